From an optimization exercise on the open Yosys and OpenROAD flow, aimed at small area, a short achievable clock period and few clock cycles; shortcuts taken in it are not production practice. The RTL was checked by simulation tests, not by an equivalence proof against the original design. Runs are listed by start time; runs that overlapped did not see each other's results, and the first one shown may already differ from the original design. Some runs may be left out. An edit can pass the tests and still lose a function that they never use.

==> flow/design.v <==
module kbpe_rx #(
    parameter [10:0] RX_TIMEOUT = 11'd1024,   
    parameter [8:0]  MIN_FRAME_LEN = 9'd10
) (
    input             clk,
    input             rst,           
    input      [15:0] my_addr,
    input             in_valid,
    input      [7:0]  in_data,
    output            in_ready,
    output            frm_valid,
    output     [15:0] frm_src,
    output     [15:0] frm_dst,
    output     [7:0]  frm_type,
    output     [7:0]  frm_seq,
    output     [7:0]  frm_len,
    input      [7:0]  pl_addr,
    output reg [7:0]  pl_data,
    input             frm_done,
    output reg        ev_valid,
    output reg [2:0]  ev_code,
    output reg [7:0]  last_seq
);
    localparam [2:0] EV_DELIVERED = 3'd0,
                     EV_OTHER     = 3'd1,
                     EV_TOO_SHORT = 3'd2,
                     EV_BAD_SUM   = 3'd3,
                     EV_ABORT     = 3'd4;
    localparam [1:0] S_IDLE = 2'd0,
                     S_READ = 2'd1,
                     S_HOLD = 2'd2;
    reg [1:0]  state;
    reg [7:0]  rxbuf [0:257];
    reg [8:0]  count;           
    reg [15:0] acc;             
    reg [7:0]  ck_lo;           
    reg [10:0] tmr;             
    wire       take = in_valid && in_ready;
    wire [7:0] len  = rxbuf[0];
    wire [8:0] total = {1'b0, len} + 9'd3;
    assign in_ready  = (state != S_HOLD);
    assign frm_valid = (state == S_HOLD);
    assign frm_src   = {rxbuf[2], rxbuf[1]};
    assign frm_dst   = {rxbuf[4], rxbuf[3]};
    assign frm_type  = rxbuf[5];
    assign frm_seq   = rxbuf[6];
    assign frm_len   = len - 8'd6;
    wire last_byte = (state == S_READ) && take && (count + 9'd1 == total);
    wire [15:0] cksum     = {in_data, ck_lo};
    wire        too_short = (total < MIN_FRAME_LEN);
    wire        sum_ok    = ((acc + cksum) == 16'hFFFF);
    wire [15:0] dst       = {rxbuf[4], rxbuf[3]};
    wire        addr_match = (dst == my_addr) || (dst == 16'hFFFF) ||
                             (dst == {my_addr[15:8], 8'hFF});
    wire [8:0]  rd_idx = {1'b0, pl_addr} + 9'd7;
    always @(posedge clk) begin
        if (rst) begin
            state    <= S_IDLE;
            count    <= 9'd0;
            acc      <= 16'd0;
            ck_lo    <= 8'd0;
            tmr      <= 11'd0;
            ev_valid <= 1'b0;
            ev_code  <= 3'd0;
            last_seq <= 8'd0;
        end else begin
            ev_valid <= 1'b0;
            case (state)
                S_IDLE: begin
                    if (take) begin
                        count <= 9'd1;
                        acc   <= {8'd0, in_data};
                        tmr   <= 11'd1;
                        state <= S_READ;
                    end
                end
                S_READ: begin
                    if (tmr < RX_TIMEOUT)
                        tmr <= tmr + 11'd1;
                    if (take) begin
                        count <= count + 9'd1;
                        if (count <= {1'b0, len})
                            acc <= acc + {8'd0, in_data};
                        if (count == {1'b0, len} + 9'd1)
                            ck_lo <= in_data;
                        if (last_byte) begin
                            state    <= S_IDLE;
                            count    <= 9'd0;
                            ev_valid <= 1'b1;
                            if (too_short) begin
                                ev_code <= EV_TOO_SHORT;
                            end else if (!sum_ok) begin
                                ev_code <= EV_BAD_SUM;
                            end else begin
                                if (!rxbuf[5][7])
                                    last_seq <= rxbuf[6];
                                if (addr_match) begin
                                    ev_code <= EV_DELIVERED;
                                    state   <= S_HOLD;
                                end else begin
                                    ev_code <= EV_OTHER;
                                end
                            end
                        end
                    end else if (!in_valid && tmr >= RX_TIMEOUT) begin
                        state    <= S_IDLE;
                        count    <= 9'd0;
                        ev_valid <= 1'b1;
                        ev_code  <= EV_ABORT;
                    end
                end
                S_HOLD: begin
                    if (frm_done)
                        state <= S_IDLE;
                end
                default: state <= S_IDLE;
            endcase
        end
    end
    always @(posedge clk) begin
        if (take && state == S_IDLE)
            rxbuf[0] <= in_data;
        else if (take && state == S_READ)
            rxbuf[count] <= in_data;
    end
    always @(posedge clk) begin
        if (rd_idx < 9'd258)
            pl_data <= rxbuf[rd_idx];
        else
            pl_data <= 8'd0;
    end
endmodule
==> flow/run.sh <==
#!/bin/bash
# synth_recipe.tcl (not shown) runs the flow's synth.tcl, then flattens the netlist and writes it again
# the make line also repeats each setting of config.mk as NAME=value (left out here)
make -C /OpenROAD-flow-scripts/flow DESIGN_CONFIG=/design/flow/config.mk WORK_HOME=/design/flow/orfs CLKGATE_MAP_FILE= SYNTH_SCRIPT=/design/flow/synth_recipe.tcl finish
==> flow/config.mk <==
export PLATFORM = sky130hd
export DESIGN_NAME = kbpe_rx
export DESIGN_NICKNAME = kbpe_rx
export VERILOG_FILES = /design/flow/design.v
export SDC_FILE = /design/flow/constraint.sdc
export NUM_CORES = 4
export LEC_CHECK = 0
export CAP_MARGIN = 20
export CORE_MARGIN = 2
export CORE_UTILIZATION = 40
export SLEW_MARGIN = 20
==> flow/constraint.sdc <==
create_clock -name core_clock -period 10.0 [get_ports {clk}]
set_input_delay 2.0000 -clock core_clock [delete_from_list [all_inputs] [get_ports {clk}]]
set_output_delay 2.0000 -clock core_clock [all_outputs]
set_load 0.01 [all_outputs]
==> results of run 1 <==
-- cell usage in the layout (no fill, tap or decap), drive strengths merged, types with 32 or more instances in the layout --
master and instances:
a21oi 53, dfxtp 66, clkdlybuf4s50 104, edfxtp 2080, ha 38, mux4 631, clkinv 111, xor2 40
inv 32, nand3 74, o21ai 34, nand2 174, nor2 329, clkbuf 262, buf 85
-- registers in the layout, summed over array words and instances, names as in the netlist --
signal / flops
acc: 16
ck_lo: 8
count: 9
ev_code: 3
ev_valid: 1
last_seq: 8
pl_data: 8
rxbuf: 2080
state: 2
tmr: 11
-- cell usage after synthesis, types with 22 or more instances --
cell type  count  area [sq um]
edfxtp_1    2080         62460
mux4_2       631         14210
nor2_1       329          1235
nand2_1      174         653.1
clkbuf_1     125         469.2
nand3_1       74         370.4
dfxtp_1       66          1321
buf_2         64         320.3
a21oi_1       53         265.3
xor2_1        40         350.3
ha_1          38         475.5
o21ai_0       33         165.2
xnor2_1       31         271.5
inv_1         28         105.1
and3_1        26         162.7
a31oi_1       25         156.4
a22oi_1       24         180.2
buf_1         24         90.09
nor3_1        24         120.1
nand4_1       22         137.6
-- metrics by stage --
step / worst slack, ns / instance area, sq um
finish: 4.282 / 96460
global route: 4.286 / 96450
CTS: 4.390 / 96430
detailed placement: 3.492 / 89900
global placement: 3.401 / 89830
floorplan: 3.616 / 85300
-- worst max-delay path by stage --
| stage | startpoint | end | cells past startpoint | slack, ns |
|---|---|---|---|---|
| 3_5_place_dp | pl_addr[1] | pl_data[0] | 10 | 3.49 |
| 5_1_grt | pl_addr[1] | pl_data[2] | 12 | 4.29 |
| 6_report | pl_addr[1] | pl_data[2] | 12 | 4.28 |
| 3_3_place_gp | pl_addr[1] | pl_data[2] | 12 | 3.40 |
| 2_1_floorplan | pl_addr[0] | pl_data[0] | 17 | 3.62 |
| 4_1_cts | pl_addr[1] | pl_data[2] | 12 | 4.39 |
-- layout make-up --
type	count	area (sq um)	area share (%)
clock buffers	262	5492	5.693
flip-flops and latches	2146	63780	66.12
inverters	29	108.9	0.1129
diodes	5	12.51	0.01297
repair buffers	189	1916	1.986
clock inverters	129	1037	1.075
well taps	2821	3530	3.659
multi-input cells	1725	20580	21.34
-- critical path, stage by stage --
cell	delay, ns
clkdlybuf4s50_1	0.74
inv_1	0.15
ha_4	0.68
buf_12	0.50
mux4_2	0.34
mux2_2	0.23
a21oi_1	0.06
a2111oi_0	0.97
a22oi_1	0.29
o211ai_1	0.20
nand2_1	0.08
nand4_1	0.13
-- routing by layer --
| metal | share of wire (%) | wire length (microns) |
|---|---|---|
| met1 | 42 | 92200 |
| met2 | 48 | 104500 |
| met3 | 7.8 | 17060 |
| met4 | 2.7 | 5954 |
| met5 | 0.015 | 34 |
-- cells by family (layout without fill, tap and decap cells) --
kind of cell,Yosys count,after routing
flops,2146,2146
compound gates,233,233
fa+ha+maj,40,40
mux,650,650
buf+inv,258,609
xor+xnor,73,73
other cells,0,5
simple gates,729,729
==> impl_metrics.yaml, run 1 <==
cells_and_area:
  drive_gt1_share_pct: 23.42
  num-nets-final: 4377
  nFillCells: 17710
  final_cells: 7306
  fin_util_pct: 45.48
  area_growth_pct: 13.08
floorplanning:
  dieHeight_microns: 465.8
  die_w_microns: 465.8
  ioPinCount: 114
  initial_core_util_pct: 40.22
  rows: 169
  die_area_sq_um: 217000
  core_area_sq_um: 212100
route:
  vias_per_cell: 5.799
  vias: 42370
  wl_per_cell_microns: 30.08
  dr.pass1.iters: 6
  drcViolationCount: 0
  drtIter0Drc: 5106
  routed_wl_mm: 219.8
  antenna_left: 0
worst_setup_path:
  timing.rr.end: "rxbuf[84][7]"
  required_ns: 10.78
  reg2reg_depth: 5
  startpoint_type: "primary input"
  cp.arrival_ns: 6.50
  cp-end-kind: "flip-flop"
  worstReg2RegStart: "state[0]"
  criticalPathCategory: "primary input to flip-flop"
  worstPathMaxFanout: 97
  reg2reg_setup_slack_ns: 5.22
min_path:
  hold_depth: 2
  hp-start: "last_seq[4]"
  hold_path_class: "flip-flop to flip-flop"
  hold-path-endpoint: "last_seq[4]"
clock_tree:
  post-cts-setup-buffers: 0
  cts_buffers: 210
  cts_resized: 0
  clockBufferDepth: 3
  cts_sinks: 2146
  cts-root-buf: "clkbuf_16"
  clkLatencyLatePin_ns: 0.86
  hold_buffers: 0
  cts_tree: "built"
  clk_pin_slew_ns: 0.06
  h-tree-depth: 4
grt:
  top_usage_layer: "met2"
  use_met1_pct: 28.92
  grt.overflow.total: 0
  grt_pass1_vias: 42370
  grt_antenna_before_repair: 7
  grt_pass1_wl_mm: 314.2
  track_usage_pct: 20.13
  met2_usage_pct: 31.60
  gr-usage-met3_pct: 3.800
  grt_max_degree: 177
logic_synthesis:
  synthAdderAreaFrac_pct: 0.6043
  synth_seq_cells: 2146
  synth_area_per_cell_sq_um: 20.66
  synthXorXnorAreaFrac_pct: 0.7818
  synthArstFlopShare_pct: 0
  synth_edf_count: 2080
  synth-compound-area-share_pct: 1.844
  ys_types: 66
  yosys_most_used_dff: "edfxtp_1"
  synth_comb_area_leader: "multiplexers"
  syn_inst: 4129
  yosysWarnings: 1
  yosys.area_share.simple_pct: 3.802
  yosysSeqAreaShare_pct: 74.77
  synthMuxAreaShare_pct: 16.89
  synth_area_sq_um: 85300
timing:
  setup_viol: 0
  finClkSkew_ns: 0.04362
  setup_tns_ns: 0
  period_needed_ns: 5.718
  fmax_mhz: 174.9
  whs_ns: 0.4779
  worst_pin_slew_ns: 1.158
  hold_violations: 0
  timing.final.crit_share_pct: 57.18
  slew_violations: 0
  rsz0062_at_grt: "no"
  slew_headroom_pct: 22.50
placement:
  place_hpwl_mm: 132.3
  placed_cells: 6910
  globalplace.congestion: 0.8183
  io_buffer_count: 113
outcome:
  status: "complete, no violations"
run:
  maxCapViolations: 0
Testbench counts, summed over its fixed seeds: cycles 19,706.
Power of run 1 is not shown: the default activity estimate is doubtful for this run.
==> run 2, diff against run 1 <==
==> flow/design.v (replaced) <==
module kbpe_rx #(
    parameter [10:0] RX_TIMEOUT = 11'd1024,   
    parameter [8:0]  MIN_FRAME_LEN = 9'd10
) (
    input             clk,
    input             rst,           
    input      [15:0] my_addr,
    input             in_valid,
    input      [7:0]  in_data,
    output            in_ready,
    output            frm_valid,
    output     [15:0] frm_src,
    output     [15:0] frm_dst,
    output     [7:0]  frm_type,
    output     [7:0]  frm_seq,
    output     [7:0]  frm_len,
    input      [7:0]  pl_addr,
    output     [7:0]  pl_data,
    input             frm_done,
    output reg        ev_valid,
    output reg [2:0]  ev_code,
    output reg [7:0]  last_seq
);
    localparam [2:0] EV_DELIVERED = 3'd0,
                     EV_OTHER     = 3'd1,
                     EV_TOO_SHORT = 3'd2,
                     EV_BAD_SUM   = 3'd3,
                     EV_ABORT     = 3'd4;
    reg        rx_act;          
    reg  [8:0] rem;             
    reg  [2:0] hidx;            
    reg  [10:0] tmr;            
    reg        rx_short;        
    reg  [7:0] ring [0:255];
    reg  [8:0] wptr;            
    reg  [8:0] wbase;           
    localparam Q = 4;
    localparam QW = 56;
    reg  [QW-1:0] qe [0:Q-1];
    reg  [2:0]    q_cnt;
    reg  [8:0]    h_base;           
    wire          q_h = (q_cnt != 3'd0);
    wire       q_full  = (q_cnt == Q);
    wire       nx_pay  = rx_act && (hidx == 3'd7) && (rem >= 9'd3);
    wire       nx_last = rx_act && (rem == 9'd1);
    wire [8:0] used    = wptr - h_base;
    wire       ring_full = q_h && used[8];
    assign in_ready = !(nx_last && q_full) && !(nx_pay && ring_full);
    wire take = in_valid && in_ready;
    reg        s_v;
    reg  [7:0] s_d;
    reg  [2:0] s_hidx;          
    reg        s_sum;           
    reg        s_last;
    reg        s_pay;
    reg  [7:0] s_wa;
    reg [15:0] acc;
    reg [15:0] r_src, r_dst;
    reg  [7:0] r_type, r_seq, r_len;
    wire rel = q_h && frm_done;
    wire sum_ok = (acc[7:0] == 8'hFF) && (s_d == ~acc[15:8]);
    wire addr_match = (r_dst == my_addr) || (r_dst == 16'hFFFF) ||
                      (r_dst == {my_addr[15:8], 8'hFF});
    wire judge   = s_v && s_last;
    wire deliver = judge && !rx_short && sum_ok && addr_match;
    always @(posedge clk) begin
        if (rst) begin
            rx_act   <= 1'b0;
            rem      <= 9'd0;
            hidx     <= 3'd0;
            tmr      <= 11'd0;
            rx_short <= 1'b0;
            wptr     <= 9'd0;
            wbase    <= 9'd0;
            s_v      <= 1'b0;
            s_last   <= 1'b0;
            s_pay    <= 1'b0;
            ev_valid <= 1'b0;
            ev_code  <= 3'd0;
            last_seq <= 8'd0;
            q_cnt    <= 3'd0;
            h_base   <= 9'd0;
        end else begin
            s_v    <= take;
            s_d    <= in_data;
            s_hidx <= rx_act ? hidx : 3'd0;
            s_sum  <= rem >= 9'd2 || !rx_act;
            s_last <= rx_act && rem == 9'd1;
            s_pay  <= take && nx_pay;
            s_wa   <= wptr[7:0];
            ev_valid <= 1'b0;
            if (!rx_act) begin
                if (take) begin
                    rx_act   <= 1'b1;
                    rem      <= {1'b0, in_data} + 9'd2;
                    hidx     <= 3'd1;
                    tmr      <= 11'd1;
                    rx_short <= in_data < 8'd7;
                end
            end else begin
                if (tmr < RX_TIMEOUT)
                    tmr <= tmr + 11'd1;
                if (take) begin
                    rem <= rem - 9'd1;
                    if (hidx != 3'd7)
                        hidx <= hidx + 3'd1;
                    if (nx_pay)
                        wptr <= wptr + 9'd1;
                    if (rem == 9'd1)
                        rx_act <= 1'b0;
                end else if (!in_valid && tmr >= RX_TIMEOUT) begin
                    rx_act   <= 1'b0;
                    wptr     <= wbase;
                    ev_valid <= 1'b1;
                    ev_code  <= EV_ABORT;
                end
            end
            if (s_v) begin
                if (s_hidx == 3'd0)
                    acc <= {8'd0, s_d};
                else if (s_sum)
                    acc <= acc + {8'd0, s_d};
                case (s_hidx)
                    3'd0: r_len       <= s_d - 8'd6;
                    3'd1: r_src[7:0]  <= s_d;
                    3'd2: r_src[15:8] <= s_d;
                    3'd3: r_dst[7:0]  <= s_d;
                    3'd4: r_dst[15:8] <= s_d;
                    3'd5: r_type      <= s_d;
                    3'd6: r_seq       <= s_d;
                    default: ;
                endcase
            end
            if (judge) begin
                ev_valid <= 1'b1;
                if (rx_short) begin
                    ev_code <= EV_TOO_SHORT;
                end else if (!sum_ok) begin
                    ev_code <= EV_BAD_SUM;
                end else begin
                    if (!r_type[7])
                        last_seq <= r_seq;
                    ev_code <= addr_match ? EV_DELIVERED : EV_OTHER;
                end
                if (deliver)
                    wbase <= wptr;
                else
                    wptr <= wbase;
            end
            if (rel)
                h_base <= h_base + {1'b0, qe[0][7:0]};
            else if (!q_h)
                h_base <= wbase;
            q_cnt <= q_cnt + {2'd0, deliver} - {2'd0, rel};
        end
    end
    wire [QW-1:0] r_ent = {r_src, r_dst, r_type, r_seq, r_len};
    integer i;
    always @(posedge clk)
        for (i = 0; i < Q; i = i + 1)
            if (deliver && (rel ? q_cnt == i + 1 : q_cnt == i))
                qe[i] <= r_ent;
            else if (rel && i + 1 < Q)
                qe[i] <= qe[i + 1];
    always @(posedge clk)
        if (s_pay)
            ring[s_wa] <= s_d;
    reg [7:0] ra;
    always @(posedge clk)
        ra <= h_base[7:0] + pl_addr;
    assign pl_data = ring[ra];
    assign frm_valid = q_h;
    assign {frm_src, frm_dst, frm_type, frm_seq, frm_len} = qe[0];
endmodule
==> impl_metrics.yaml, run 2 <==
outcome:
  status: "complete, no violations"
route:
  drtIter0Drc: 4906
  wl_per_cell_microns: 27.93
  dr.pass1.iters: 5
  wl_met3_mm: 18.90
  drcViolationCount: 0
  highest_layer: "met5"
  vias_per_cell: 5.599
  wl_met2_mm: 105.4
  wl_met1_mm: 96.96
  vias: 45550
  routed_wl_mm: 227.3
  antenna_left: 0
logic_synthesis:
  synth_edf_count: 2364
  synth_area_sq_um: 96000
  yosysSeqAreaShare_pct: 75.58
  synth.most_common_cell: "edfxtp_1"
  netlist.top_cell.by_area: "edfxtp_1"
  ys_top_cells_by_area: "edfxtp_1 (74%), mux4_2 (15%), mux2_2 (1.7%)"
  synth_top_area_share_pct: 73.95
  synth_area_per_cell_sq_um: 20.99
  synth_seq_cells: 2442
  syn_inst: 4574
  yosys_most_used_dff: "edfxtp_1"
  ys_types: 65
  synthArstFlopShare_pct: 0
  synthTopCellsByCount: "edfxtp_1 (2364), mux4_2 (625), nor2_1 (353)"
  yosysWarnings: 2
clock_tree:
  h-tree-depth: 4
  clk_pin_slew_ns: 0.06
  hold_buffers: 0
  cts_tree: "built"
  post-cts-setup-buffers: 0
  cts-root-buf: "clkbuf_16"
  cts_resized: 0
  cts_buffers: 234
  cts_sinks: 2442
  clockBufferDepth: 3
  clkLatencyLatePin_ns: 0.89
cells_and_area:
  drive_gt1_share_pct: 24.11
  fin_util_pct: 45.49
  largestRegisters: "ring: 2048 flops, qe: 224 flops"
  area_growth_pct: 12.92
  largest_register_ffs: 2048
  final_cells: 8136
  layout_commonest_cell: "edfxtp_1"
  largest_register: "ring"
  layout_common_cells: "edfxtp_1 (2364), mux4_2 (625), nor2_1 (335)"
  num-nets-final: 4851
timing:
  setup_tns_ns: 0
  timing.final.crit_share_pct: 80.99
  worst_pin_slew_ns: 1.257
  slew_headroom_pct: 15.34
  period_needed_ns: 8.099
  hold_violations: 0
  fmax_mhz: 123.5
  rsz0062_at_grt: "no"
  slew_violations: 0
  finClkSkew_ns: 0.04222
  setup_viol: 0
floorplanning:
  dieHeight_microns: 493.9
  core_area_sq_um: 238300
  rows: 179
  die_w_microns: 493.9
  initial_core_util_pct: 40.28
  die_area_sq_um: 243900
  ioPinCount: 114
worst_setup_path:
  cp-end-kind: "primary output"
  criticalPathCategory: "flip-flop to primary output"
  cp.arrival_ns: 6.10
  worstPathMaxFanout: 70
  critPathMaxStageDelay_ns: 0.87
  crit_chain: "buf_12 > buf_4 > mux4_2 > mux4_2 > o22ai_1 > nor3_1 > o221ai_1 > nor3_1 > clkdlybuf4s50_1"
  slowest_stage: "dfxtp_4"
  required_ns: 8.00
  startpoint_type: "flip-flop"
placement:
  place_hpwl_mm: 131.7
  globalplace.congestion: 0.8187
  placed_cells: 7699
  io_buffer_count: 113
run:
  maxCapViolations: 0
grt:
  grt_pass1_vias: 46400
  grt_antenna_before_repair: 17
  grt_max_degree: 220
  grt_pass1_wl_mm: 329.8
  grt.overflow.total: 0
  track_usage_pct: 18.59
min_path:
  hold_path_class: "flip-flop to flip-flop"
-- run 2: cell types whose count changed in the layout (fill, tap and decap cells not counted), sizes merged, moves of 31 or more --
cell / before / now
clkbuf: 262 / 293
edfxtp: 2080 / 2364
mux2: 4 / 170
mux2i: 15 / 76
nand2: 174 / 77
nand3: 74 / 39
nor3: 25 / 64
o22ai: 2 / 39
-- run 2: cell type report --
type | instances | area (sq um)
Fill cell | 19970 | 129900
Sequential cell | 2442 | 72570
Multi-Input combinational cell | 1854 | 22370
Clock buffer | 293 | 6171
Tap cell | 3167 | 3963
Timing Repair Buffer | 199 | 1929
Clock inverter | 138 | 1239
Inverter | 38 | 142.6
Antenna cell | 5 | 12.51
-- run 2: stage by stage --
step,instance area (sq um),hold slack (ns),setup slack (ns)
3_3_place_gp,100900,0.4436,2.907
6_report,108400,0.4729,1.901
5_1_grt,108400,0.4957,1.817
3_5_place_dp,100900,0.4579,2.971
2_1_floorplan,96000,0.4301,0.1992
4_1_cts,108300,0.4666,2.046
-- run 2: cell families (layout without fill, tap and decap cells) --
family                   Yosys count  in the layout  synth area share [%]
buffers and inverters            278            668                 1.232
other                              0              5                     0
flip-flops                      2442           2442                 75.58
AO/OA/AOI/OAI                    208            208                 1.371
multiplexers                     871            871                 17.45
XOR/XNOR                          72             72                0.6569
AND/OR/NAND/NOR                  657            657                 3.084
adder cells (fa/ha/maj)           46             46                0.6308
-- run 2: per-layer routing --
| layer | GRT usage, % | vias up |
|---|---|---|
| met5 | 0.2153 | - |
| met4 | 5.125 | 22 |
| met3 | 4.931 | 356 |
| met2 | 28.54 | 1661 |
| met1 | 26.26 | 24200 |
| li1 | - | 19310 |
-- run 2: path summary, 6_finish.rpt --
kind              startpoint          to  slack (ns)  depth (start not counted)
setup reg to reg      s_d[4]   qe[0][34]        5.24                          9
setup / recovery   flip-flop  pl_data[2]        1.90                          9
hold / removal        s_last  ev_code[2]        0.47                          1
hold reg to reg       s_last  ev_code[2]        0.47                          1
-- run 2: worst max-delay path: cells and delay by family (launching register included) --
family                 cells  cell delay [ns]
flip-flops                 1             0.87
multiplexers               2             0.56
AO/OA/AOI/OAI              2             0.70
buffers and inverters      3             1.68
AND/OR/NAND/NOR            2             1.33
Testbench counts for the RTL of run 2, summed over its fixed seeds: cycles 14,194.
Power of run 2 is not shown: the default activity estimate is doubtful for this run.
==> run 3, diff against run 2 <==
--- a/flow/design.v
+++ b/flow/design.v
@@ -31,7 +31,12 @@
     reg  [2:0] hidx;            
     reg  [10:0] tmr;            
     reg        rx_short;        
-    reg  [7:0] ring [0:255];
+    reg  [2047:0] ring;
+    reg  [7:0] ntc;             
+    reg  [7:0] hbn;             
+    reg  [7:0] fq0, fq1, fq2, fq3;   
+    reg  [2:0] fcnt;
+    reg  [8:0] fslot;           
     reg  [8:0] wptr;            
     reg  [8:0] wbase;           
     localparam Q = 4;
@@ -47,22 +52,27 @@
     wire       ring_full = q_h && used[8];
     assign in_ready = !(nx_last && q_full) && !(nx_pay && ring_full);
     wire take = in_valid && in_ready;
+    wire rel;
+    wire flush;
+    wire [8:0] h_base_nx;
     reg        s_v;
     reg  [7:0] s_d;
     reg  [2:0] s_hidx;          
     reg        s_sum;           
     reg        s_last;
-    reg        s_pay;
-    reg  [7:0] s_wa;
     reg [15:0] acc;
     reg [15:0] r_src, r_dst;
     reg  [7:0] r_type, r_seq, r_len;
-    wire rel = q_h && frm_done;
+    assign rel = q_h && frm_done;
     wire sum_ok = (acc[7:0] == 8'hFF) && (s_d == ~acc[15:8]);
     wire addr_match = (r_dst == my_addr) || (r_dst == 16'hFFFF) ||
                       (r_dst == {my_addr[15:8], 8'hFF});
     wire judge   = s_v && s_last;
     wire deliver = judge && !rx_short && sum_ok && addr_match;
+    wire abort   = rx_act && !take && !in_valid && tmr >= RX_TIMEOUT;
+    assign flush = abort || (judge && !deliver);
+    assign h_base_nx = rel ? h_base + {1'b0, qe[0][7:0]} :
+                       q_h ? h_base : wbase;
     always @(posedge clk) begin
         if (rst) begin
             rx_act   <= 1'b0;
@@ -74,7 +84,9 @@
             wbase    <= 9'd0;
             s_v      <= 1'b0;
             s_last   <= 1'b0;
-            s_pay    <= 1'b0;
+            ntc      <= 8'hFF;
+            fcnt     <= 3'd0;
+            fslot    <= 9'd0;
             ev_valid <= 1'b0;
             ev_code  <= 3'd0;
             last_seq <= 8'd0;
@@ -86,8 +98,13 @@
             s_hidx <= rx_act ? hidx : 3'd0;
             s_sum  <= rem >= 9'd2 || !rx_act;
             s_last <= rx_act && rem == 9'd1;
-            s_pay  <= take && nx_pay;
-            s_wa   <= wptr[7:0];
+            ntc    <= ntc - 8'd1;
+            hbn    <= h_base_nx[7:0] + ntc - 8'd1;
+            fcnt   <= flush ? 3'd0 : fcnt + {2'd0, push} - {2'd0, pop};
+            if (flush)
+                fslot <= wbase;
+            else if (pop)
+                fslot <= fslot + 9'd1;
             ev_valid <= 1'b0;
             if (!rx_act) begin
                 if (take) begin
@@ -147,10 +164,7 @@
                 else
                     wptr <= wbase;
             end
-            if (rel)
-                h_base <= h_base + {1'b0, qe[0][7:0]};
-            else if (!q_h)
-                h_base <= wbase;
+            h_base <= h_base_nx;
             q_cnt <= q_cnt + {2'd0, deliver} - {2'd0, rel};
         end
     end
@@ -162,13 +176,39 @@
                 qe[i] <= r_ent;
             else if (rel && i + 1 < Q)
                 qe[i] <= qe[i + 1];
+    wire push = take && nx_pay;
+    wire [7:0] wplace = fslot[7:0] + ntc;
+    wire pop = (fcnt != 3'd0) && (wplace[1:0] == 2'd0);
+    wire [2:0] fpos = fcnt - {2'd0, pop};
+    always @(posedge clk) begin
+        if (pop) begin
+            fq0 <= fq1; fq1 <= fq2; fq2 <= fq3;
+        end
+        if (push) begin
+            if (fpos == 3'd0) fq0 <= in_data;
+            if (fpos == 3'd1) fq1 <= in_data;
+            if (fpos == 3'd2) fq2 <= in_data;
+            if (fpos == 3'd3) fq3 <= in_data;
+        end
+    end
+    wire [2047:0] ring_nx;
+    genvar p;
+    generate
+        for (p = 0; p < 256; p = p + 1) begin : g_ring
+            if (p % 4 == 0) begin : g_port
+                assign ring_nx[8*p +: 8] = (pop && wplace[7:2] == p / 4) ?
+                                           fq0 : ring[8*((p + 1) % 256) +: 8];
+            end else begin : g_pass
+                assign ring_nx[8*p +: 8] = ring[8*((p + 1) % 256) +: 8];
+            end
+        end
+    endgenerate
     always @(posedge clk)
-        if (s_pay)
-            ring[s_wa] <= s_d;
+        ring <= ring_nx;
     reg [7:0] ra;
     always @(posedge clk)
-        ra <= h_base[7:0] + pl_addr;
-    assign pl_data = ring[ra];
+        ra <= hbn + pl_addr;
+    assign pl_data = ring[8*ra +: 8];
     assign frm_valid = q_h;
     assign {frm_src, frm_dst, frm_type, frm_seq, frm_len} = qe[0];
 endmodule
==> impl_metrics.yaml, run 3 <==
outcome:
  status: "complete, no violations"
worst_setup_path:
  slowest_stage: "dfxtp_4"
  worstReg2RegStart: "r_dst[7]"
  reg2reg_setup_slack_ns: 5.34
  required_ns: 8.00
  crit_chain: "buf_12 > buf_4 > mux4_2 > a22o_1 > a211oi_1 > a31oi_1 > and3_1 > a31oi_1 > a211oi_1 > clkdlybuf4s50_1"
  cp-end-kind: "primary output"
  worstPathMaxFanout: 45
  reg2reg_depth: 8
  timing.rr.end: "qe[0][43]"
  startpoint_type: "flip-flop"
  cp.arrival_ns: 5.70
  criticalPathCategory: "flip-flop to primary output"
  critPathMaxStageDelay_ns: 0.98
clock_tree:
  post-cts-setup-buffers: 0
  cts_buffers: 235
  cts_tree: "built"
  cts-root-buf: "clkbuf_16"
  h-tree-depth: 4
  hold_buffers: 0
  cts_sinks: 2492
  cts_resized: 0
  clk_pin_slew_ns: 0.07
  clkLatencyLatePin_ns: 0.88
  clockBufferDepth: 3
floorplanning:
  die_area_sq_um: 215300
  core_area_sq_um: 210000
  ioPinCount: 114
  die_w_microns: 464.0
  rows: 168
  initial_core_util_pct: 40.31
  dieHeight_microns: 464.0
grt:
  grt_antenna_before_repair: 15
  grt_max_degree: 101
  grt_pass1_vias: 47500
  grt.overflow.total: 0
  grt_pass1_wl_mm: 310.1
  track_usage_pct: 18.99
timing:
  worst_pin_slew_ns: 1.121
  period_needed_ns: 7.704
  timing.final.crit_share_pct: 77.04
  rsz0062_at_grt: "no"
  hold_violations: 0
  fmax_mhz: 129.8
  slew_violations: 0
  setup_viol: 0
  setup_tns_ns: 0
  postLayoutSetupSlackWorst_ns: 2.296
  finClkSkew_ns: 0.05327
  slew_headroom_pct: 24.71
route:
  vias: 45710
  vias_per_cell: 5.321
  routed_wl_mm: 207.4
  dr.pass1.iters: 7
  drcViolationCount: 0
  drtIter0Drc: 2883
  wl_per_cell_microns: 24.15
  antenna_left: 0
logic_synthesis:
  synthTopCellsByCount: "dfxtp_1 (2168), mux2_2 (625), mux4_2 (521)"
  synth_area_sq_um: 84640
  synth_top_area_share_pct: 51.27
  synth.most_common_cell: "dfxtp_1"
  netlist.top_cell.by_area: "dfxtp_1"
  ys_types: 76
  yosysWarnings: 2
  yosys_most_used_dff: "dfxtp_1"
  synthArstFlopShare_pct: 0
  syn_inst: 5464
  synth_area_per_cell_sq_um: 15.49
  synth_seq_cells: 2492
  ys_top_cells_by_area: "dfxtp_1 (51%), mux4_2 (14%), edfxtp_1 (11%)"
  synth_edf_count: 324
  yosysSeqAreaShare_pct: 62.77
placement:
  globalplace.congestion: 0.7995
  io_buffer_count: 113
  dp_slack_ns: 3.036
  place_hpwl_mm: 131.6
  dpl_cell_area_sq_um: 88630
cells_and_area:
  final_area_sq_um: 97040
  nFillCells: 18120
  largestRegisters: "ring: 2048 flops, qe: 224 flops"
  largest_register: "ring"
  multiInputGateArea_sq_um: 29830
  layout_commonest_cell: "dfxtp_1"
  largest_register_ffs: 2048
  num-nets-final: 5692
  drive_gt1_share_pct: 31.40
  area_growth_pct: 14.65
  register_area_sq_um: 53180
  layout_common_cells: "dfxtp_1 (2154), mux2_2 (625), mux4_2 (521)"
min_path:
  hold_depth: 0
  hold_path_class: "flip-flop to flip-flop"
  hp-start: "ring[1142]"
  hold-path-endpoint: "ring[1134]"
run:
  maxCapViolations: 0
==> run 3: changes by cell type in the layout (fill, tap and decap cells not counted), sizes merged, moves of 67 or more <==
cell    previous run  this run
dfxtp             78      2168
edfxtp          2364       324
mux2             170       693
nor2             354       127
a21oi             44       171
mux4             625       521
mux2i             76       164
a22oi              7        74
==> run 3: critical path: cells and delay by family (launching register included) <==
family | cells | cell delay, ns
AO/OA/AOI/OAI | 5 | 1.60
buffers and inverters | 3 | 1.52
flip-flops | 1 | 0.98
multiplexers | 1 | 0.40
AND/OR/NAND/NOR | 1 | 0.23
==> run 3: how the worst max path moves through the flow <==
stage,start,endpoint,slack [ns],depth (start not counted)
global placement,ra[0],pl_data[2],2.83,10
detailed placement,ra[0],pl_data[2],3.04,9
floorplan,frm_done,qe[3][0],4.45,4
global route,ra[0],pl_data[2],2.01,9
CTS,ra[0],pl_data[2],2.08,9
finish,ra[0],pl_data[1],2.30,10
==> run 3: through the flow <==
stage	cells	hold slack, ns	util (%)
floorplan	5464	0.3259	-
global placement	8146	0.3274	42.19
detailed placement	8146	0.3309	42.21
CTS	8582	0.3115	46.17
global route	8586	0.3109	46.21
finish	8590	0.3069	46.21
==> run 3: cell type report <==
class | count | area share (%)
sequential | 2492 | 54.80
multi-input combinational | 2587 | 30.74
clock buffer | 334 | 7.108
tap | 2805 | 3.617
timing repair buffer | 199 | 2.004
clock inverter | 102 | 1.463
inverter | 66 | 0.2553
antenna | 5 | 0.01289
==> run 3: metal layers <==
metal / GRT usage (%) / part of all wire, % / vias up
met5: 0 / 0.036 / -
met4: 5.473 / 2.4 / 12
met3: 3.284 / 4.8 / 296
met2: 30.44 / 47 / 955
met1: 26.39 / 46 / 23770
li1: - / - / 20680
==> run 3: cell families (layout without fill, tap and decap cells) <==
logic type	count (synthesis)	in the layout	share of synthesized area, %
flops	2492	2492	62.77
mux	1378	1378	25.32
compound gates	535	535	4.618
simple gates	499	499	2.934
buf+inv	385	701	2.151
xor+xnor	100	100	1.035
fa+ha+maj	75	75	1.171
other cells	0	5	0
Testbench counts for the RTL of run 3, summed over its fixed seeds: cycles 14,194.
Power of run 3 is not shown: the default activity estimate is doubtful for this run.
==> run 4, diff against run 3 <==
==> flow/design.v (replaced) <==
module kbpe_rx #(
    parameter [10:0] RX_TIMEOUT = 11'd1024,   
    parameter [8:0]  MIN_FRAME_LEN = 9'd10
) (
    input             clk,
    input             rst,           
    input      [15:0] my_addr,
    input             in_valid,
    input      [7:0]  in_data,
    output reg        in_ready,
    output            frm_valid,
    output     [15:0] frm_src,
    output     [15:0] frm_dst,
    output     [7:0]  frm_type,
    output     [7:0]  frm_seq,
    output     [7:0]  frm_len,
    input      [7:0]  pl_addr,
    output reg [7:0]  pl_data,
    input             frm_done,
    output reg        ev_valid,
    output reg [2:0]  ev_code,
    output reg [7:0]  last_seq
);
    localparam [2:0] EV_DELIVERED = 3'd0,
                     EV_OTHER     = 3'd1,
                     EV_TOO_SHORT = 3'd2,
                     EV_BAD_SUM   = 3'd3,
                     EV_ABORT     = 3'd4;
    localparam NP = 3;               
    reg        rx_act;               
    reg  [8:0] rem;                  
    reg  [2:0] hidx;                 
    reg [10:0] tmr;                  
    reg        rx_short;             
    reg [2047:0] ring;
    reg  [7:0] ntc;                  
    reg  [7:0] hbn;                  
    reg  [7:0] fq0, fq1, fq2, fq3;   
    reg  [2:0] fcnt;
    reg  [8:0] fslot;                
    reg  [8:0] wptr;                 
    reg  [8:0] wbase;                
    reg        h_v;
    reg [15:0] h_src, h_dst;
    reg  [7:0] h_type, h_seq, h_len;
    reg  [8:0] h_base;               
    reg  [2:0] p_n;                  
    reg [15:0] p_src  [0:NP-1];
    reg  [1:0] p_dc   [0:NP-1];
    reg  [7:0] p_type [0:NP-1];
    reg  [7:0] p_seq  [0:NP-1];
    reg  [7:0] p_len  [0:NP-1];
    reg [15:0] acc;
    reg [15:0] r_src;
    reg  [7:0] r_type, r_seq, r_len;
    reg        lo_me, lo_ff, hi_me, hi_ff;    
    wire       nx_pay    = rx_act && (hidx == 3'd7) && (rem >= 9'd3);
    wire       nx_last   = rx_act && (rem == 9'd1);
    wire [8:0] used      = wptr - h_base;
    wire take = in_valid && in_ready;
    reg        s_v;
    reg  [7:0] s_d;
    reg  [2:0] s_hidx;               
    reg        s_sum;                
    reg        s_last;
    wire       sum_ok  = (acc[7:0] == 8'hFF) && (s_d == ~acc[15:8]);
    wire       d_me    = lo_me && hi_me;
    wire       d_all   = lo_ff && hi_ff;
    wire       d_grp   = lo_ff && hi_me;
    wire [1:0] r_dc    = d_me ? 2'd0 : d_all ? 2'd1 : 2'd2;
    wire       judge   = s_v && s_last;
    wire       deliver = judge && !rx_short && sum_ok && (d_me || d_all || d_grp);
    wire       abort   = rx_act && !take && !in_valid && (tmr >= RX_TIMEOUT);
    wire       flush   = abort || (judge && !deliver);
    wire       rel     = h_v && frm_done;
    wire       h_from_p = rel && (p_n != 3'd0);      
    wire       h_from_r = deliver && (rel ? (p_n == 3'd0) : !h_v);
    wire [8:0] h_base_nx = rel ? h_base + {1'b0, h_len} : h_v ? h_base : wbase;
    wire [2:0] p_wr = p_n - {2'd0, h_from_p};
    wire       h_v_nx   = h_from_p || h_from_r || (h_v && !rel);
    wire [2:0] p_n_nx   = p_n + {2'd0, deliver && !h_from_r} - {2'd0, h_from_p};
    wire       last_nx  = rx_act && (take ? (rem == 9'd2) : (rem == 9'd1 && !abort));
    wire       pay_nx   = rx_act && !abort &&
                          (take ? (hidx >= 3'd6 && rem >= 9'd4) : (hidx == 3'd7 && rem >= 9'd3));
    wire       rfull_nx = h_v_nx && (used[8] || used[7:0] == 8'hFF);
    wire       rdy_nx   = !(last_nx && p_n_nx == NP) && !(pay_nx && rfull_nx);
    function [15:0] dst_of(input [1:0] dc);
        dst_of = (dc == 2'd0) ? my_addr :
                 (dc == 2'd1) ? 16'hFFFF : {my_addr[15:8], 8'hFF};
    endfunction
    always @(posedge clk) begin
        if (rst) begin
            rx_act   <= 1'b0;
            rem      <= 9'd0;
            hidx     <= 3'd0;
            tmr      <= 11'd0;
            rx_short <= 1'b0;
            wptr     <= 9'd0;
            wbase    <= 9'd0;
            s_v      <= 1'b0;
            s_last   <= 1'b0;
            ntc      <= 8'hFF;
            fcnt     <= 3'd0;
            fslot    <= 9'd0;
            ev_valid <= 1'b0;
            ev_code  <= 3'd0;
            last_seq <= 8'd0;
            h_v      <= 1'b0;
            p_n      <= 3'd0;
            in_ready <= 1'b1;
            h_base   <= 9'd0;
        end else begin
            s_v    <= take;
            s_d    <= in_data;
            s_hidx <= rx_act ? hidx : 3'd0;
            s_sum  <= (rem >= 9'd2) || !rx_act;
            s_last <= nx_last;
            ev_valid <= 1'b0;
            if (!rx_act) begin
                if (take) begin
                    rx_act   <= 1'b1;
                    rem      <= {1'b0, in_data} + 9'd2;
                    hidx     <= 3'd1;
                    tmr      <= 11'd1;
                    rx_short <= in_data < 8'd7;
                end
            end else begin
                if (tmr < RX_TIMEOUT)
                    tmr <= tmr + 11'd1;
                if (take) begin
                    rem <= rem - 9'd1;
                    if (hidx != 3'd7)
                        hidx <= hidx + 3'd1;
                    if (nx_pay)
                        wptr <= wptr + 9'd1;
                    if (nx_last)
                        rx_act <= 1'b0;
                end else if (abort) begin
                    rx_act   <= 1'b0;
                    wptr     <= wbase;
                    ev_valid <= 1'b1;
                    ev_code  <= EV_ABORT;
                end
            end
            if (judge) begin
                ev_valid <= 1'b1;
                if (rx_short) begin
                    ev_code <= EV_TOO_SHORT;
                end else if (!sum_ok) begin
                    ev_code <= EV_BAD_SUM;
                end else begin
                    if (!r_type[7])
                        last_seq <= r_seq;
                    ev_code <= deliver ? EV_DELIVERED : EV_OTHER;
                end
                if (deliver)
                    wbase <= wptr;
                else
                    wptr <= wbase;
            end
            ntc  <= ntc - 8'd1;
            hbn  <= h_base_nx[7:0] + ntc - 8'd1;
            fcnt <= flush ? 3'd0 : fcnt + {2'd0, push} - {2'd0, pop};
            if (flush)
                fslot <= wbase;
            else if (pop)
                fslot <= fslot + 9'd1;
            h_base <= h_base_nx;
            h_v      <= h_v_nx;
            p_n      <= p_n_nx;
            in_ready <= rdy_nx;
        end
    end
    always @(posedge clk)
        if (s_v) begin
            if (s_hidx == 3'd0)
                acc <= {8'd0, s_d};
            else if (s_sum)
                acc <= acc + {8'd0, s_d};
            case (s_hidx)
                3'd0: r_len       <= s_d - 8'd6;
                3'd1: r_src[7:0]  <= s_d;
                3'd2: r_src[15:8] <= s_d;
                3'd3: begin
                    lo_me <= (s_d == my_addr[7:0]);
                    lo_ff <= (s_d == 8'hFF);
                end
                3'd4: begin
                    hi_me <= (s_d == my_addr[15:8]);
                    hi_ff <= (s_d == 8'hFF);
                end
                3'd5: r_type      <= s_d;
                3'd6: r_seq       <= s_d;
                default: ;
            endcase
        end
    always @(posedge clk) begin
        if (h_from_p) begin
            h_src  <= p_src[0];
            h_dst  <= dst_of(p_dc[0]);
            h_type <= p_type[0];
            h_seq  <= p_seq[0];
            h_len  <= p_len[0];
        end else if (h_from_r) begin
            h_src  <= r_src;
            h_dst  <= dst_of(r_dc);
            h_type <= r_type;
            h_seq  <= r_seq;
            h_len  <= r_len;
        end
    end
    integer i;
    always @(posedge clk)
        for (i = 0; i < NP; i = i + 1)
            if (deliver && !h_from_r && p_wr == i) begin
                p_src[i]  <= r_src;
                p_dc[i]   <= r_dc;
                p_type[i] <= r_type;
                p_seq[i]  <= r_seq;
                p_len[i]  <= r_len;
            end else if (h_from_p && i + 1 < NP) begin
                p_src[i]  <= p_src[i + 1];
                p_dc[i]   <= p_dc[i + 1];
                p_type[i] <= p_type[i + 1];
                p_seq[i]  <= p_seq[i + 1];
                p_len[i]  <= p_len[i + 1];
            end
    wire       push   = take && nx_pay;
    wire [7:0] wplace = fslot[7:0] + ntc;
    wire       pop    = (fcnt != 3'd0) && (wplace[1:0] == 2'd0);
    wire [2:0] fpos   = fcnt - {2'd0, pop};
    always @(posedge clk) begin
        if (pop) begin
            fq0 <= fq1; fq1 <= fq2; fq2 <= fq3;
        end
        if (push) begin
            if (fpos == 3'd0) fq0 <= in_data;
            if (fpos == 3'd1) fq1 <= in_data;
            if (fpos == 3'd2) fq2 <= in_data;
            if (fpos == 3'd3) fq3 <= in_data;
        end
    end
    wire [2047:0] ring_nx;
    genvar p;
    generate
        for (p = 0; p < 256; p = p + 1) begin : g_ring
            if (p % 4 == 0) begin : g_port
                assign ring_nx[8*p +: 8] = (pop && wplace[7:2] == p / 4) ?
                                           fq0 : ring[8*((p + 1) % 256) +: 8];
            end else begin : g_pass
                assign ring_nx[8*p +: 8] = ring[8*((p + 1) % 256) +: 8];
            end
        end
    endgenerate
    always @(posedge clk)
        ring <= ring_nx;
    wire [7:0] ra = hbn + pl_addr;
    always @(posedge clk)
        pl_data <= ring_nx[8*ra +: 8];
    assign frm_valid = h_v;
    assign frm_src   = h_src;
    assign frm_dst   = h_dst;
    assign frm_type  = h_type;
    assign frm_seq   = h_seq;
    assign frm_len   = h_len;
endmodule
--- a/flow/config.mk
+++ b/flow/config.mk
@@ -7,5 +7,5 @@
 export LEC_CHECK = 0
 export CAP_MARGIN = 20
 export CORE_MARGIN = 2
-export CORE_UTILIZATION = 40
+export CORE_UTILIZATION = 60
 export SLEW_MARGIN = 20
==> impl_metrics.yaml, run 4 <==
placement:
  dp_slack_ns: 2.694
  io_buffer_count: 113
  place_hpwl_mm: 152.6
  globalplace.congestion: 0.8747
logic_synthesis:
  ys_top_cells_by_area: "dfxtp_1 (51%), edfxtp_1 (9.5%), mux2_2 (9.2%)"
  yosysWarnings: 6
  synth_seq_cells: 2440
  synthTopCellsByCount: "dfxtp_1 (2170), nand2_1 (697), mux2_2 (693)"
  ys_types: 101
  yosysSeqAreaShare_pct: 60.54
  synth_edf_count: 270
  yosys_most_used_dff: "dfxtp_1"
  synth_area_per_cell_sq_um: 11.52
  synth_area_sq_um: 85150
  synthArstFlopShare_pct: 0
  synth.most_common_cell: "dfxtp_1"
  syn_inst: 7392
  netlist.top_cell.by_area: "dfxtp_1"
  synth_top_area_share_pct: 51.02
outcome:
  status: "complete, no violations"
worst_setup_path:
  startpoint_type: "primary input"
  cp-end-kind: "flip-flop"
  criticalPathCategory: "primary input to flip-flop"
  required_ns: 10.74
  worstPathMaxFanout: 61
  cp.arrival_ns: 7.28
grt:
  grt_max_degree: 103
  grt_pass1_wl_mm: 365.4
  grt.overflow.total: 0
  grt_antenna_before_repair: 11
  grt_pass1_vias: 57410
  track_usage_pct: 32.82
cells_and_area:
  layout_common_cells: "dfxtp_1 (2162), nand2_1 (693), mux2_2 (693)"
  drive_gt1_share_pct: 18.30
  nFillCells: 10700
  register_area_sq_um: 51570
  multiInputGateArea_sq_um: 31550
  num-nets-final: 7540
  area_growth_pct: 13.20
  largest_register: "ring"
  layout_commonest_cell: "dfxtp_1"
  largest_register_ffs: 2048
  largestRegisters: "ring: 2048 flops, p_src: 48 flops"
timing:
  setup_tns_ns: 0
  fmax_mhz: 152.9
  hold_violations: 0
  slew_violations: 0
  finClkSkew_ns: 0.03144
  rsz0062_at_grt: "no"
  postLayoutSetupSlackWorst_ns: 3.462
  setup_viol: 0
  timing.final.crit_share_pct: 65.38
  worst_pin_slew_ns: 1.175
  period_needed_ns: 6.538
  slew_headroom_pct: 20.63
route:
  drtIter0Drc: 5473
  routed_wl_mm: 243.8
  antenna_left: 0
  drcViolationCount: 0
  vias: 58650
  wl_per_cell_microns: 25.60
  dr.pass1.iters: 5
  vias_per_cell: 6.158
floorplanning:
  initial_core_util_pct: 60.29
  rows: 138
  die_w_microns: 380.7
  die_area_sq_um: 144900
  dieHeight_microns: 380.7
  core_area_sq_um: 141200
  ioPinCount: 114
clock_tree:
  cts_resized: 0
  clockBufferDepth: 3
  hold_buffers: 0
  post-cts-setup-buffers: 0
  cts_sinks: 2440
  clk_pin_slew_ns: 0.06
  h-tree-depth: 4
  cts_buffers: 230
  cts-root-buf: "clkbuf_16"
  cts_tree: "built"
  clkLatencyLatePin_ns: 0.84
run:
  maxCapViolations: 0
min_path:
  hold_path_class: "flip-flop to flip-flop"
run 4: cell types whose count changed after synthesis, moves of 57 or more:
cell | previous run | this run
a21o_1 | 11 | 68
a21oi_1 | 137 | 469
a221oi_1 | 15 | 100
a31oi_1 | 18 | 87
buf_1 | 21 | 83
buf_2 | 91 | 33
clkbuf_1 | 149 | 351
mux2_2 | 625 | 693
mux2_4 | 64 | 0
mux2i_1 | 160 | 322
mux4_2 | 521 | 17
nand2_1 | 100 | 697
nor2_1 | 127 | 269
o21ai_0 | 44 | 380
run 4: path summary, 6_finish.rpt:
check	startpoint	end	slack (ns)	depth (start not counted)
setup reg to reg	fslot[0]	pl_data[5]	3.56	15
hold / removal	ring[636]	ring[628]	0.34	0
setup / recovery	pl_addr[0]	pl_data[5]	3.46	15
hold reg to reg	ring[636]	ring[628]	0.34	0
run 4: metrics by stage:
| stage | hold slack, ns | std cells | instance area [sq um] | utilization [%] |
|---|---|---|---|---|
| final | 0.3382 | 9524 | 96390 | 68.25 |
| after global routing | 0.3385 | 9520 | 96380 | 68.24 |
| after CTS | 0.3321 | 9520 | 96370 | 68.23 |
| after detailed placement | 0.3301 | 9083 | 88360 | 62.56 |
| after global placement | 0.3261 | 9083 | 88340 | 62.55 |
| after floorplan | 0.3226 | 7392 | 85150 | - |
run 4: area by class of cell:
class | count | share of cell area, %
Sequential cell | 2440 | 53.50
Antenna cell | 4 | 0.01038
Timing Repair Buffer | 276 | 2.567
Clock buffer | 342 | 7.133
Multi-Input combinational cell | 4371 | 32.73
Clock inverter | 95 | 1.181
Tap cell | 1890 | 2.453
Inverter | 106 | 0.4232
run 4: metal layers:
metal | routed length [microns] | track usage, % | up-vias
met2 | 106100 | 49.28 | 2212
met4 | 7545 | 10.45 | 2
met5 | 13 | 0 | -
li1 | - | - | 26750
met1 | 111700 | 48.32 | 29290
met3 | 18490 | 5.567 | 399
run 4: logic make-up after synthesis:
| logic type | synth area share [%] |
|---|---|
| buffers and inverters | 2.649 |
| AOI/OAI and AO/OA | 13.34 |
| and+or+nand+nor | 7.667 |
| adders and majority gates | 1.231 |
| DFF | 60.54 |
| xor gates and xnor gates | 1.070 |
| muxes | 13.51 |
run 4: worst max-delay path, stage by stage:
cell	delay (ns)
clkdlybuf4s50_1	0.45
ha_4	0.19
fa_4	1.01
inv_4	0.24
nor2_4	0.18
buf_12	0.29
buf_4	0.45
nand2_1	0.10
o211ai_1	0.16
a21oi_1	0.11
o21ai_0	0.17
o21ai_0	0.15
nor4_1	0.81
o2111ai_1	0.53
nor3_1	0.31
Testbench counts for the RTL of run 4, summed over its fixed seeds: cycles 14,199.
Power of run 4 is not shown: the default activity estimate is doubtful for this run.
==> run 5, diff against run 4 <==
--- a/flow/config.mk
+++ b/flow/config.mk
@@ -8,4 +8,5 @@
 export CAP_MARGIN = 20
 export CORE_MARGIN = 2
 export CORE_UTILIZATION = 60
+export SETUP_SLACK_MARGIN = 5
 export SLEW_MARGIN = 20
==> impl_metrics.yaml, run 5 <==
outcome:
  status: "complete, no violations"
clock_tree:
  cts_buffers: 231
  clockBufferDepth: 3
  clkLatencyLatePin_ns: 0.86
  h-tree-depth: 4
  cts_tree: "built"
  clk_pin_slew_ns: 0.07
  cts_sinks: 2440
  cts-root-buf: "clkbuf_16"
route:
  wl_per_cell_microns: 26.42
  routed_wl_mm: 254.4
  dr.pass1.iters: 6
  drcViolationCount: 0
  antenna_left: 0
  vias: 59910
  vias_per_cell: 6.220
  drtIter0Drc: 6098
floorplanning:
  core_area_sq_um: 141200
  dieHeight_microns: 380.7
  ioPinCount: 114
  die_area_sq_um: 144900
  die_w_microns: 380.7
  rows: 138
  initial_core_util_pct: 60.29
cells_and_area:
  layout_commonest_cell: "dfxtp_1"
  layout_common_cells: "dfxtp_1 (2162), mux2_2 (693), nand2_1 (676)"
  largest_register: "ring"
  area_growth_pct: 16.58
  nFillCells: 10410
  drive_gt1_share_pct: 20.98
  largest_register_ffs: 2048
  largestRegisters: "ring: 2048 flops, p_src: 48 flops"
  num-nets-final: 7651
logic_synthesis:
  synth_top_area_share_pct: 51.02
  synth_edf_count: 270
  yosysWarnings: 6
  yosys_most_used_dff: "dfxtp_1"
  synth_area_per_cell_sq_um: 11.52
  synth_seq_cells: 2440
  synth.most_common_cell: "dfxtp_1"
  syn_inst: 7392
  synthTopCellsByCount: "dfxtp_1 (2170), nand2_1 (697), mux2_2 (693)"
  netlist.top_cell.by_area: "dfxtp_1"
  synth_area_sq_um: 85150
  ys_types: 101
  yosysSeqAreaShare_pct: 60.54
  ys_top_cells_by_area: "dfxtp_1 (51%), edfxtp_1 (9.5%), mux2_2 (9.2%)"
  synthArstFlopShare_pct: 0
placement:
  globalplace.congestion: 0.8733
  place_hpwl_mm: 150.5
  io_buffer_count: 113
timing:
  worst_pin_slew_ns: 1.134
  finClkSkew_ns: 0.03415
  setup_tns_ns: 0
  slew_headroom_pct: 24.41
  fmax_mhz: 197.0
  rsz0062_at_grt: "yes"
  timing.final.crit_share_pct: 50.76
  period_needed_ns: 5.076
  setup_viol: 0
  hold_violations: 0
  slew_violations: 0
worst_setup_path:
  required_ns: 10.76
  cp.arrival_ns: 5.84
  setup.worst_path.start: "pl_addr[2]"
  worstReg2RegStart: "fslot[0]"
  criticalPathCategory: "primary input to flip-flop"
  startpoint_type: "primary input"
  cp-end-kind: "flip-flop"
  worstPathMaxFanout: 28
grt:
  grt_antenna_before_repair: 11
  track_usage_pct: 34.21
  grt_max_degree: 111
  grt.overflow.total: 0
  grt_pass1_vias: 59240
  grt_pass1_wl_mm: 378.5
min_path:
  hold_path_class: "flip-flop to flip-flop"
  hp-start: "ring[473]"
run:
  maxCapViolations: 0
==> run 5: cell families after synthesis <==
kind of cell / count (synthesis) / synth area share, %
buffers and inverters: 581 / 2.649
multiplexers: 1040 / 13.51
flip-flops: 2440 / 60.54
AO/OA/AOI/OAI: 1725 / 13.34
adder cells (fa/ha/maj): 79 / 1.231
AND/OR/NAND/NOR: 1423 / 7.667
XOR/XNOR: 104 / 1.070
==> run 5: worst paths after layout <==
path / endpoint / slack, ns / cells past startpoint
worst max register to register: pl_data[0] / 4.99 / 15
worst min register to register: ring[465] / 0.33 / 0
worst max-delay path: pl_data[7] / 4.92 / 12
worst min-delay path: ring[465] / 0.33 / 0
==> run 5: area by class of cell <==
| class | instances | area (sq um) | share of cell area, % |
|---|---|---|---|
| well taps | 1890 | 2365 | 2.382 |
| clock buffers | 336 | 6787 | 6.837 |
| repair inverters | 1 | 8.758 | 0.008823 |
| clock inverters | 96 | 1045 | 1.052 |
| multi-input cells | 4373 | 32580 | 32.82 |
| diodes | 6 | 15.01 | 0.01513 |
| inverters | 106 | 421.7 | 0.4248 |
| flip-flops and latches | 2440 | 51570 | 51.95 |
| repair buffers | 383 | 4471 | 4.504 |
==> run 5: critical path, stage by stage <==
cell and delay, ns:
dlygate4sd2_1 0.29, ha_4 0.32, o21ai_1 0.53, o21ai_4 0.19
buf_4 0.20, buf_4 0.26, nor2_1 0.24, buf_4 0.25
a211oi_1 0.14, o41ai_4 0.55, nand4_1 0.54, nor3_2 0.27
==> run 5: per-layer routing <==
| metal | routed length [microns] | vias to the layer above | GRT usage (%) | share of wire (%) |
|---|---|---|---|---|
| li1 | - | 27000 | - | - |
| met1 | 115300 | 29900 | 49.22 | 45 |
| met2 | 109800 | 2493 | 50.98 | 43 |
| met3 | 19540 | 513 | 6.152 | 7.7 |
| met4 | 9713 | 0 | 14.02 | 3.8 |
| met5 | 0 | - | 0 | 0 |
==> run 5: through the flow <==
step	hold slack, ns	std cells	cell area (sq um)	util [%]	setup WS [ns]
floorplan	0.3226	7392	85230	-	4.800
CTS	0.3160	9587	98460	69.71	5.001
global route	0.3230	9628	99260	70.27	4.875
finish	0.3258	9631	99260	70.28	4.924
detailed placement	0.3320	9071	88290	62.51	2.124
global placement	0.3279	9070	88260	62.49	2.004
==> run 5: repair_timing <==
item | in CTS | in global routing
gates resized for setup | 213 | 98
hold buffers | 0 | 0
setup buffers | 62 | 36
setup endpoints to repair | 93 | 77
pin swaps | 37 | 31
cloned | 22 | 2
Power of run 5 is not shown: the default activity estimate is doubtful for this run.
==> run 6, diff against run 5 <==
--- a/flow/design.v
+++ b/flow/design.v
@@ -73,12 +73,15 @@
     wire       abort   = rx_act && !take && !in_valid && (tmr >= RX_TIMEOUT);
     wire       flush   = abort || (judge && !deliver);
     wire       rel     = h_v && frm_done;
+    reg        dlv;
     wire       h_from_p = rel && (p_n != 3'd0);      
-    wire       h_from_r = deliver && (rel ? (p_n == 3'd0) : !h_v);
+    wire       h_from_r = dlv && (rel ? (p_n == 3'd0) : !h_v);
     wire [8:0] h_base_nx = rel ? h_base + {1'b0, h_len} : h_v ? h_base : wbase;
+    wire [7:0] hbn_rel  = h_base[7:0] + h_len + ntc;
+    wire [7:0] hbn_keep = (h_v ? h_base[7:0] : wbase[7:0]) + ntc;
     wire [2:0] p_wr = p_n - {2'd0, h_from_p};
     wire       h_v_nx   = h_from_p || h_from_r || (h_v && !rel);
-    wire [2:0] p_n_nx   = p_n + {2'd0, deliver && !h_from_r} - {2'd0, h_from_p};
+    wire [2:0] p_n_nx   = p_n + {2'd0, dlv && !h_from_r} - {2'd0, h_from_p};
     wire       last_nx  = rx_act && (take ? (rem == 9'd2) : (rem == 9'd1 && !abort));
     wire       pay_nx   = rx_act && !abort &&
                           (take ? (hidx >= 3'd6 && rem >= 9'd4) : (hidx == 3'd7 && rem >= 9'd3));
@@ -99,6 +102,7 @@
             wbase    <= 9'd0;
             s_v      <= 1'b0;
             s_last   <= 1'b0;
+            dlv      <= 1'b0;
             ntc      <= 8'hFF;
             fcnt     <= 3'd0;
             fslot    <= 9'd0;
@@ -116,6 +120,7 @@
             s_sum  <= (rem >= 9'd2) || !rx_act;
             s_last <= nx_last;
             ev_valid <= 1'b0;
+            dlv      <= deliver;
             if (!rx_act) begin
                 if (take) begin
                     rx_act   <= 1'b1;
@@ -153,13 +158,13 @@
                         last_seq <= r_seq;
                     ev_code <= deliver ? EV_DELIVERED : EV_OTHER;
                 end
-                if (deliver)
-                    wbase <= wptr;
-                else
+                if (!deliver)
                     wptr <= wbase;
             end
+            if (dlv)
+                wbase <= wptr;
             ntc  <= ntc - 8'd1;
-            hbn  <= h_base_nx[7:0] + ntc - 8'd1;
+            hbn  <= rel ? hbn_rel : hbn_keep;
             fcnt <= flush ? 3'd0 : fcnt + {2'd0, push} - {2'd0, pop};
             if (flush)
                 fslot <= wbase;
@@ -212,7 +217,7 @@
     integer i;
     always @(posedge clk)
         for (i = 0; i < NP; i = i + 1)
-            if (deliver && !h_from_r && p_wr == i) begin
+            if (dlv && !h_from_r && p_wr == i) begin
                 p_src[i]  <= r_src;
                 p_dc[i]   <= r_dc;
                 p_type[i] <= r_type;
@@ -245,8 +250,13 @@
     generate
         for (p = 0; p < 256; p = p + 1) begin : g_ring
             if (p % 4 == 0) begin : g_port
-                assign ring_nx[8*p +: 8] = (pop && wplace[7:2] == p / 4) ?
-                                           fq0 : ring[8*((p + 1) % 256) +: 8];
+                wire w  = pop && wplace[7:2] == p / 4;
+                wire wn = !w;
+                genvar k;
+                for (k = 0; k < 8; k = k + 1) begin : g_b
+                    kbpe_rx_ao22 u (.a(fq0[k]), .b(ring[8*((p + 1) % 256) + k]),
+                                    .sa(w), .sb(wn), .y(ring_nx[8*p + k]));
+                end
             end else begin : g_pass
                 assign ring_nx[8*p +: 8] = ring[8*((p + 1) % 256) +: 8];
             end
@@ -254,9 +264,45 @@
     endgenerate
     always @(posedge clk)
         ring <= ring_nx;
-    wire [7:0] ra = hbn + pl_addr;
-    always @(posedge clk)
-        pl_data <= ring_nx[8*ra +: 8];
+    wire [7:0]  ra  = hbn + pl_addr;
+    wire [15:0] rlo = 16'd1 << ra[3:0];
+    wire [15:0] rhi = 16'd1 << ra[7:4];
+    wire [257:0] sel;
+    genvar q, bt;
+    generate
+        for (q = 0; q < 256; q = q + 1) begin : g_sel
+            assign sel[q] = rhi[q / 16] & rlo[q % 16];
+        end
+        assign sel[257:256] = 2'b00;
+        for (bt = 0; bt < 8; bt = bt + 1) begin : g_bit
+            wire [85:0] t;
+            wire [257:0] d;
+            for (q = 0; q < 256; q = q + 1) begin : g_d
+                assign d[q] = ring[8*q + bt];
+            end
+            assign d[257:256] = 2'b00;
+            for (q = 0; q < 86; q = q + 1) begin : g_aoi
+                kbpe_rx_aoi3 u (.d(d[3*q +: 3]), .s(sel[3*q +: 3]), .y(t[q]));
+            end
+            wire [21:0] u1;
+            wire [87:0] tp = {2'b11, t};
+            for (q = 0; q < 22; q = q + 1) begin : g_l1
+                kbpe_rx_nand4 u (.a(tp[4*q +: 4]), .y(u1[q]));
+            end
+            wire [5:0] u2;
+            wire [23:0] u1p = {2'b00, u1};
+            for (q = 0; q < 6; q = q + 1) begin : g_l2
+                kbpe_rx_nor4 u (.a(u1p[4*q +: 4]), .y(u2[q]));
+            end
+            wire [1:0] u3;
+            wire [7:0] u2p = {2'b11, u2};
+            for (q = 0; q < 2; q = q + 1) begin : g_l3
+                kbpe_rx_nand4 u (.a(u2p[4*q +: 4]), .y(u3[q]));
+            end
+            always @(posedge clk)
+                pl_data[bt] <= u3[0] | u3[1];
+        end
+    endgenerate
     assign frm_valid = h_v;
     assign frm_src   = h_src;
     assign frm_dst   = h_dst;
@@ -264,3 +310,31 @@
     assign frm_seq   = h_seq;
     assign frm_len   = h_len;
 endmodule
+module kbpe_rx_aoi3 (
+    input  [2:0] d,
+    input  [2:0] s,
+    output       y
+);
+    assign y = ~|(d & s);
+endmodule
+module kbpe_rx_nand4 (
+    input  [3:0] a,
+    output       y
+);
+    assign y = ~&a;
+endmodule
+module kbpe_rx_nor4 (
+    input  [3:0] a,
+    output       y
+);
+    assign y = ~|a;
+endmodule
+module kbpe_rx_ao22 (
+    input  a,
+    input  b,
+    input  sa,
+    input  sb,
+    output y
+);
+    assign y = (a & sa) | (b & sb);
+endmodule
--- a/flow/config.mk
+++ b/flow/config.mk
@@ -7,6 +7,9 @@
 export LEC_CHECK = 0
 export CAP_MARGIN = 20
 export CORE_MARGIN = 2
-export CORE_UTILIZATION = 60
+export CORE_UTILIZATION = 45
+export CTS_BUF_LIST = sky130_fd_sc_hd__clkbuf_8
+export CTS_CLUSTER_SIZE = 30
 export SETUP_SLACK_MARGIN = 5
 export SLEW_MARGIN = 20
+export SYNTH_HIERARCHICAL = 1
==> impl_metrics.yaml, run 6 <==
outcome:
  status: "complete, no violations"
floorplanning:
  die_area_sq_um: 170900
  core_area_sq_um: 166800
  dieHeight_microns: 413.4
  initial_core_util_pct: 45.20
  die_w_microns: 413.4
  rows: 150
  ioPinCount: 114
run:
  maxCapViolations: 0
worst_setup_path:
  worstPathMaxFanout: 8
  reg2reg_setup_slack_ns: 5.29
  cp-end-kind: "flip-flop"
  worstReg2RegStart: "fslot[0]"
  required_ns: 10.91
  startpoint_type: "primary input"
  criticalPathCategory: "primary input to flip-flop"
  reg2reg_depth: 10
  critPathCapture: "pl_data[6]"
  setup.worst_path.start: "pl_addr[4]"
  timing.rr.end: "ring[1573]"
  cp.arrival_ns: 6.11
placement:
  dpl_cell_area_sq_um: 79690
  io_buffer_count: 113
  place_hpwl_mm: 165.2
  globalplace.congestion: 0.9808
grt:
  grt_antenna_before_repair: 15
  grt.overflow.total: 0
  track_usage_pct: 28.04
  grt_pass1_wl_mm: 355.8
  grt_max_degree: 57
  grt_pass1_vias: 53470
route:
  vias_per_cell: 6.188
  dr.pass1.iters: 12
  antenna_left: 0
  drtIter0Drc: 8699
  drcViolationCount: 0
  routed_wl_mm: 247.4
  vias: 54680
  wl_per_cell_microns: 28.00
clock_tree:
  cts_buffers: 394
  clkLatencyLatePin_ns: 1.06
  h-tree-depth: 5
  cts-root-buf: "clkbuf_8"
  clockBufferDepth: 4
  cts_tree: "built"
  clk_pin_slew_ns: 0.07
  cts_sinks: 2441
logic_synthesis:
  ys_top_cells_by_area: "dfxtp_1 (58%), edfxtp_1 (11%), a222oi_1 (9.1%)"
  synth_area_sq_um: 75410
  synth_top_area_share_pct: 57.63
  synth_edf_count: 270
  yosys_most_used_dff: "dfxtp_1"
  synthTopCellsByCount: "dfxtp_1 (2171), a222oi_1 (689), a22o_1 (514)"
  synth.most_common_cell: "dfxtp_1"
  yosysWarnings: 12
  syn_inst: 5729
  synthArstFlopShare_pct: 0
  synth_seq_cells: 2441
  netlist.top_cell.by_area: "dfxtp_1"
  yosysSeqAreaShare_pct: 68.38
  ys_types: 82
  synth_area_per_cell_sq_um: 13.16
timing:
  timing.final.crit_share_pct: 52.10
  rsz0062_at_grt: "no"
  slew_violations: 0
  whs_ns: 0.2844
  setup_viol: 0
  setup_tns_ns: 0
  period_needed_ns: 5.210
  worst_pin_slew_ns: 1.267
  finClkSkew_ns: 0.1221
  fmax_mhz: 191.9
  slew_headroom_pct: 15.45
  hold_violations: 0
cells_and_area:
  largestRegisters: "ring: 2048 flops, p_src: 48 flops"
  num-nets-final: 6479
  layout_commonest_cell: "dfxtp_1"
  largest_register_ffs: 2048
  layout_common_cells: "dfxtp_1 (2163), a222oi_1 (689), a22o_1 (514)"
  nFillCells: 14140
  drive_gt1_share_pct: 16.24
  area_growth_pct: 18.84
  register_area_sq_um: 51600
  final_area_sq_um: 89620
  multiInputGateArea_sq_um: 25010
  fin_util_pct: 53.71
  largest_register: "ring"
min_path:
  hold_depth: 0
  hold_path_class: "flip-flop to flip-flop"
-- run 6: cell types whose count changed after synthesis, sizes merged, moves of 195 or more --
cell | before | now
a22o | 16 | 514
nand2 | 700 | 354
clkbuf | 351 | 82
a21oi | 470 | 68
a222oi | 1 | 689
mux2 | 701 | 93
nand4 | 23 | 218
o21ai | 384 | 71
mux2i | 322 | 34
-- run 6: cells by family after synthesis --
logic type                 after synthesis  synth area share, %
adders and majority gates               89                1.636
and+or+nand+nor                       1314                8.465
DFF                                   2441                68.38
xor gates and xnor gates               111                1.289
muxes                                  127                1.840
AOI/OAI and AO/OA                     1477                17.49
buffers and inverters                  168               0.8926
other                                    2             0.009958
-- run 6: modules after synthesis, one instance, submodules excluded --
module,area [sq um],flops+latches,copies in the design,cells inside
kbpe_rx,62240,2441,1,4289
kbpe_rx_ao22,8.758,0,512,1
kbpe_rx_aoi3,10.01,0,688,1
kbpe_rx_nand4,6.256,0,192,1
kbpe_rx_nor4,12.51,0,48,1
-- run 6: worst min path at each step --
stage               start          to  slack, ns
2_1_floorplan  ring[1008]  ring[1000]       0.33
3_3_place_gp   ring[1204]  ring[1196]       0.33
3_5_place_dp   ring[1279]  ring[1271]       0.33
4_1_cts         ring[422]   ring[414]       0.29
5_1_grt        ring[1506]  ring[1498]       0.29
6_report       ring[1506]  ring[1498]       0.28
-- run 6: area by class of cell --
cell class	count	area share, %
flip-flops and latches	2441	57.58
multi-input cells	3205	27.91
clock buffers	491	7.541
well taps	2204	3.077
repair buffers	258	2.734
clock inverters	176	0.9159
inverters	54	0.2262
diodes	7	0.01955
-- run 6: what timing repair did --
action,CTS,global route
gates cloned,6,4
pin swaps,69,101
hold buffers,0,0
endpoints found under the setup margin,8,8
resized for setup,227,101
setup buffers,49,42
-- run 6: metal layers --
metal	vias up	GRT usage [%]	wire, microns	part of all wire [%]
li1	24080	-	-	-
met1	27180	38.65	104800	42
met2	2854	41.46	106800	43
met3	561	6.285	23750	9.6
met4	8	13.79	11830	4.8
met5	-	0.5653	179	0.072
-- run 6: critical path, stage by stage --
cell             delay (ns)
clkdlybuf4s15_2        0.28
ha_4                   0.29
nor2_2                 0.17
nor2_4                 0.06
and2_4                 0.17
a311o_2                0.50
buf_12                 0.18
buf_12                 0.12
nand2b_2               0.19
nor2_2                 0.15
a222oi_1               0.53
nand4_1                0.30
nor4_4                 0.47
nand4_1                0.34
or2_4                  0.33
-- run 6: stage by stage --
step | setup WS [ns] | std cells
floorplan | 5.011 | 5807
global placement | 2.435 | 8060
detailed placement | 2.453 | 8061
CTS | 5.001 | 8783
global route | 4.979 | 8832
finish | 4.790 | 8836
Testbench counts for the RTL of run 6, summed over its fixed seeds: cycles 14,224.
Power of run 6 is not shown: the default activity estimate is doubtful for this run.
==> run 7, diff against run 6 <==
--- a/flow/design.v
+++ b/flow/design.v
@@ -264,12 +264,22 @@
     endgenerate
     always @(posedge clk)
         ring <= ring_nx;
-    wire [7:0]  ra  = hbn + pl_addr;
-    wire [15:0] rlo = 16'd1 << ra[3:0];
-    wire [15:0] rhi = 16'd1 << ra[7:4];
-    wire [257:0] sel;
+    wire [15:0] rlo, rhi0, rhi;
+    wire        c4 = pl_addr[3:0] > ~hbn[3:0];
     genvar q, bt;
     generate
+        for (q = 0; q < 16; q = q + 1) begin : g_dec
+            wire [3:0] klo = q[3:0] - hbn[3:0];
+            wire [3:0] khi = q[3:0] - hbn[7:4];
+            assign rlo[q]  = (pl_addr[3:0] == klo);
+            assign rhi0[q] = (pl_addr[7:4] == khi);
+        end
+        for (q = 0; q < 16; q = q + 1) begin : g_car
+            assign rhi[q] = c4 ? rhi0[(q + 15) % 16] : rhi0[q];
+        end
+    endgenerate
+    wire [257:0] sel;
+    generate
         for (q = 0; q < 256; q = q + 1) begin : g_sel
             assign sel[q] = rhi[q / 16] & rlo[q % 16];
         end
==> flow/flow/run.sh (new file) <==
#!/bin/bash
set -euo pipefail
bash standard.sh SETUP_SLACK_MARGIN=6.5 finish > standard.log 2>&1
==> flow/standard.sh (new file) <==
#!/bin/bash
# synth_recipe.tcl (not shown) runs the flow's synth.tcl, then flattens the netlist and writes it again
# the make line also repeats each setting of config.mk as NAME=value (left out here)
make -C /OpenROAD-flow-scripts/flow DESIGN_CONFIG=/design/flow/config.mk WORK_HOME=/design/flow/orfs CLKGATE_MAP_FILE= SYNTH_SCRIPT=/design/flow/synth_recipe.tcl "${@:-finish}"
--- a/flow/config.mk
+++ b/flow/config.mk
@@ -8,8 +8,6 @@
 export CAP_MARGIN = 20
 export CORE_MARGIN = 2
 export CORE_UTILIZATION = 45
-export CTS_BUF_LIST = sky130_fd_sc_hd__clkbuf_8
-export CTS_CLUSTER_SIZE = 30
 export SETUP_SLACK_MARGIN = 5
 export SLEW_MARGIN = 20
 export SYNTH_HIERARCHICAL = 1
removed: flow/run.sh
==> impl_metrics.yaml, run 7 <==
logic_synthesis:
  synth_area_sq_um: 76090
  ys_types: 89
  synthTopCellsByCount: "dfxtp_1 (2171), a222oi_1 (689), a22o_1 (515)"
  synth_edf_count: 270
  yosysWarnings: 12
  yosysSeqAreaShare_pct: 67.77
  synth_top_area_share_pct: 57.12
  ys_top_cells_by_area: "dfxtp_1 (57%), edfxtp_1 (11%), a222oi_1 (9.1%)"
  syn_inst: 5759
  synth_area_per_cell_sq_um: 13.21
  yosys_most_used_dff: "dfxtp_1"
  synth_seq_cells: 2441
  synthArstFlopShare_pct: 0
  synth.most_common_cell: "dfxtp_1"
  netlist.top_cell.by_area: "dfxtp_1"
worst_setup_path:
  cp-end-kind: "flip-flop"
  startpoint_type: "primary input"
  reg2reg_setup_slack_ns: 5.20
  critPathCapture: "pl_data[4]"
  worstPathMaxFanout: 15
  cp.arrival_ns: 6.04
  setup.worst_path.start: "pl_addr[1]"
  reg2reg_depth: 12
  required_ns: 10.73
  worstReg2RegStart: "hbn[1]"
  timing.rr.end: "pl_data[6]"
  criticalPathCategory: "primary input to flip-flop"
timing:
  rsz0062_at_grt: "yes"
  timing.final.crit_share_pct: 53.05
  setup_tns_ns: 0
  fmax_mhz: 188.5
  whs_ns: 0.3166
  period_needed_ns: 5.305
  setup_viol: 0
  worst_pin_slew_ns: 1.127
  slew_violations: 0
  finClkSkew_ns: 0.04224
  hold_violations: 0
  slew_headroom_pct: 24.45
grt:
  track_usage_pct: 27.66
  grt_antenna_before_repair: 8
  grt_pass1_vias: 53130
  grt.overflow.total: 0
  grt_max_degree: 69
  grt_pass1_wl_mm: 357.9
clock_tree:
  cts-root-buf: "clkbuf_16"
  cts_sinks: 2441
  cts_tree: "built"
  clockBufferDepth: 3
  clkLatencyLatePin_ns: 0.88
  h-tree-depth: 4
  clk_pin_slew_ns: 0.06
  cts_buffers: 229
run:
  maxCapViolations: 0
placement:
  globalplace.congestion: 0.9965
  place_hpwl_mm: 158.1
  io_buffer_count: 113
  dpl_cell_area_sq_um: 80760
cells_and_area:
  nFillCells: 13790
  final_area_sq_um: 91390
  largestRegisters: "ring: 2048 flops, p_src: 48 flops"
  largest_register: "ring"
  largest_register_ffs: 2048
  multiInputGateArea_sq_um: 25860
  num-nets-final: 6375
  area_growth_pct: 20.11
  register_area_sq_um: 51620
  layout_common_cells: "dfxtp_1 (2155), a222oi_1 (689), a22o_1 (515)"
  drive_gt1_share_pct: 16.89
  layout_commonest_cell: "dfxtp_1"
route:
  vias_per_cell: 6.300
  antenna_left: 0
  dr.pass1.iters: 14
  vias: 54410
  drcViolationCount: 0
  routed_wl_mm: 246.8
  drtIter0Drc: 9242
  wl_per_cell_microns: 28.58
floorplanning:
  die_area_sq_um: 172400
  die_w_microns: 415.2
  core_area_sq_um: 167600
  initial_core_util_pct: 45.40
  ioPinCount: 114
  dieHeight_microns: 415.2
  rows: 150
outcome:
  status: "complete, no violations"
min_path:
  hold_path_class: "flip-flop to flip-flop"
==> run 7: cell count changes in the layout (fill, tap and decap cells not counted), moves of 42 or more <==
cell / before / now
clkdlybuf4s50_1: 104 / 24
clkbuf_8: 491 / 52
clkbuf_1: 0 / 43
clkbuf_16: 2 / 235
nand2_1: 335 / 279
mux2_2: 93 / 51
inv_1: 180 / 58
buf_2: 1 / 53
mux2_4: 0 / 44
==> run 7: per-module statistics from Yosys (local to each module, per instance) <==
module	cells	area, sq um	flops+latches	copies in the design
kbpe_rx	4319	62920	2441	1
kbpe_rx_nand4	1	6.256	0	192
kbpe_rx_aoi3	1	10.01	0	688
kbpe_rx_nor4	1	12.51	0	48
kbpe_rx_ao22	1	8.758	0	512
==> run 7: repair_timing <==
action,CTS,global route
cloned,18,1
setup buffers,88,28
setup endpoints to repair,963,634
hold buffers,0,0
gates resized for setup,534,133
pin swaps,65,91
==> run 7: critical path, cell delays in order <==
cell and delay (ns):
buf_8 0.11, ha_4 0.27, nand4_1 0.23, buf_12 0.22
o21a_4 0.12, buf_6 0.12, buf_12 0.14, buf_4 0.14
mux2i_4 0.19, buf_12 0.19, nor2_2 0.11, a222oi_1 0.47
nand4_1 0.29, nor4_4 0.69, nand4_1 0.38, or2_4 0.33
==> run 7: how the worst min path moves through the flow <==
stage	slack (ns)	cells past startpoint	endpoint	from
6_report	0.32	0	ring[1066]	ring[1074]
5_1_grt	0.33	0	ring[1066]	ring[1074]
4_1_cts	0.32	0	ring[1752]	ring[1760]
3_5_place_dp	0.34	0	ring[95]	ring[103]
3_3_place_gp	0.33	0	ring[557]	ring[565]
2_1_floorplan	0.33	0	ring[112]	ring[120]
==> run 7: cell families (layout without fill, tap and decap cells) <==
family / count (synthesis) / in the layout / synth area share (%)
simple gates: 1280 / 1287 / 8.429
mux: 144 / 145 / 2.108
xor+xnor: 131 / 131 / 1.537
other cells: 2 / 85 / 0.009869
fa+ha+maj: 99 / 99 / 1.776
flops: 2441 / 2441 / 67.77
buf+inv: 186 / 769 / 1.036
compound gates: 1476 / 1476 / 17.33
==> run 7: cell type report <==
cell class                      count  area share [%]
Inverter                           63          0.2889
Multi-Input combinational cell   3218           28.30
Timing Repair inverter              3         0.02464
Timing Repair Buffer              284           3.125
Antenna cell                        5         0.01369
Clock buffer                      328           7.364
Clock inverter                     91           1.384
Tap cell                         2204           3.017
Sequential cell                  2441           56.49
==> run 7: stage by stage <==
step                      cells  setup slack [ns]  util (%)
final                      8637             4.695     54.53
after global routing       8632             4.754     54.52
after CTS                  8603             4.814     54.10
after detailed placement   8078             1.915     48.19
after global placement     8078             1.798     48.18
after floorplan            5837             5.201         -
==> run 7: routing by layer <==
metal	wire length, microns	global-route usage (%)	share of wire [%]
met3	24020	6.349	9.7
met5	229	0.5001	0.093
met2	107600	41.90	44
met1	104100	37.90	42
met4	10950	11.82	4.4
Testbench counts for the RTL of run 7, summed over its fixed seeds: cycles 14,224.
Power of run 7 is not shown: the default activity estimate is doubtful for this run.
==> run 8, diff against run 7 <==
--- a/flow/design.v
+++ b/flow/design.v
@@ -15,7 +15,7 @@
     output     [7:0]  frm_seq,
     output     [7:0]  frm_len,
     input      [7:0]  pl_addr,
-    output reg [7:0]  pl_data,
+    output     [7:0]  pl_data,
     input             frm_done,
     output reg        ev_valid,
     output reg [2:0]  ev_code,
@@ -38,6 +38,7 @@
     reg  [7:0] fq0, fq1, fq2, fq3;   
     reg  [2:0] fcnt;
     reg  [8:0] fslot;                
+    reg  [7:0] wplace;               
     reg  [8:0] wptr;                 
     reg  [8:0] wbase;                
     reg        h_v;
@@ -74,14 +75,21 @@
     wire       flush   = abort || (judge && !deliver);
     wire       rel     = h_v && frm_done;
     reg        dlv;
-    wire       h_from_p = rel && (p_n != 3'd0);      
-    wire       h_from_r = dlv && (rel ? (p_n == 3'd0) : !h_v);
+    wire       h_from_p_1 = h_v && (p_n != 3'd0);   
+    wire       h_from_r_1 = dlv && h_v && (p_n == 3'd0);
+    wire       h_from_r_0 = dlv && !h_v;
+    wire       h_from_p = rel && h_from_p_1;
+    wire       h_from_r = rel ? h_from_r_1 : h_from_r_0;
     wire [8:0] h_base_nx = rel ? h_base + {1'b0, h_len} : h_v ? h_base : wbase;
     wire [7:0] hbn_rel  = h_base[7:0] + h_len + ntc;
     wire [7:0] hbn_keep = (h_v ? h_base[7:0] : wbase[7:0]) + ntc;
-    wire [2:0] p_wr = p_n - {2'd0, h_from_p};
-    wire       h_v_nx   = h_from_p || h_from_r || (h_v && !rel);
-    wire [2:0] p_n_nx   = p_n + {2'd0, dlv && !h_from_r} - {2'd0, h_from_p};
+    wire [2:0] p_wr_1 = p_n - {2'd0, h_from_p_1};
+    wire       h_v_nx_1 = h_from_p_1 || h_from_r_1;
+    wire       h_v_nx_0 = h_from_r_0 || h_v;
+    wire [2:0] p_n_nx_1 = p_n + {2'd0, dlv && !h_from_r_1} - {2'd0, h_from_p_1};
+    wire [2:0] p_n_nx_0 = p_n + {2'd0, dlv && !h_from_r_0};
+    wire       h_v_nx   = rel ? h_v_nx_1 : h_v_nx_0;
+    wire [2:0] p_n_nx   = rel ? p_n_nx_1 : p_n_nx_0;
     wire       last_nx  = rx_act && (take ? (rem == 9'd2) : (rem == 9'd1 && !abort));
     wire       pay_nx   = rx_act && !abort &&
                           (take ? (hidx >= 3'd6 && rem >= 9'd4) : (hidx == 3'd7 && rem >= 9'd3));
@@ -106,6 +114,7 @@
             ntc      <= 8'hFF;
             fcnt     <= 3'd0;
             fslot    <= 9'd0;
+            wplace   <= 8'hFF;
             ev_valid <= 1'b0;
             ev_code  <= 3'd0;
             last_seq <= 8'd0;
@@ -166,10 +175,14 @@
             ntc  <= ntc - 8'd1;
             hbn  <= rel ? hbn_rel : hbn_keep;
             fcnt <= flush ? 3'd0 : fcnt + {2'd0, push} - {2'd0, pop};
-            if (flush)
-                fslot <= wbase;
-            else if (pop)
-                fslot <= fslot + 9'd1;
+            if (flush) begin
+                fslot  <= wbase;
+                wplace <= wbase[7:0] + ntc - 8'd1;
+            end else if (pop) begin
+                fslot  <= fslot + 9'd1;
+            end else begin
+                wplace <= wplace - 8'd1;
+            end
             h_base <= h_base_nx;
             h_v      <= h_v_nx;
             p_n      <= p_n_nx;
@@ -217,7 +230,7 @@
     integer i;
     always @(posedge clk)
         for (i = 0; i < NP; i = i + 1)
-            if (dlv && !h_from_r && p_wr == i) begin
+            if (rel ? (dlv && !h_from_r_1 && p_wr_1 == i) : (dlv && !h_from_r_0 && p_n == i)) begin
                 p_src[i]  <= r_src;
                 p_dc[i]   <= r_dc;
                 p_type[i] <= r_type;
@@ -231,7 +244,6 @@
                 p_len[i]  <= p_len[i + 1];
             end
     wire       push   = take && nx_pay;
-    wire [7:0] wplace = fslot[7:0] + ntc;
     wire       pop    = (fcnt != 3'd0) && (wplace[1:0] == 2'd0);
     wire [2:0] fpos   = fcnt - {2'd0, pop};
     always @(posedge clk) begin
@@ -264,24 +276,26 @@
     endgenerate
     always @(posedge clk)
         ring <= ring_nx;
-    wire [15:0] rlo, rhi0, rhi;
-    wire        c4 = pl_addr[3:0] > ~hbn[3:0];
+    wire [15:0] rlo, rhi_a, rhi_b, rlo_a, rlo_b;
     genvar q, bt;
     generate
         for (q = 0; q < 16; q = q + 1) begin : g_dec
             wire [3:0] klo = q[3:0] - hbn[3:0];
-            wire [3:0] khi = q[3:0] - hbn[7:4];
-            assign rlo[q]  = (pl_addr[3:0] == klo);
-            assign rhi0[q] = (pl_addr[7:4] == khi);
-        end
-        for (q = 0; q < 16; q = q + 1) begin : g_car
-            assign rhi[q] = c4 ? rhi0[(q + 15) % 16] : rhi0[q];
+            wire [3:0] kha = q[3:0] - hbn[7:4];
+            wire [3:0] khb = q[3:0] - hbn[7:4] - 4'd1;
+            wire       brw = q[3:0] < hbn[3:0];
+            assign rlo[q]   = (pl_addr[3:0] == klo);
+            assign rhi_a[q] = (pl_addr[7:4] == kha);
+            assign rhi_b[q] = (pl_addr[7:4] == khb);
+            assign rlo_a[q] = rlo[q] & !brw;
+            assign rlo_b[q] = rlo[q] & brw;
         end
     endgenerate
     wire [257:0] sel;
+    reg  [15:0]  pl_part;
     generate
         for (q = 0; q < 256; q = q + 1) begin : g_sel
-            assign sel[q] = rhi[q / 16] & rlo[q % 16];
+            assign sel[q] = (rhi_a[q / 16] & rlo_a[q % 16]) | (rhi_b[q / 16] & rlo_b[q % 16]);
         end
         assign sel[257:256] = 2'b00;
         for (bt = 0; bt < 8; bt = bt + 1) begin : g_bit
@@ -310,7 +324,8 @@
                 kbpe_rx_nand4 u (.a(u2p[4*q +: 4]), .y(u3[q]));
             end
             always @(posedge clk)
-                pl_data[bt] <= u3[0] | u3[1];
+                pl_part[2*bt +: 2] <= u3;
+            assign pl_data[bt] = pl_part[2*bt] | pl_part[2*bt + 1];
         end
     endgenerate
     assign frm_valid = h_v;
--- a/flow/config.mk
+++ b/flow/config.mk
@@ -7,7 +7,7 @@
 export LEC_CHECK = 0
 export CAP_MARGIN = 20
 export CORE_MARGIN = 2
-export CORE_UTILIZATION = 45
+export CORE_UTILIZATION = 40
 export SETUP_SLACK_MARGIN = 5
 export SLEW_MARGIN = 20
 export SYNTH_HIERARCHICAL = 1
==> impl_metrics.yaml, run 8 <==
clock_tree:
  h-tree-depth: 4
  clk_pin_slew_ns: 0.07
  clockBufferDepth: 3
  cts_tree: "built"
  cts_buffers: 233
  hold_buffers: 0
  cts_sinks: 2449
  cts-root-buf: "clkbuf_16"
  clkLatencyLatePin_ns: 0.91
logic_synthesis:
  synth.most_common_cell: "dfxtp_1"
  ys_types: 83
  synthTopCellsByCount: "dfxtp_1 (2179), a222oi_1 (689), a22o_1 (513)"
  netlist.top_cell.by_area: "dfxtp_1"
  synth_seq_cells: 2449
  yosysSeqAreaShare_pct: 66.33
  ys_top_cells_by_area: "dfxtp_1 (56%), edfxtp_1 (10%), a222oi_1 (8.8%)"
  synth_area_sq_um: 77990
  yosysWarnings: 12
  synth_top_area_share_pct: 55.93
  synth_edf_count: 270
  syn_inst: 6005
  yosys_most_used_dff: "dfxtp_1"
  synthArstFlopShare_pct: 0
  synth_area_per_cell_sq_um: 12.99
grt:
  grt_pass1_wl_mm: 377.8
  grt.overflow.total: 0
  track_usage_pct: 25.55
  grt_max_degree: 57
  grt_antenna_before_repair: 15
  grt_pass1_vias: 55140
timing:
  finClkSkew_ns: 0.06394
  hold_violations: 0
  period_needed_ns: 4.495
  rsz0062_at_grt: "yes"
  worst_pin_slew_ns: 1.228
  setup_viol: 0
  fmax_mhz: 222.5
  timing.final.crit_share_pct: 44.95
  postLayoutSetupSlackWorst_ns: 5.505
  setup_tns_ns: 0
  slew_violations: 0
  slew_headroom_pct: 18.04
floorplanning:
  core_area_sq_um: 194400
  dieHeight_microns: 445.6
  die_area_sq_um: 198500
  die_w_microns: 445.6
  initial_core_util_pct: 40.12
  rows: 162
  ioPinCount: 114
route:
  wl_per_cell_microns: 28.22
  vias_per_cell: 6.119
  drcViolationCount: 0
  antenna_left: 0
  dr.pass1.iters: 14
  vias: 56740
  drtIter0Drc: 8800
  routed_wl_mm: 261.7
outcome:
  status: "complete, no violations"
worst_setup_path:
  critPathMaxStageDelay_ns: 0.60
  slowest_stage: "a222oi_1"
  criticalPathCategory: "primary input to flip-flop"
  worstPathMaxFanout: 8
  startpoint_type: "primary input"
  crit_chain: "buf_12 > xor2_4 > buf_6 > xnor2_4 > nor3_4 > nand3b_1 > buf_6 > buf_12 > buf_4 > o22ai_4 > a222oi_1 > nand4_1 > nor4_4 > nand4_1"
  cp-end-kind: "flip-flop"
  required_ns: 10.74
  cp.arrival_ns: 5.23
cells_and_area:
  layout_commonest_cell: "dfxtp_1"
  layout_common_cells: "dfxtp_1 (2152), a222oi_1 (689), a22o_1 (513)"
  drive_gt1_share_pct: 17.66
  area_growth_pct: 20.57
  num-nets-final: 6661
  largest_register_ffs: 2048
  largestRegisters: "ring: 2048 flops, p_src: 48 flops"
  nFillCells: 16830
  largest_register: "ring"
placement:
  dp_slack_ns: 3.168
  place_hpwl_mm: 171.9
  globalplace.congestion: 0.9819
  io_buffer_count: 113
run:
  maxCapViolations: 0
min_path:
  hold_path_class: "flip-flop to flip-flop"
-- run 8: timing repair --
| item | in CTS | in global routing |
|---|---|---|
| gates resized for setup | 659 | 52 |
| setup buffers | 106 | 34 |
| setup endpoints to repair | 396 | 188 |
| pin swaps | 118 | 56 |
| gates cloned | 6 | 1 |
-- run 8: cell families after synthesis --
kind of cell / count (synthesis) / share of synthesized area (%)
flops: 2449 / 66.33
buf+inv: 290 / 1.476
other cells: 2 / 0.009629
xor+xnor: 154 / 1.842
simple gates: 1122 / 7.417
compound gates: 1683 / 18.29
mux: 194 / 2.711
fa+ha+maj: 111 / 1.925
-- run 8: final cells by class --
type / count / area (sq um) / area share (%)
Antenna cell: 9 / 22.52 / 0.02395
Clock inverter: 111 / 1335 / 1.420
Multi-Input combinational cell: 3348 / 27260 / 28.99
Timing Repair Buffer: 335 / 3094 / 3.291
Clock buffer: 332 / 6777 / 7.207
Inverter: 147 / 559.3 / 0.5948
Sequential cell: 2449 / 51800 / 55.09
Tap cell: 2542 / 3181 / 3.382
-- run 8: per-module statistics from Yosys (local to each module, per instance) --
module         flops+latches  copies in the design
kbpe_rx_ao22               0                   512
kbpe_rx_aoi3               0                   688
kbpe_rx_nand4              0                   192
kbpe_rx                 2449                     1
kbpe_rx_nor4               0                    48
-- run 8: through the flow --
| step | hold slack, ns | utilization, % | std cells | cell area (sq um) |
|---|---|---|---|---|
| after detailed placement | 0.3346 | 42.78 | 8673 | 83160 |
| after global placement | 0.3313 | 42.76 | 8673 | 83130 |
| after floorplan | 0.3298 | - | 6083 | 78810 |
| final | 0.2975 | 48.37 | 9273 | 94030 |
| after global routing | 0.3045 | 48.37 | 9266 | 94020 |
| after CTS | 0.3002 | 48.09 | 9228 | 93480 |
-- run 8: worst max-delay path: cells and delay by family --
kind	cells	cell delay (ns)
XOR/XNOR	2	0.44
AO/OA/AOI/OAI	2	0.73
buffers and inverters	5	0.73
AND/OR/NAND/NOR	5	1.32
-- run 8: worst paths after layout --
kind | startpoint | end | slack (ns) | depth (start not counted)
worst min-delay path | ring[87] | ring[79] | 0.30 | 0
worst max register to register | hbn[1] | pl_part[8] | 5.59 | 12
worst min register to register | ring[87] | ring[79] | 0.30 | 0
worst max-delay path | pl_addr[3] | pl_part[4] | 5.51 | 14
-- run 8: metal layers --
metal / GRT usage, % / part of all wire (%)
met1: 34.29 / 42
met3: 6.516 / 9.8
met2: 39.12 / 44
met4: 10.65 / 4.3
met5: 0 / 0.045
Testbench counts for the RTL of run 8, summed over its fixed seeds: cycles 14,224.
Power of run 8 is not shown: the default activity estimate is doubtful for this run.
==> run 9, diff against run 8 <==
--- a/flow/design.v
+++ b/flow/design.v
@@ -292,7 +292,7 @@
         end
     endgenerate
     wire [257:0] sel;
-    reg  [15:0]  pl_part;
+    reg  [47:0]  pl_part;
     generate
         for (q = 0; q < 256; q = q + 1) begin : g_sel
             assign sel[q] = (rhi_a[q / 16] & rlo_a[q % 16]) | (rhi_b[q / 16] & rlo_b[q % 16]);
@@ -318,14 +318,9 @@
             for (q = 0; q < 6; q = q + 1) begin : g_l2
                 kbpe_rx_nor4 u (.a(u1p[4*q +: 4]), .y(u2[q]));
             end
-            wire [1:0] u3;
-            wire [7:0] u2p = {2'b11, u2};
-            for (q = 0; q < 2; q = q + 1) begin : g_l3
-                kbpe_rx_nand4 u (.a(u2p[4*q +: 4]), .y(u3[q]));
-            end
             always @(posedge clk)
-                pl_part[2*bt +: 2] <= u3;
-            assign pl_data[bt] = pl_part[2*bt] | pl_part[2*bt + 1];
+                pl_part[6*bt +: 6] <= u2;
+            assign pl_data[bt] = ~&pl_part[6*bt +: 6];
         end
     endgenerate
     assign frm_valid = h_v;
==> impl_metrics.yaml, run 9 <==
timing:
  slew_headroom_pct: 22.94
  slew_violations: 0
  period_needed_ns: 3.903
  finClkSkew_ns: 0.06576
  setup_viol: 0
  setup_tns_ns: 0
  worst_pin_slew_ns: 1.156
  fmax_mhz: 256.2
  hold_violations: 0
  timing.final.crit_share_pct: 39.03
  rsz0062_at_grt: "yes"
route:
  wl_per_cell_microns: 27.69
  drtIter0Drc: 8739
  drcViolationCount: 0
  vias_per_cell: 6.148
  routed_wl_mm: 264.5
  dr.pass1.iters: 13
  antenna_left: 0
  vias: 58720
grt:
  grt_pass1_vias: 57290
  track_usage_pct: 25.27
  grt.overflow.total: 0
  grt_max_degree: 71
  grt_pass1_wl_mm: 380.2
  grt_antenna_before_repair: 14
cells_and_area:
  largest_register_ffs: 2048
  layout_commonest_cell: "dfxtp_1"
  largestRegisters: "ring: 2048 flops, p_src: 48 flops, pl_part: 48 flops"
  num-nets-final: 6867
  drive_gt1_share_pct: 23.31
  largest_register: "ring"
  layout_common_cells: "dfxtp_1 (2175), a222oi_1 (688), a22o_1 (513)"
  area_growth_pct: 26.24
floorplanning:
  die_w_microns: 447.6
  dieHeight_microns: 447.6
  die_area_sq_um: 200400
  core_area_sq_um: 195200
  rows: 162
  initial_core_util_pct: 40.33
  ioPinCount: 114
logic_synthesis:
  synthArstFlopShare_pct: 0
  netlist.top_cell.by_area: "dfxtp_1"
  synth_seq_cells: 2481
  syn_inst: 6063
  ys_top_cells_by_area: "dfxtp_1 (56%), edfxtp_1 (10%), a222oi_1 (8.7%)"
  synth_area_sq_um: 78730
  yosysWarnings: 12
  synth_edf_count: 270
  yosysSeqAreaShare_pct: 66.52
  yosys_most_used_dff: "dfxtp_1"
  synth.most_common_cell: "dfxtp_1"
  synth_top_area_share_pct: 56.22
  synth_area_per_cell_sq_um: 12.98
  synthTopCellsByCount: "dfxtp_1 (2211), a222oi_1 (688), a22o_1 (513)"
  ys_types: 79
clock_tree:
  cts_tree: "built"
  clockBufferDepth: 3
  cts_sinks: 2481
  clkLatencyLatePin_ns: 0.91
  hold_buffers: 0
  h-tree-depth: 4
  clk_pin_slew_ns: 0.06
  cts-root-buf: "clkbuf_16"
  cts_buffers: 232
worst_setup_path:
  startpoint_type: "primary input"
  reg2reg_setup_slack_ns: 6.19
  required_ns: 10.77
  criticalPathCategory: "primary input to flip-flop"
  cp-end-kind: "flip-flop"
  worstReg2RegStart: "hbn[2]"
  reg2reg_depth: 13
  setup.worst_path.start: "pl_addr[7]"
  cp.arrival_ns: 4.67
  worstPathMaxFanout: 8
  timing.rr.end: "pl_part[12]"
min_path:
  hold_depth: 0
  hold-path-endpoint: "ring[1230]"
  hold_path_class: "flip-flop to flip-flop"
  hp-start: "ring[1238]"
placement:
  globalplace.congestion: 0.9500
  place_hpwl_mm: 171.1
  io_buffer_count: 113
run:
  maxCapViolations: 0
outcome:
  status: "complete, no violations"
run 9: worst max-delay path, stage by stage:
cell	delay [ns]
buf_12	0.12
xor2_4	0.21
buf_12	0.14
buf_6	0.10
buf_12	0.13
xnor3_2	0.34
nand2_8	0.18
o22ai_4	0.14
a222oi_1	0.62
nand4_1	0.35
nor4_2	0.30
run 9: Yosys stat by module, one instance, submodules excluded:
module	area (sq um)	flops+latches	times used	cells
kbpe_rx_aoi3	10.01	0	688	1
kbpe_rx_nor4	12.51	0	48	1
kbpe_rx	65650	2481	1	4639
kbpe_rx_ao22	8.758	0	512	1
kbpe_rx_nand4	6.256	0	176	1
run 9: final cells by class:
cell class | instances | area [sq um]
diodes | 8 | 20.02
repair buffers | 498 | 5147
clock buffers | 330 | 6828
clock inverters | 104 | 1330
fillers | 16320 | 95810
flip-flops and latches | 2481 | 52480
well taps | 2624 | 3283
inverters | 149 | 581.8
multi-input cells | 3358 | 29710
run 9: logic make-up after synthesis:
logic type                 share of synthesized area (%)
AOI/OAI and AO/OA                                  18.12
xor gates and xnor gates                           1.898
adders and majority gates                          1.907
buffers and inverters                              1.529
DFF                                                66.52
muxes                                              2.600
other                                           0.009539
and+or+nand+nor                                    7.413
run 9: through the flow:
step | hold WS (ns) | instances | utilization (%) | worst slack [ns] | instance area (sq um)
after floorplan | 0.3298 | 6125 | - | 6.081 | 79780
after detailed placement | 0.3345 | 8786 | 43.05 | 3.718 | 84040
after global placement | 0.3317 | 8786 | 43.05 | 3.720 | 84030
after CTS | 0.3043 | 9459 | 50.09 | 6.077 | 97770
final | 0.2949 | 9552 | 50.91 | 6.097 | 99380
after global routing | 0.3178 | 9547 | 50.91 | 6.074 | 99370
run 9: worst max-delay path by stage:
stage          slack (ns)           to
3_3_place_gp         3.72  pl_part[16]
3_5_place_dp         3.72  pl_part[16]
6_report             6.10  pl_part[12]
5_1_grt              6.07  pl_part[16]
4_1_cts              6.08   pl_data[1]
2_1_floorplan        6.08  pl_part[19]
run 9: what timing repair did:
action,CTS,global route
setup endpoints to repair,448,142
gates resized for setup,1006,175
setup buffers,233,83
cloned,6,2
pin swaps,220,239
run 9: routing by layer:
layer | part of all wire [%] | global-route usage (%)
met1 | 40 | 32.91
met3 | 10 | 6.753
met4 | 5.6 | 11.58
met5 | 0.024 | 0
met2 | 44 | 39.11
Testbench counts for the RTL of run 9, summed over its fixed seeds: cycles 14,224.
Power of run 9 is not shown: the default activity estimate is doubtful for this run.
==> run 10, diff against run 9 <==
--- a/flow/config.mk
+++ b/flow/config.mk
@@ -8,6 +8,8 @@
 export CAP_MARGIN = 20
 export CORE_MARGIN = 2
 export CORE_UTILIZATION = 40
+export CTS_CLUSTER_DIAMETER = 90
+export CTS_CLUSTER_SIZE = 22
 export SETUP_SLACK_MARGIN = 5
 export SLEW_MARGIN = 20
 export SYNTH_HIERARCHICAL = 1
==> impl_metrics.yaml, run 10 <==
worst_setup_path:
  required_ns: 10.73
  worstPathMaxFanout: 7
  cp.arrival_ns: 4.65
  criticalPathCategory: "primary input to flip-flop"
  cp-end-kind: "flip-flop"
  startpoint_type: "primary input"
logic_synthesis:
  synthTopCellsByCount: "dfxtp_1 (2211), a222oi_1 (688), a22o_1 (513)"
  ys_types: 79
  synth_edf_count: 270
  synth.most_common_cell: "dfxtp_1"
  yosys_most_used_dff: "dfxtp_1"
  ys_top_cells_by_area: "dfxtp_1 (56%), edfxtp_1 (10%), a222oi_1 (8.7%)"
  yosysWarnings: 12
  yosysSeqAreaShare_pct: 66.52
  synth_area_per_cell_sq_um: 12.98
  synth_area_sq_um: 78730
  syn_inst: 6063
  synth_top_area_share_pct: 56.22
  netlist.top_cell.by_area: "dfxtp_1"
  synth_seq_cells: 2481
  synthArstFlopShare_pct: 0
floorplanning:
  core_area_sq_um: 195200
  die_area_sq_um: 200400
  die_w_microns: 447.6
  ioPinCount: 114
  initial_core_util_pct: 40.33
  rows: 162
  dieHeight_microns: 447.6
grt:
  track_usage_pct: 24.83
  grt_pass1_vias: 55920
  grt.overflow.total: 0
  grt_antenna_before_repair: 13
  grt_pass1_wl_mm: 373.5
  grt_max_degree: 71
cells_and_area:
  largest_register: "ring"
  largestRegisters: "ring: 2048 flops, p_src: 48 flops, pl_part: 48 flops"
  area_growth_pct: 20.55
  layout_commonest_cell: "dfxtp_1"
  largest_register_ffs: 2048
  layout_common_cells: "dfxtp_1 (2177), a222oi_1 (688), a22o_1 (513)"
  drive_gt1_share_pct: 20.53
  num-nets-final: 6766
timing:
  setup_viol: 0
  timing.final.crit_share_pct: 39.26
  finClkSkew_ns: 0.03666
  rsz0062_at_grt: "yes"
  worst_pin_slew_ns: 1.162
  slew_violations: 0
  fmax_mhz: 254.7
  slew_headroom_pct: 22.51
  period_needed_ns: 3.926
  hold_violations: 0
  setup_tns_ns: 0
run:
  maxCapViolations: 0
clock_tree:
  cts_buffers: 134
  cts_sinks: 2481
  clk_pin_slew_ns: 0.09
  clkLatencyLatePin_ns: 0.84
  clockBufferDepth: 3
  h-tree-depth: 4
  cts-root-buf: "clkbuf_16"
  cts_tree: "built"
route:
  dr.pass1.iters: 14
  antenna_left: 0
  drcViolationCount: 0
  drtIter0Drc: 8851
  vias: 57180
  wl_per_cell_microns: 27.84
  routed_wl_mm: 258.7
  vias_per_cell: 6.154
min_path:
  hold_path_class: "flip-flop to flip-flop"
placement:
  place_hpwl_mm: 171.1
  io_buffer_count: 113
  globalplace.congestion: 0.9500
outcome:
  status: "complete, no violations"
run 10: critical path, cell delays in order:
cell      delay, ns
buf_12         0.13
buf_12         0.12
xnor2_4        0.25
buf_12         0.22
xnor2_4        0.14
nand3b_1       0.16
buf_4          0.13
buf_8          0.14
buf_12         0.13
o22ai_4        0.15
a222oi_1       0.50
nand4_1        0.25
nor4_2         0.31
run 10: final timing paths:
check / end / cells after the start / slack [ns] / startpoint
max reg2reg: pl_part[12] / 12 / 6.19 / hbn[2]
max: pl_part[2] / 13 / 6.07 / pl_addr[7]
min reg2reg: ring[1230] / 0 / 0.34 / ring[1238]
min: ring[1230] / 0 / 0.34 / ring[1238]
run 10: metrics by stage:
step / worst slack, ns / hold slack [ns] / utilization (%) / instances / area, sq um
after floorplan: 6.081 / 0.3298 / - / 6125 / 79780
after global placement: 3.720 / 0.3317 / 43.05 / 8786 / 84030
after detailed placement: 3.718 / 0.3345 / 43.05 / 8786 / 84040
after CTS: 6.117 / 0.3362 / 47.79 / 9188 / 93280
after global routing: 6.073 / 0.3343 / 48.61 / 9285 / 94890
final: 6.074 / 0.3353 / 48.62 / 9291 / 94900
run 10: layout make-up:
type | count | area, sq um
antenna | 9 | 22.52
clock buffer | 150 | 3445
clock inverter | 25 | 382.9
fill | 16730 | 100300
inverter | 149 | 585.6
multi-input combinational | 3356 | 29620
sequential | 2481 | 52480
tap | 2624 | 3283
timing repair buffer | 497 | 5086
run 10: modules after synthesis, one instance, submodules excluded:
| module | flip-flops and latches | cells | times used |
|---|---|---|---|
| kbpe_rx | 2481 | 4639 | 1 |
| kbpe_rx_nor4 | 0 | 1 | 48 |
| kbpe_rx_aoi3 | 0 | 1 | 688 |
| kbpe_rx_ao22 | 0 | 1 | 512 |
| kbpe_rx_nand4 | 0 | 1 | 176 |
run 10: timing repair:
action	CTS	global route
pin swaps	277	189
setup buffers	224	90
gates cloned	3	4
endpoints found under the setup margin	448	226
hold buffers	0	0
gates resized for setup	1023	153
run 10: kinds of logic (layout without fill, tap and decap cells):
group	count (synthesis)	after routing	share of synthesized area [%]
muxes	188	188	2.600
buffers and inverters	291	821	1.529
and+or+nand+nor	1142	1145	7.413
DFF	2481	2481	66.52
adders and majority gates	111	111	1.907
xor gates and xnor gates	158	158	1.898
AOI/OAI and AO/OA	1690	1690	18.12
other	2	73	0.009539
run 10: layer usage:
layer / up-vias / part of all wire [%] / wire length (microns) / track usage [%]
met5: - / 0.084 / 218 / 0
met1: 28520 / 40 / 104600 / 32.47
met4: 10 / 5.2 / 13450 / 11.25
met2: 2868 / 44 / 114600 / 38.27
met3: 722 / 10 / 25750 / 6.711
li1: 25060 / - / - / -
Power of run 10 is not shown: the default activity estimate is doubtful for this run.

==> re-timing with driven ports <==
In the flow no input, the clock included, has a driving cell. The finished layouts below were timed again as built, in two steps.
Step 1, drivers: a clkbuf_16 drives clk and a buf_2 each remaining input, both assumed.
Step 2 also shifts input and output timing later by t, the mid clock arrival at the registers, as if the neighbouring blocks saw the same clock.
a / b / c = ideal ports / drivers / drivers and shift; a / b = the first two.
run | shift t [ns] | slack for setup (ns) | latest minus earliest clock arrival (ns) | slew at the worst register clock pin (ns)
run 1 | 0.931 | 4.282 / 4.331 / 3.400 | 0.049 / 0.050 | 0.07 / 0.07
run 2 | 0.952 | 1.901 / 1.812 / 2.764 | 0.044 / 0.044 | 0.07 / 0.07
run 3 | 0.953 | 2.296 / 2.207 / 3.160 | 0.066 / 0.065 | 0.07 / 0.07
run 4 | 0.907 | 3.462 / 3.483 / 2.577 | 0.033 / 0.033 | 0.07 / 0.07
run 5 | 0.928 | 4.924 / 4.950 / 4.022 | 0.039 / 0.039 | 0.07 / 0.07
run 6 | 1.068 | 4.790 / 4.818 / 3.750 | 0.138 / 0.138 | 0.07 / 0.07
run 7 | 0.939 | 4.695 / 4.722 / 3.783 | 0.046 / 0.046 | 0.07 / 0.07
run 8 | 0.961 | 5.505 / 5.516 / 4.555 | 0.067 / 0.068 | 0.07 / 0.07
run 9 | 0.957 | 6.097 / 6.048 / 5.132 | 0.080 / 0.080 | 0.08 / 0.08
run 10 | 0.913 | 6.074 / 6.079 / 5.205 | 0.043 / 0.043 | 0.10 / 0.10
After both steps every run listed still meets setup and hold. For run 6, which loses most, drivers alone change the setup slack by +0.028 ns; drivers and shift together by -1.040 ns.
